Context: an optimization exercise on an open-source flow, tuned for small area, a short achievable clock period and few clock cycles per item. The choices shown serve that exercise and are no tape-out recipe. Function was checked by simulation only, so behaviour that the tests miss may differ from the original. Order is by start time. A run may have started before the one above it ended, and the first run may already hold edits. Some runs may be left out. An edit can pass the tests and still lose a function that they never use.

[flow/config.mk]
export PLATFORM = sky130hd
export DESIGN_NAME = pedais_fx
export DESIGN_NICKNAME = pedais_fx
export VERILOG_FILES = /design/flow/design.v
export SDC_FILE = /design/flow/constraint.sdc
export NUM_CORES = 4
export LEC_CHECK = 0
export CAP_MARGIN = 20
export CORE_MARGIN = 2
export CORE_UTILIZATION = 30
export SLEW_MARGIN = 20
[flow/constraint.sdc]
create_clock -name core_clock -period 25.0 [get_ports {clk}]
set_input_delay 5.0000 -clock core_clock [delete_from_list [all_inputs] [get_ports {clk}]]
set_output_delay 5.0000 -clock core_clock [all_outputs]
set_load 0.01 [all_outputs]
[flow/design.v]
module fp_round (
    input  wire               sign,
    input  wire signed [11:0] e,
    input  wire        [27:0] m,
    output reg         [31:0] z
);
    reg [27:0] sm;
    reg  [7:0] ef;
    reg        lost;
    reg  [5:0] sh;
    reg [27:0] dropped;
    reg        inc;
    reg [30:0] mag;
    always @* begin
        sm      = m;
        ef      = e[7:0];
        lost    = 1'b0;
        sh      = 6'd0;
        dropped = 28'd0;
        if (e <= 12'sd0) begin
            if (e < -12'sd26) begin
                sm   = 28'd0;
                lost = |m;
            end else begin
                sh      = 6'd1 - e[5:0];
                sm      = m >> sh;
                dropped = m << (6'd28 - sh);
                lost    = |dropped;
            end
            ef = 8'd0;
        end
        inc = sm[3] & (sm[4] | (|sm[2:0]) | lost);
        mag = {ef, sm[26:4]} + {30'd0, inc};
        if (e >= 12'sd255)
            z = {sign, 8'hFF, 23'd0};
        else
            z = {sign, mag};
    end
endmodule
module fp_mul (
    input  wire [31:0] a,
    input  wire [31:0] b,
    output reg  [31:0] z
);
    wire [7:0] ea = a[30:23];
    wire [7:0] eb = b[30:23];
    wire a_nan  = (ea == 8'hFF) && (a[22:0] != 23'd0);
    wire b_nan  = (eb == 8'hFF) && (b[22:0] != 23'd0);
    wire a_inf  = (ea == 8'hFF) && (a[22:0] == 23'd0);
    wire b_inf  = (eb == 8'hFF) && (b[22:0] == 23'd0);
    wire a_zero = (a[30:0] == 31'd0);
    wire b_zero = (b[30:0] == 31'd0);
    wire sign   = a[31] ^ b[31];
    wire [23:0] ma = {ea != 8'd0, a[22:0]};
    wire [23:0] mb = {eb != 8'd0, b[22:0]};
    wire  [8:0] xa = (ea == 8'd0) ? 9'd1 : {1'b0, ea};
    wire  [8:0] xb = (eb == 8'd0) ? 9'd1 : {1'b0, eb};
    wire [47:0] p = ma * mb;
    reg  [5:0] lz;
    reg        found;
    integer    i;
    always @* begin
        lz    = 6'd0;
        found = 1'b0;
        for (i = 47; i >= 0; i = i - 1)
            if (!found && p[i]) begin
                lz    = 6'd47 - i[5:0];
                found = 1'b1;
            end
    end
    wire        [47:0] pn = p << lz;
    wire signed [11:0] e  = $signed({3'd0, xa}) + $signed({3'd0, xb})
                            - 12'sd126 - $signed({6'd0, lz});
    wire        [27:0] m  = {pn[47:21], |pn[20:0]};
    wire        [31:0] r;
    fp_round u_round (.sign(sign), .e(e), .m(m), .z(r));
    always @* begin
        if (a_nan || b_nan || (a_inf && b_zero) || (b_inf && a_zero))
            z = 32'h7FC00000;
        else if (a_inf || b_inf)
            z = {sign, 8'hFF, 23'd0};
        else if (a_zero || b_zero)
            z = {sign, 31'd0};
        else
            z = r;
    end
endmodule
module fp_add (
    input  wire [31:0] a,
    input  wire [31:0] b,
    output reg  [31:0] z
);
    wire a_nan = (a[30:23] == 8'hFF) && (a[22:0] != 23'd0);
    wire b_nan = (b[30:23] == 8'hFF) && (b[22:0] != 23'd0);
    wire a_inf = (a[30:23] == 8'hFF) && (a[22:0] == 23'd0);
    wire b_inf = (b[30:23] == 8'hFF) && (b[22:0] == 23'd0);
    wire        swap = a[30:0] < b[30:0];
    wire [31:0] big  = swap ? b : a;
    wire [31:0] sml  = swap ? a : b;
    wire [23:0] mbig = {big[30:23] != 8'd0, big[22:0]};
    wire [23:0] msml = {sml[30:23] != 8'd0, sml[22:0]};
    wire  [7:0] xbig = (big[30:23] == 8'd0) ? 8'd1 : big[30:23];
    wire  [7:0] xsml = (sml[30:23] == 8'd0) ? 8'd1 : sml[30:23];
    wire  [7:0] d    = xbig - xsml;
    wire        sub  = big[31] ^ sml[31];
    wire [26:0] ma_al     = {mbig, 3'b000};
    wire [26:0] mb_ext = {msml, 3'b000};
    reg  [26:0] mb_al;
    reg  [26:0] mb_lost;
    always @* begin
        mb_lost = 27'd0;
        if (d >= 8'd27)
            mb_al = {26'd0, |mb_ext};
        else begin
            mb_al     = mb_ext >> d;
            mb_lost = mb_ext << (8'd27 - d);
            mb_al[0]  = mb_al[0] | (|mb_lost);
        end
    end
    wire [27:0] sum = sub ? ({1'b0, ma_al} - {1'b0, mb_al}) : ({1'b0, ma_al} + {1'b0, mb_al});
    reg  [4:0] lz;
    reg        found;
    integer    i;
    always @* begin
        lz    = 5'd0;
        found = 1'b0;
        for (i = 27; i >= 0; i = i - 1)
            if (!found && sum[i]) begin
                lz    = 5'd27 - i[4:0];
                found = 1'b1;
            end
    end
    wire        [27:0] sum_n = sum << lz;
    wire signed [11:0] e  = $signed({4'd0, xbig}) + 12'sd1 - $signed({7'd0, lz});
    wire        [31:0] r;
    fp_round u_round (.sign(big[31]), .e(e), .m(sum_n), .z(r));
    always @* begin
        if (a_nan || b_nan || (a_inf && b_inf && (a[31] != b[31])))
            z = 32'h7FC00000;
        else if (a_inf)
            z = a;
        else if (b_inf)
            z = b;
        else if (sum == 28'd0)
            z = {sub ? 1'b0 : big[31], 31'd0};
        else
            z = r;
    end
endmodule
module fp_div (
    input  wire        clk,
    input  wire        rst,
    input  wire        start,
    input  wire [31:0] a,
    input  wire [31:0] b,
    output reg         done,
    output reg  [31:0] z
);
    wire [7:0] ea = a[30:23];
    wire [7:0] eb = b[30:23];
    wire a_nan  = (ea == 8'hFF) && (a[22:0] != 23'd0);
    wire b_nan  = (eb == 8'hFF) && (b[22:0] != 23'd0);
    wire a_inf  = (ea == 8'hFF) && (a[22:0] == 23'd0);
    wire b_inf  = (eb == 8'hFF) && (b[22:0] == 23'd0);
    wire a_zero = (a[30:0] == 31'd0);
    wire b_zero = (b[30:0] == 31'd0);
    wire sign   = a[31] ^ b[31];
    wire [23:0] ma = {ea != 8'd0, a[22:0]};
    wire [23:0] mb = {eb != 8'd0, b[22:0]};
    reg [4:0] lza, lzb;
    reg       fa, fb;
    integer   i;
    always @* begin
        lza = 5'd0;
        lzb = 5'd0;
        fa  = 1'b0;
        fb  = 1'b0;
        for (i = 23; i >= 0; i = i - 1) begin
            if (!fa && ma[i]) begin
                lza = 5'd23 - i[4:0];
                fa  = 1'b1;
            end
            if (!fb && mb[i]) begin
                lzb = 5'd23 - i[4:0];
                fb  = 1'b1;
            end
        end
    end
    wire        [23:0] na = ma << lza;
    wire        [23:0] nb = mb << lzb;
    wire signed [11:0] xa = ((ea == 8'd0) ? 12'sd1 : $signed({4'd0, ea})) - $signed({7'd0, lza});
    wire signed [11:0] xb = ((eb == 8'd0) ? 12'sd1 : $signed({4'd0, eb})) - $signed({7'd0, lzb});
    wire               lt = na < nb;
    localparam IDLE = 2'd0, RUN = 2'd1, PACK = 2'd2;
    reg         [1:0] state;
    reg         [4:0] count;
    reg        [25:0] rem;
    reg        [23:0] dvs;
    reg        [26:0] q;
    reg signed [11:0] qe;
    reg               qs;
    reg               special;
    reg        [31:0] special_z;
    wire        [31:0] r;
    fp_round u_round (.sign(qs), .e(qe), .m({q, rem != 26'd0}), .z(r));
    wire        ge      = rem >= {2'b00, dvs};
    wire [25:0] rem_sub = ge ? (rem - {2'b00, dvs}) : rem;
    always @(posedge clk) begin
        if (rst) begin
            state <= IDLE;
            done  <= 1'b0;
        end else begin
            done <= 1'b0;
            case (state)
                IDLE: if (start) begin
                    qs      <= sign;
                    special <= 1'b1;
                    if (a_nan || b_nan || (a_inf && b_inf) || (a_zero && b_zero))
                        special_z <= 32'h7FC00000;
                    else if (a_inf || b_zero)
                        special_z <= {sign, 8'hFF, 23'd0};
                    else if (a_zero || b_inf)
                        special_z <= {sign, 31'd0};
                    else
                        special <= 1'b0;
                    rem   <= lt ? {1'b0, na, 1'b0} : {2'b00, na};
                    dvs   <= nb;
                    qe    <= xa - xb + (lt ? 12'sd126 : 12'sd127);
                    q     <= 27'd0;
                    count <= 5'd0;
                    state <= RUN;
                end
                RUN: begin
                    q     <= {q[25:0], ge};
                    rem   <= {rem_sub[24:0], 1'b0};
                    count <= count + 5'd1;
                    if (count == 5'd26)
                        state <= PACK;
                end
                PACK: begin
                    z     <= special ? special_z : r;
                    done  <= 1'b1;
                    state <= IDLE;
                end
                default: state <= IDLE;
            endcase
        end
    end
endmodule
module pedais_fx (
    input  wire        clk,
    input  wire        rst,
    input  wire        start,
    input  wire        load,
    input  wire        op,       
    input  wire  [1:0] ksel,     
    input  wire        tone,
    input  wire        lvl,
    input  wire        mix,
    input  wire [31:0] p0,
    input  wire [31:0] p1,
    input  wire [31:0] p2,
    input  wire [31:0] p3,
    input  wire [31:0] x,
    output wire        ready,
    output reg         done,
    output reg  [31:0] y
);
    localparam [31:0] F_ONE  = 32'h3F800000;
    localparam [31:0] F_MONE = 32'hBF800000;
    localparam [31:0] F_TEN  = 32'h41200000;
    localparam [4:0] IDLE      = 5'd0,
                     L_TONE    = 5'd1,
                     L_TONE_W  = 5'd2,
                     L_LVL     = 5'd3,
                     L_LVL_W   = 5'd4,
                     L_MIX     = 5'd5,
                     W_MUL     = 5'd6,
                     W_DIV     = 5'd7,
                     W_DIV_W   = 5'd8,
                     W_TONE    = 5'd9,
                     W_LVL     = 5'd10,
                     W_MIX_A   = 5'd11,
                     W_MIX_B   = 5'd12,
                     W_MIX_C   = 5'd13,
                     C_CMP     = 5'd14,
                     C_DIV     = 5'd15,
                     C_DIV_W   = 5'd16,
                     C_ADD     = 5'd17,
                     C_OUT     = 5'd18;
    reg  [4:0] state;
    reg        c_op, c_tone, c_lvl, c_mix;
    reg  [1:0] c_ksel;
    reg [31:0] c_p0, c_p1, c_p2, c_p3;
    reg [31:0] c_ts;     
    reg [31:0] c_ls;     
    reg [31:0] c_omix;   
    reg [31:0] s_x;
    reg [31:0] acc;
    reg [31:0] tmp;
    assign ready = (state == IDLE);
    function automatic f_gt(input [31:0] a, input [31:0] b);
        reg a_nan, b_nan;
        begin
            a_nan = (a[30:23] == 8'hFF) && (a[22:0] != 23'd0);
            b_nan = (b[30:23] == 8'hFF) && (b[22:0] != 23'd0);
            if (a_nan || b_nan || (a[30:0] == 31'd0 && b[30:0] == 31'd0))
                f_gt = 1'b0;
            else if (a[31] != b[31])
                f_gt = !a[31];
            else if (!a[31])
                f_gt = a[30:0] > b[30:0];
            else
                f_gt = a[30:0] < b[30:0];
        end
    endfunction
    wire [31:0] kf = (c_ksel == 2'd0) ? 32'h41200000 :
                     (c_ksel == 2'd1) ? 32'h41A00000 : 32'h41F00000;
    reg  [31:0] mul_a, mul_b, add_a, add_b, div_a, div_b;
    reg         div_go;
    wire [31:0] mul_z, add_z, div_z;
    wire        div_done;
    fp_mul u_mul (.a(mul_a), .b(mul_b), .z(mul_z));
    fp_add u_add (.a(add_a), .b(add_b), .z(add_z));
    fp_div u_div (.clk(clk), .rst(rst), .start(div_go), .a(div_a), .b(div_b),
                  .done(div_done), .z(div_z));
    wire [31:0] x_abs = {1'b0, s_x[30:0]};
    always @* begin
        mul_a  = acc;
        mul_b  = c_ls;
        add_a  = tmp;
        add_b  = acc;
        div_a  = c_p1;
        div_b  = F_TEN;
        div_go = 1'b0;
        case (state)
            L_TONE:  begin div_a = c_p1; div_go = 1'b1; end
            L_LVL:   begin div_a = c_p2; div_go = 1'b1; end
            L_MIX:   begin add_a = F_ONE; add_b = {~c_p3[31], c_p3[30:0]}; end
            W_MUL:   begin mul_a = s_x; mul_b = c_p0; end
            W_DIV:   begin div_a = acc; div_b = kf; div_go = 1'b1; end
            W_TONE:  begin mul_a = acc; mul_b = c_ts; end
            W_LVL:   begin mul_a = acc; mul_b = c_ls; end
            W_MIX_A: begin mul_a = acc; mul_b = c_p3; end
            W_MIX_B: begin mul_a = s_x; mul_b = c_omix; end
            W_MIX_C: begin add_a = tmp; add_b = acc; end
            C_CMP:   begin
                mul_a = s_x; mul_b = c_ls;
                add_a = x_abs; add_b = {~c_p0[31], c_p0[30:0]};
            end
            C_DIV:   begin div_a = acc; div_b = c_p1; div_go = 1'b1; end
            C_ADD:   begin add_a = c_p0; add_b = acc; end
            C_OUT:   begin mul_a = acc; mul_b = c_ls; end
            default: ;
        endcase
    end
    always @(posedge clk) begin
        if (rst) begin
            state <= IDLE;
            done  <= 1'b0;
        end else begin
            done <= 1'b0;
            case (state)
                IDLE: if (start) begin
                    if (load) begin
                        c_op   <= op;
                        c_ksel <= ksel;
                        c_tone <= tone;
                        c_lvl  <= lvl;
                        c_mix  <= mix;
                        c_p0   <= p0;
                        c_p1   <= p1;
                        c_p2   <= p2;
                        c_p3   <= p3;
                        if (op)
                            state <= L_LVL;
                        else if (tone)
                            state <= L_TONE;
                        else if (lvl)
                            state <= L_LVL;
                        else if (mix)
                            state <= L_MIX;
                        else
                            state <= IDLE;
                    end else begin
                        s_x   <= x;
                        state <= c_op ? C_CMP : W_MUL;
                    end
                end
                L_TONE:   state <= L_TONE_W;
                L_TONE_W: if (div_done) begin
                    c_ts <= div_z;
                    if (c_lvl)
                        state <= L_LVL;
                    else if (c_mix)
                        state <= L_MIX;
                    else
                        state <= IDLE;
                end
                L_LVL:    state <= L_LVL_W;
                L_LVL_W:  if (div_done) begin
                    c_ls <= div_z;
                    if (!c_op && c_mix)
                        state <= L_MIX;
                    else
                        state <= IDLE;
                end
                L_MIX: begin
                    c_omix <= add_z;
                    state  <= IDLE;
                end
                W_MUL: begin
                    acc   <= mul_z;
                    state <= W_DIV;
                end
                W_DIV:   state <= W_DIV_W;
                W_DIV_W: if (div_done) begin
                    if (f_gt(div_z, F_ONE))
                        acc <= F_ONE;
                    else if (f_gt(F_MONE, div_z))
                        acc <= F_MONE;
                    else
                        acc <= div_z;
                    if (c_tone)
                        state <= W_TONE;
                    else if (c_lvl)
                        state <= W_LVL;
                    else if (c_mix)
                        state <= W_MIX_A;
                    else
                        state <= W_MIX_C;
                end
                W_TONE: begin
                    acc <= mul_z;
                    if (c_lvl)
                        state <= W_LVL;
                    else if (c_mix)
                        state <= W_MIX_A;
                    else
                        state <= W_MIX_C;
                end
                W_LVL: begin
                    acc <= mul_z;
                    state <= c_mix ? W_MIX_A : W_MIX_C;
                end
                W_MIX_A: begin
                    tmp   <= mul_z;
                    state <= W_MIX_B;
                end
                W_MIX_B: begin
                    acc   <= mul_z;
                    state <= W_MIX_C;
                end
                W_MIX_C: begin
                    y     <= c_mix ? add_z : acc;
                    done  <= 1'b1;
                    state <= IDLE;
                end
                C_CMP: begin
                    if (f_gt(x_abs, c_p0)) begin
                        acc   <= add_z;
                        state <= C_DIV;
                    end else begin
                        y     <= mul_z;
                        done  <= 1'b1;
                        state <= IDLE;
                    end
                end
                C_DIV:   state <= C_DIV_W;
                C_DIV_W: if (div_done) begin
                    acc   <= div_z;
                    state <= C_ADD;
                end
                C_ADD: begin
                    acc   <= s_x[31] ? {~add_z[31], add_z[30:0]} : add_z;
                    state <= C_OUT;
                end
                C_OUT: begin
                    y     <= mul_z;
                    done  <= 1'b1;
                    state <= IDLE;
                end
                default: state <= IDLE;
            endcase
        end
    end
endmodule
[flow/run.sh]
#!/bin/bash
# synth_recipe.tcl (not shown) runs the flow's synth.tcl, then flattens the netlist and writes it again
# the make line also repeats each setting of config.mk as NAME=value (left out here)
make -C /OpenROAD-flow-scripts/flow DESIGN_CONFIG=/design/flow/config.mk WORK_HOME=/design/flow/orfs CLKGATE_MAP_FILE= SYNTH_SCRIPT=/design/flow/synth_recipe.tcl finish
==> flow_metrics.py, run 1 <==
metrics = {
    "placement": {
        "gp_congestion": 1.04,
        "portBuffers": 203,
        "hpwl_microns": 281000,
        "dp.cells": 12322,
    },
    "clock_network": {
        "htree_num_levels": 2,
        "numCtsBuffers": 54,
        "clock-sinks": 498,
        "ctsResizeCount": 0,
        "insertion_delay_ps": 680,
        "cts_tree": "built",
        "clk_pin_slew_ps": 70,
        "postCtsSetupRepairBufs": 0,
        "cts_root_buffer": "clkbuf_16",
        "cts_buffer_depth": 3,
        "ctsHoldBuffers": 0,
    },
    "outcome": {
        "outcome": "finished clean",
    },
    "synth": {
        "synth_top_area_share": 0.198,
        "synth_cell_types": 123,
        "synth_ff_type": "edfxtp_1",
        "syn_avg_cell_area_sq_um": 8.02,
        "synth_area_leaders": "edfxtp_1 (20%), fa_1 (14%), ha_1 (6.8%)",
        "synth_cells": 9229,
        "synthMuxAreaShare": 0.0517,
        "synth_comb_area_leader": "compound AO/OA/AOI/OAI gates",
        "yosysTopAreaCell": "edfxtp_1",
        "ys_warn_count": 5,
        "yosys.area_share.simple": 0.209,
        "ys_seq_elements": 498,
        "synth_compound_area_frac": 0.235,
        "synth_edf_count": 489,
        "ys_seq_area_frac": 0.201,
        "synth-async-reset-ratio": 0,
        "yosys.area_share.adder": 0.203,
        "synth_xor_area_frac": 0.0270,
        "syn_area_sq_um": 74100,
    },
    "routing": {
        "dr_wl_met3_microns": 37900,
        "wire_per_inst_microns": 28.7,
        "vias": 77105,
        "ant_nets": 0,
        "drc_errors": 0,
        "wl_met1_microns": 145000,
        "drt-pass1-iter-count": 10,
        "via_per_inst": 6.20,
        "routed_wirelength_microns": 357000,
        "dr_wl_met2_microns": 150000,
        "top_layer": "met5",
        "drt-initial-drc-count": 11191,
    },
    "worst_setup_path": {
        "required_ps": 25420,
        "cp_common_cell": "a211oi_1",
        "cp-end-kind": "flip-flop",
        "path_class": "reg2reg",
        "crit_arrival_ps": 23370,
        "cp-start-kind": "flip-flop",
        "cp_slowest_cell": "a211oi_4",
        "cpLargestDelayFamily": "compound AO/OA/AOI/OAI gates",
        "critPathMaxStageDelay_ps": 810,
        "crit_buf_inv": 10,
        "path_max_fanout": 62,
    },
    "global_routing": {
        "antenna_found_initial": 28,
        "overflow": 0,
        "track_usage": 0.274,
        "first_global_vias": 73946,
        "grt_max_degree": 67,
        "grt_pass1_wl_microns": 516000,
    },
    "die": {
        "dieHeight_microns": 501,
        "core-area_sq_um": 246000,
        "initial_utilization": 0.301,
        "io_pins": 204,
        "fp.dieArea_sq_um": 251000,
        "rows": 182,
        "die_w_microns": 501,
    },
    "sta": {
        "hold_viol": 0,
        "worst_pin_slew_ps": 1290,
        "setup_tns_ps": 0,
        "fmax_mhz": 43.6,
        "slew_headroom": 0.134,
        "finClkSkew_ps": 42.6,
        "setup_viol": 0,
        "fin_crit_sh": 0.918,
        "rsz0062_at_grt": "no",
        "slew_viol_final": 0,
        "period_minus_slack_ps": 22950,
    },
    "finish": {
        "final_cells": 12437,
        "drive_above_1_share": 0.0721,
        "fillers": 25674,
        "multiInputGateArea_sq_um": 54100,
        "area_growth_pct": 10.7,
        "seqCellArea_sq_um": 14900,
        "nNetsFinal": 10232,
    },
    "run": {
        "maxCapViolCount": 0,
    },
    "hold_path": {
        "hold_class": "reg2reg",
    },
}
worst paths after layout:
check | slack [ps] | start | endpoint | cells after the start
setup / recovery | 2050 | state[1] | y[27] | 75
hold reg to reg | 570 | u_div.special_z[31] | u_div.z[31] | 1
hold / removal | 570 | u_div.special_z[31] | u_div.z[31] | 1
setup reg to reg | 2050 | state[1] | y[27] | 75
cells by family (layout without fill, tap and decap cells):
logic type	count (synthesis)	after routing
XOR/XNOR	225	225
multiplexers	329	329
adder cells (fa/ha/maj)	900	900
other	0	12
AND/OR/NAND/NOR	3325	3325
AO/OA/AOI/OAI	2541	2541
flip-flops	498	498
buffers and inverters	1411	1387
metrics by stage:
step                      cell area (sq um)  hold WS, ps  utilization  worst slack [ps]
after floorplan                       74100          444            -              6500
after global placement                80000          537        0.325              3000
after detailed placement              80000          548        0.325              2690
after CTS                             81800          570        0.333              2650
after global routing                  81900          599        0.333               614
final                                 82000          571        0.334              2050
final cells by class:
type / count / area share
clock buffer: 62 / 0.0171
tap: 3220 / 0.0492
sequential: 498 / 0.181
multi-input combinational: 7320 / 0.660
inverter: 849 / 0.0389
antenna: 12 / 0.000366
clock inverter: 37 / 0.00566
timing repair buffer: 439 / 0.0470
synth_stat cells, types with 148 or more instances:
| cell type | instances |
|---|---|
| ha_1 | 400 |
| nor3_1 | 264 |
| a21oi_1 | 625 |
| nor2_1 | 925 |
| nand2_1 | 1059 |
| o21ai_0 | 404 |
| fa_1 | 500 |
| xnor2_1 | 148 |
| clkbuf_1 | 455 |
| inv_1 | 832 |
| edfxtp_1 | 489 |
| a22oi_1 | 175 |
| mux2i_1 | 210 |
| nand3_1 | 240 |
layout by cell type, fill, tap and decap left out, drive strengths merged, types with 148 or more instances in the layout:
| cell type | Yosys | final |
|---|---|---|
| nand2 | 1061 | 1061 |
| nor2 | 929 | 929 |
| inv | 841 | 844 |
| a21oi | 627 | 627 |
| fa | 500 | 500 |
| edfxtp | 489 | 489 |
| o21ai | 431 | 431 |
| ha | 400 | 400 |
| nor3 | 267 | 267 |
| nand3 | 242 | 242 |
| buf | 107 | 234 |
| mux2i | 210 | 210 |
| clkdlybuf4s50 | 0 | 203 |
| a22oi | 175 | 175 |
| xnor2 | 148 | 148 |
layer usage:
metal  vias to the layer above  global-route usage
met3                       902              0.0612
met2                      4860               0.407
met4                        16               0.148
met1                     38048               0.367
li1                      33279                   -
met5                         -                   0
Testbench counts, summed over its fixed seeds: cycles 82,100, items 2,945.
Power of run 1 is left out: the tool's default activity adds up to more than one toggle a clock period on the data nets, which glitch-free logic cannot reach.
==> run 2: changes to the inputs <==
==> flow/design.v (replaced) <==
module fp_round (
    input  wire               sign,
    input  wire signed [11:0] e,
    input  wire        [27:0] m,
    output reg         [31:0] z
);
    reg [27:0] sm;
    reg  [7:0] ef;
    reg        lost;
    reg  [5:0] sh;
    reg [27:0] mask;
    reg        inc;
    reg [30:0] base, ones, on;
    reg [30:0] mag;
    integer    d, j;
    always @* begin
        sm      = m;
        ef      = e[7:0];
        lost    = 1'b0;
        sh      = 6'd0;
        mask    = 28'd0;
        if (e <= 12'sd0) begin
            if (e < -12'sd26) begin
                sm   = 28'd0;
                lost = |m;
            end else begin
                sh      = 6'd1 - e[5:0];
                sm      = m >> sh;
                for (j = 0; j < 28; j = j + 1)
                    mask[j] = (j < sh);
                lost    = |(m & mask);
            end
            ef = 8'd0;
        end
        inc  = sm[3] & (sm[4] | (|sm[2:0]) | lost);
        base = {ef, sm[26:4]};
        ones = {base[29:0], 1'b1};
        for (d = 1; d < 31; d = d * 2) begin
            on = ones;
            for (j = d; j < 31; j = j + 1)
                on[j] = ones[j] & ones[j-d];
            ones = on;
        end
        mag = base ^ (ones & {31{inc}});
        if (e >= 12'sd255)
            z = {sign, 8'hFF, 23'd0};
        else
            z = {sign, mag};
    end
endmodule
module pfx_add #(
    parameter W = 28
) (
    input  wire [W-1:0] a,
    input  wire [W-1:0] b,
    input  wire         ci,
    output wire [W-1:0] s,
    output wire         co
);
    reg [W-1:0] g, p, gg, pp, gn, pn;
    integer     d, j;
    always @* begin
        g  = a & b;
        p  = a ^ b;
        gg = g;
        gg[0] = g[0] | (p[0] & ci);
        pp = p;
        for (d = 1; d < W; d = d * 2) begin
            gn = gg;
            pn = pp;
            for (j = d; j < W; j = j + 1) begin
                gn[j] = gg[j] | (pp[j] & gg[j-d]);
                pn[j] = pp[j] & pp[j-d];
            end
            gg = gn;
            pp = pn;
        end
    end
    assign s  = p ^ {gg[W-2:0], ci};
    assign co = gg[W-1];
endmodule
module fp_fin (
    input  wire               sign,
    input  wire signed [11:0] e,
    input  wire        [27:0] m,
    input  wire         [1:0] spec,
    output reg         [31:0] z
);
    wire [31:0] r;
    fp_round u_round (.sign(sign), .e(e), .m(m), .z(r));
    always @* begin
        case (spec)
            2'd1:    z = 32'h7FC00000;
            2'd2:    z = {sign, 8'hFF, 23'd0};
            2'd3:    z = {sign, 31'd0};
            default: z = r;
        endcase
    end
endmodule
module fp_mul_a (
    input  wire        [31:0] a,
    input  wire        [31:0] b,
    output wire        [47:0] ps,
    output wire        [47:0] pc,
    output wire signed [11:0] e,
    output wire               sign,
    output wire         [1:0] spec    
);
    wire [7:0] ea = a[30:23];
    wire [7:0] eb = b[30:23];
    wire a_nan  = (ea == 8'hFF) && (a[22:0] != 23'd0);
    wire b_nan  = (eb == 8'hFF) && (b[22:0] != 23'd0);
    wire a_inf  = (ea == 8'hFF) && (a[22:0] == 23'd0);
    wire b_inf  = (eb == 8'hFF) && (b[22:0] == 23'd0);
    wire a_zero = (a[30:0] == 31'd0);
    wire b_zero = (b[30:0] == 31'd0);
    assign sign = a[31] ^ b[31];
    wire [23:0] ma = {ea != 8'd0, a[22:0]};
    wire [23:0] mb = {eb != 8'd0, b[22:0]};
    wire  [8:0] xa = (ea == 8'd0) ? 9'd1 : {1'b0, ea};
    wire  [8:0] xb = (eb == 8'd0) ? 9'd1 : {1'b0, eb};
    booth24cs u_mul (.a(ma), .b(mb), .s(ps), .c(pc));
    assign e = $signed({3'd0, xa}) + $signed({3'd0, xb}) - 12'sd126;
    assign spec = (a_nan || b_nan || (a_inf && b_zero) || (b_inf && a_zero)) ? 2'd1 :
                  (a_inf || b_inf) ? 2'd2 :
                  (a_zero || b_zero) ? 2'd3 : 2'd0;
endmodule
module fp_mul_b (
    input  wire        [47:0] ps,
    input  wire        [47:0] pc,
    input  wire signed [11:0] e0,
    output wire signed [11:0] e,
    output wire        [27:0] m
);
    wire [47:0] p;
    wire        co;
    pfx_add #(.W(48)) u_fin (.a(ps), .b(pc), .ci(1'b0), .s(p), .co(co));
    reg  [5:0] lz;
    reg        found;
    integer    i;
    always @* begin
        lz    = 6'd0;
        found = 1'b0;
        for (i = 47; i >= 0; i = i - 1)
            if (!found && p[i]) begin
                lz    = 6'd47 - i[5:0];
                found = 1'b1;
            end
    end
    wire [47:0] pn = p << lz;
    reg  [47:0] smask;
    always @* begin
        for (i = 0; i < 48; i = i + 1)
            smask[i] = (i + lz <= 20);
    end
    assign e = e0 - $signed({6'd0, lz});
    assign m = {pn[47:21], |(p & smask)};
endmodule
module booth24cs (
    input  wire [23:0] a,
    input  wire [23:0] b,
    output wire [47:0] s,
    output wire [47:0] c
);
    wire [26:0] bx = {2'b00, b, 1'b0};
    reg  [47:0] r0, r1, r2, r3, r4, r5, r6, r7, r8, r9, r10, r11, r12, nv;
    reg  [47:0] row;
    reg  [25:0] mag;
    reg         neg;
    reg   [2:0] t;
    integer     i;
    always @* begin
        nv = 48'd0;
        {r0, r1, r2, r3, r4, r5, r6, r7, r8, r9, r10, r11, r12} = {13{48'd0}};
        for (i = 0; i < 13; i = i + 1) begin
            t   = bx[2*i +: 3];
            neg = t[2] & ~(t[1] & t[0]);
            case (t)
                3'b001, 3'b010, 3'b101, 3'b110: mag = {2'b00, a};
                3'b011, 3'b100:                 mag = {1'b0, a, 1'b0};
                default:                        mag = 26'd0;
            endcase
            mag     = mag ^ {26{neg}};
            mag[25] = ~mag[25];
            row     = {22'd0, mag} << (2*i);
            nv[2*i] = neg;
            case (i)
                0: r0 = row;   1: r1 = row;   2: r2 = row;   3: r3 = row;
                4: r4 = row;   5: r5 = row;   6: r6 = row;   7: r7 = row;
                8: r8 = row;   9: r9 = row;   10: r10 = row; 11: r11 = row;
                default: r12 = row;
            endcase
        end
    end
    function automatic [95:0] csa(input [47:0] x, input [47:0] y, input [47:0] z);
        csa = {x ^ y ^ z, ((x & y) | (x & z) | (y & z)) << 1};
    endfunction
    wire [47:0] KC = 48'h555556000000;
    wire [95:0] c1a = csa(r0, r1, r2);
    wire [95:0] c1b = csa(r3, r4, r5);
    wire [95:0] c1c = csa(r6, r7, r8);
    wire [95:0] c1d = csa(r9, r10, r11);
    wire [95:0] c1e = csa(r12, nv, KC);
    wire [95:0] c2a = csa(c1a[95:48], c1a[47:0], c1b[95:48]);
    wire [95:0] c2b = csa(c1b[47:0], c1c[95:48], c1c[47:0]);
    wire [95:0] c2c = csa(c1d[95:48], c1d[47:0], c1e[95:48]);
    wire [95:0] c3a = csa(c2a[95:48], c2a[47:0], c2b[95:48]);
    wire [95:0] c3b = csa(c2b[47:0], c2c[95:48], c2c[47:0]);
    wire [95:0] c4a = csa(c3a[95:48], c3a[47:0], c3b[95:48]);
    wire [95:0] c5a = csa(c4a[95:48], c4a[47:0], c3b[47:0]);
    wire [95:0] c6a = csa(c5a[95:48], c5a[47:0], c1e[47:0]);
    assign s = c6a[95:48];
    assign c = c6a[47:0];
endmodule
module fp_add_a (
    input  wire [31:0] a,
    input  wire [31:0] b,
    output wire [26:0] ma_al,
    output reg  [26:0] mb_al,
    output wire  [7:0] xbig,
    output wire        bsign,    
    output wire        sub,
    output wire  [1:0] spec,     
    output wire        ssign     
);
    wire a_nan = (a[30:23] == 8'hFF) && (a[22:0] != 23'd0);
    wire b_nan = (b[30:23] == 8'hFF) && (b[22:0] != 23'd0);
    wire a_inf = (a[30:23] == 8'hFF) && (a[22:0] == 23'd0);
    wire b_inf = (b[30:23] == 8'hFF) && (b[22:0] == 23'd0);
    wire        a_ge;
    wire [30:0] cmp_unused;
    pfx_add #(.W(31)) u_cmp (.a(a[30:0]), .b(~b[30:0]), .ci(1'b1), .s(cmp_unused), .co(a_ge));
    wire        swap = !a_ge;
    wire [31:0] big  = swap ? b : a;
    wire [31:0] sml  = swap ? a : b;
    wire [23:0] mbig = {big[30:23] != 8'd0, big[22:0]};
    wire [23:0] msml = {sml[30:23] != 8'd0, sml[22:0]};
    assign      xbig = (big[30:23] == 8'd0) ? 8'd1 : big[30:23];
    wire  [7:0] xsml = (sml[30:23] == 8'd0) ? 8'd1 : sml[30:23];
    wire  [7:0] d    = xbig - xsml;
    assign      sub  = big[31] ^ sml[31];
    assign      bsign = big[31];
    assign      ma_al  = {mbig, 3'b000};
    wire [26:0] mb_ext = {msml, 3'b000};
    reg  [26:0] mb_lost;
    always @* begin
        mb_lost = 27'd0;
        if (d >= 8'd27)
            mb_al = {26'd0, |mb_ext};
        else begin
            mb_al    = mb_ext >> d;
            mb_lost  = mb_ext << (8'd27 - d);
            mb_al[0] = mb_al[0] | (|mb_lost);
        end
    end
    assign spec  = (a_nan || b_nan || (a_inf && b_inf && (a[31] != b[31]))) ? 2'd1 :
                   (a_inf || b_inf) ? 2'd2 : 2'd0;
    assign ssign = a_inf ? a[31] : b[31];
endmodule
module fp_add_b (
    input  wire        [26:0] ma_al,
    input  wire        [26:0] mb_al,
    input  wire         [7:0] xbig,
    input  wire               bsign,
    input  wire               sub,
    input  wire         [1:0] spec_in,
    input  wire               ssign,
    output wire signed [11:0] e,
    output wire        [27:0] m,
    output wire               sign,
    output wire         [1:0] spec
);
    wire [27:0] sum;
    wire        sum_co;
    pfx_add #(.W(28)) u_sum (.a({1'b0, ma_al}), .b({1'b0, mb_al} ^ {28{sub}}), .ci(sub),
                             .s(sum), .co(sum_co));
    reg  [4:0] lz;
    reg        found;
    integer    i;
    always @* begin
        lz    = 5'd0;
        found = 1'b0;
        for (i = 27; i >= 0; i = i - 1)
            if (!found && sum[i]) begin
                lz    = 5'd27 - i[4:0];
                found = 1'b1;
            end
    end
    assign m = sum << lz;
    assign e = $signed({4'd0, xbig}) + 12'sd1 - $signed({7'd0, lz});
    wire zero = (sum == 28'd0);
    assign spec = (spec_in != 2'd0) ? spec_in : zero ? 2'd3 : 2'd0;
    assign sign = (spec_in == 2'd2) ? ssign : (zero && sub) ? 1'b0 : bsign;
endmodule
module fp_div_pre (
    input  wire        [31:0] a,
    input  wire        [31:0] b,
    output wire        [25:0] rem,
    output wire        [23:0] dvs,
    output wire signed [11:0] qe,
    output wire               qs,
    output wire         [1:0] spec    
);
    wire [7:0] ea = a[30:23];
    wire [7:0] eb = b[30:23];
    wire a_nan  = (ea == 8'hFF) && (a[22:0] != 23'd0);
    wire b_nan  = (eb == 8'hFF) && (b[22:0] != 23'd0);
    wire a_inf  = (ea == 8'hFF) && (a[22:0] == 23'd0);
    wire b_inf  = (eb == 8'hFF) && (b[22:0] == 23'd0);
    wire a_zero = (a[30:0] == 31'd0);
    wire b_zero = (b[30:0] == 31'd0);
    assign qs   = a[31] ^ b[31];
    wire [23:0] ma = {ea != 8'd0, a[22:0]};
    wire [23:0] mb = {eb != 8'd0, b[22:0]};
    reg [4:0] lza, lzb;
    reg       fa, fb;
    integer   i;
    always @* begin
        lza = 5'd0;
        lzb = 5'd0;
        fa  = 1'b0;
        fb  = 1'b0;
        for (i = 23; i >= 0; i = i - 1) begin
            if (!fa && ma[i]) begin
                lza = 5'd23 - i[4:0];
                fa  = 1'b1;
            end
            if (!fb && mb[i]) begin
                lzb = 5'd23 - i[4:0];
                fb  = 1'b1;
            end
        end
    end
    wire        [23:0] na = ma << lza;
    wire        [23:0] nb = mb << lzb;
    wire signed [11:0] xa = ((ea == 8'd0) ? 12'sd1 : $signed({4'd0, ea})) - $signed({7'd0, lza});
    wire signed [11:0] xb = ((eb == 8'd0) ? 12'sd1 : $signed({4'd0, eb})) - $signed({7'd0, lzb});
    wire               ge;
    wire        [23:0] cmp_unused;
    pfx_add #(.W(24)) u_cmp (.a(na), .b(~nb), .ci(1'b1), .s(cmp_unused), .co(ge));
    wire               lt = !ge;
    assign rem  = lt ? {1'b0, na, 1'b0} : {2'b00, na};
    assign dvs  = nb;
    assign qe   = xa - xb + (lt ? 12'sd126 : 12'sd127);
    assign spec = (a_nan || b_nan || (a_inf && b_inf) || (a_zero && b_zero)) ? 2'd1 :
                  (a_inf || b_zero) ? 2'd2 :
                  (a_zero || b_inf) ? 2'd3 : 2'd0;
endmodule
module fp_srt_steps #(
    parameter N = 4
) (
    input  wire [27:0] wsi,
    input  wire [27:0] wci,
    input  wire [23:0] dvs,
    input  wire [26:0] qpi,
    input  wire [26:0] qni,
    output reg  [27:0] wso,
    output reg  [27:0] wco,
    output reg  [26:0] qpo,
    output reg  [26:0] qno
);
    wire [27:0] d2  = {3'b000, dvs, 1'b0};
    reg  [27:0] vs, vc, xd;
    reg   [3:0] est;
    reg         qpos, qneg;
    integer     k;
    always @* begin
        wso = wsi;
        wco = wci;
        qpo = qpi;
        qno = qni;
        for (k = 0; k < N; k = k + 1) begin
            vs   = {wso[26:0], 1'b0};
            vc   = {wco[26:0], 1'b0};
            est  = vs[27:24] + vc[27:24];
            qpos = !est[3];                    
            qneg = est[3] && (est != 4'hF);    
            xd   = qpos ? ~d2 : qneg ? d2 : 28'd0;
            wso  = vs ^ vc ^ xd;
            wco  = {((vs[26:0] & vc[26:0]) | (vs[26:0] & xd[26:0]) | (vc[26:0] & xd[26:0])), qpos};
            qpo  = {qpo[25:0], qpos};
            qno  = {qno[25:0], qneg};
        end
    end
endmodule
module fp_srt_fix (
    input  wire [27:0] ws,
    input  wire [27:0] wc,
    input  wire [23:0] dvs,
    input  wire [26:0] qp,
    input  wire [26:0] qn,
    output wire [26:0] q,
    output wire        sticky
);
    wire [27:0] w, w2, cs_s, cs_c;
    wire        co0, co1, co2;
    wire [27:0] d2 = {3'b000, dvs, 1'b0};
    pfx_add #(.W(28)) u_w (.a(ws), .b(wc), .ci(1'b0), .s(w), .co(co0));
    assign cs_s = ws ^ wc ^ d2;
    assign cs_c = {((ws[26:0] & wc[26:0]) | (ws[26:0] & d2[26:0]) | (wc[26:0] & d2[26:0])), 1'b0};
    pfx_add #(.W(28)) u_w2 (.a(cs_s), .b(cs_c), .ci(1'b0), .s(w2), .co(co1));
    wire neg = w[27];
    wire [26:0] qq;
    pfx_add #(.W(27)) u_q (.a(qp), .b(~qn), .ci(!neg), .s(qq), .co(co2));
    assign q      = qq;
    assign sticky = neg ? (w2 != 28'd0) : (w != 28'd0);
endmodule
module pedais_fx (
    input  wire        clk,
    input  wire        rst,
    input  wire        start,
    input  wire        load,
    input  wire        op,       
    input  wire  [1:0] ksel,     
    input  wire        tone,
    input  wire        lvl,
    input  wire        mix,
    input  wire [31:0] p0,
    input  wire [31:0] p1,
    input  wire [31:0] p2,
    input  wire [31:0] p3,
    input  wire [31:0] x,
    output wire        ready,
    output reg         done,
    output reg  [31:0] y
);
    localparam [31:0] F_ONE  = 32'h3F800000;
    localparam [31:0] F_TEN  = 32'h41200000;
    localparam [31:0] F_MZ   = 32'h80000000;
    localparam SPS = 3;                        
    localparam DST = (27 + SPS - 1) / SPS;     
    localparam P   = 6 + DST;                  
    localparam NS  = P + 12;                   
    localparam KR  = P + 7;                    
    localparam NB  = 4;                        
    localparam [1:0] K_SMP = 2'd0, K_LD = 2'd1, K_LD2 = 2'd2;
    reg [31:0] F0 [0:NB-1];    
    reg [31:0] F1 [0:NB-1];    
    reg [31:0] F2 [0:NB-1];    
    reg [31:0] F3 [0:NB-1];    
    reg [31:0] F4 [0:NB-1];    
    reg [31:0] cF0, cF3;
    reg  [5:0] cFL;            
    reg  [5:0] cnt [0:NB-1];   
    reg  [1:0] cb;             
    wire [1:0] nb = (cb == NB - 1) ? 2'd0 : cb + 2'd1;
    reg        ready_r, pend2;
    reg        i_acc, i_ld;
    reg [31:0] i_x, i_p0, i_p1, i_p2, i_p3;
    reg  [5:0] i_fl;           
    wire       t_ld = i_acc && i_ld;            
    wire [1:0] nbe  = t_ld ? ((nb == NB - 1) ? 2'd0 : nb + 2'd1) : nb;
    assign ready = ready_r && (cnt[nbe] <= 6'd2);
    wire acc    = start && ready;
    reg [NS:1] v;
    reg  [1:0] k1, b1;
    reg [31:0] x1;
    reg [31:0] a1_a, a1_b;     
    localparam SBW = 43;
    wire [SBW-1:0] sb1;
    reg  [SBW*(NS-1)-1:0] sbs;    
    wire  [5:0] fl1  = cFL;
    wire [31:0] f0_1 = cF0;
    wire [31:0] f3_1 = cF3;
    wire [31:0] xa1  = {1'b0, x1[30:0]};
    wire x1_nan = (x1[30:23] == 8'hFF) && (x1[22:0] != 23'd0);
    wire t1_nan = (f0_1[30:23] == 8'hFF) && (f0_1[22:0] != 23'd0);
    wire t1_gt;
    wire [30:0] t1_unused;
    pfx_add #(.W(31)) u_gt1 (.a(xa1[30:0]), .b(~f0_1[30:0]), .ci(1'b0), .s(t1_unused), .co(t1_gt));
    wire above1 = !x1_nan && !t1_nan &&
                  (f0_1[31] ? (xa1[30:0] != 31'd0 || f0_1[30:0] != 31'd0) : t1_gt);
    assign sb1 = {above1, fl1, k1, b1, x1};
    wire [47:0] m1_ps, m1_pc; wire signed [11:0] m1_e; wire m1_s; wire [1:0] m1_sp;
    fp_mul_a u_m1a (.a(x1), .b(f0_1), .ps(m1_ps), .pc(m1_pc), .e(m1_e), .sign(m1_s), .spec(m1_sp));
    wire [26:0] a1_ma, a1_mb; wire [7:0] a1_x; wire a1_bs, a1_sub, a1_ss; wire [1:0] a1_sp;
    fp_add_a u_a1a (.a(a1_a), .b(a1_b), .ma_al(a1_ma), .mb_al(a1_mb), .xbig(a1_x), .bsign(a1_bs),
                    .sub(a1_sub), .spec(a1_sp), .ssign(a1_ss));
    reg [47:0] r2_ps, r2_pc; reg signed [11:0] r2_me; reg r2_ms; reg [1:0] r2_msp;
    reg [26:0] r2_ma, r2_mb; reg [7:0] r2_ax; reg r2_abs, r2_asub, r2_ass; reg [1:0] r2_asp;
    wire signed [11:0] m2_e; wire [27:0] m2_m;
    fp_mul_b u_m1b (.ps(r2_ps), .pc(r2_pc), .e0(r2_me), .e(m2_e), .m(m2_m));
    wire signed [11:0] a2_e; wire [27:0] a2_m; wire a2_s; wire [1:0] a2_sp;
    fp_add_b u_a1b (.ma_al(r2_ma), .mb_al(r2_mb), .xbig(r2_ax), .bsign(r2_abs), .sub(r2_asub),
                    .spec_in(r2_asp), .ssign(r2_ass), .e(a2_e), .m(a2_m), .sign(a2_s), .spec(a2_sp));
    reg signed [11:0] r3_me; reg [27:0] r3_mm; reg r3_ms; reg [1:0] r3_msp;
    reg signed [11:0] r3_ae; reg [27:0] r3_am; reg r3_as; reg [1:0] r3_asp;
    wire [SBW-1:0] sb3 = sbs[((3)-2)*SBW +: SBW];
    wire [1:0] b3 = sb3[33:32];
    wire [1:0] k3 = sb3[35:34];
    wire [5:0] fl3 = sb3[41:36];
    wire [31:0] m3, d3;
    fp_fin u_m1c (.sign(r3_ms), .e(r3_me), .m(r3_mm), .spec(r3_msp), .z(m3));
    fp_fin u_a1c (.sign(r3_as), .e(r3_ae), .m(r3_am), .spec(r3_asp), .z(d3));
    wire [31:0] kf3 = (fl3[4:3] == 2'd0) ? 32'h41200000 :
                      (fl3[4:3] == 2'd1) ? 32'h41A00000 : 32'h41F00000;
    wire [31:0] dd3 = (k3 == K_SMP) ? (fl3[5] ? d3 : m3) :
                      (k3 == K_LD && !fl3[5] && fl3[2]) ? F1[b3] : F2[b3];
    wire [31:0] dv3 = (k3 == K_SMP) ? (fl3[5] ? F1[b3] : kf3) : F_TEN;
    reg [31:0] r4_dd, r4_dv;
    wire [25:0] p_rem; wire [23:0] p_dvs; wire signed [11:0] p_qe; wire p_qs; wire [1:0] p_sp;
    fp_div_pre u_dpre (.a(r4_dd), .b(r4_dv), .rem(p_rem), .dvs(p_dvs), .qe(p_qe),
                       .qs(p_qs), .spec(p_sp));
    localparam DW = 28 + 28 + 24 + 27 + 27 + 12 + 1 + 2;
    reg  [DW*(DST+1)-1:0] ds;
    wire [DW*(DST+1)-1:0] ds_in;
    assign ds_in[0 +: DW] = {2'b00, p_rem, 28'd0, p_dvs, 27'd0, 27'd0, p_qe, p_qs, p_sp};
    genvar g;
    generate
        for (g = 0; g < DST; g = g + 1) begin : dstep
            localparam integer NSTEP = (g < DST - 1) ? SPS : 27 - SPS * (DST - 1);
            wire [DW-1:0] di = ds[g*DW +: DW];
            wire [27:0] wso, wco; wire [26:0] qpo, qno;
            fp_srt_steps #(.N(NSTEP)) u_st (.wsi(di[DW-1 -: 28]), .wci(di[DW-29 -: 28]),
                                            .dvs(di[DW-57 -: 24]), .qpi(di[DW-81 -: 27]),
                                            .qni(di[DW-108 -: 27]), .wso(wso), .wco(wco),
                                            .qpo(qpo), .qno(qno));
            assign ds_in[(g+1)*DW +: DW] = {wso, wco, di[DW-57 -: 24], qpo, qno, di[14:0]};
        end
    endgenerate
    wire [DW-1:0] dF = ds[DST*DW +: DW];
    wire [26:0] fq; wire fst;
    fp_srt_fix u_dfix (.ws(dF[DW-1 -: 28]), .wc(dF[DW-29 -: 28]), .dvs(dF[DW-57 -: 24]),
                       .qp(dF[DW-81 -: 27]), .qn(dF[DW-108 -: 27]), .q(fq), .sticky(fst));
    reg [26:0] rP_q; reg rP_st; reg [14:0] rP_x;
    wire [31:0] qP;
    fp_fin u_dpost (.sign(rP_x[2]), .e(rP_x[14:3]), .m({rP_q, rP_st}), .spec(rP_x[1:0]), .z(qP));
    wire [SBW-1:0] sbP = sbs[((P)-2)*SBW +: SBW];
    wire [1:0] bP = sbP[33:32];
    wire [1:0] kP = sbP[35:34];
    wire [5:0] flP = sbP[41:36];
    wire wr_ts = v[P] && (kP == K_LD) && !flP[5] && flP[2];
    wire wr_ls = v[P] && (((kP == K_LD) && (flP[5] || !flP[2])) || (kP == K_LD2));
    reg [31:0] rA_q;
    reg [31:0] rA_t;    
    wire [SBW-1:0] sbA = sbs[((P+1)-2)*SBW +: SBW];
    wire [1:0] bA = sbA[33:32];
    wire [5:0] flA = sbA[41:36];
    wire q_nan = (rA_q[30:23] == 8'hFF) && (rA_q[22:0] != 23'd0);
    wire q_big = !q_nan && (rA_q[30:0] > 31'h3F800000);
    wire [31:0] clipA = q_big ? {rA_q[31], 31'h3F800000} : rA_q;
    wire [31:0] tsA = flA[2] ? F1[bA] : F_ONE;
    wire [47:0] mt_ps, mt_pc; wire signed [11:0] mt_e; wire mt_s; wire [1:0] mt_sp;
    fp_mul_a u_mta (.a(clipA), .b(tsA), .ps(mt_ps), .pc(mt_pc), .e(mt_e), .sign(mt_s), .spec(mt_sp));
    wire [26:0] c2_ma, c2_mb; wire [7:0] c2_x; wire c2_bs, c2_sub, c2_ss; wire [1:0] c2_sp;
    fp_add_a u_a2a (.a(rA_t), .b(rA_q), .ma_al(c2_ma), .mb_al(c2_mb), .xbig(c2_x), .bsign(c2_bs),
                    .sub(c2_sub), .spec(c2_sp), .ssign(c2_ss));
    reg [47:0] rB_ps, rB_pc; reg signed [11:0] rB_me; reg rB_ms; reg [1:0] rB_msp;
    reg [26:0] rB_ma, rB_mb; reg [7:0] rB_ax; reg rB_abs, rB_asub, rB_ass; reg [1:0] rB_asp;
    wire signed [11:0] mtB_e; wire [27:0] mtB_m;
    fp_mul_b u_mtb (.ps(rB_ps), .pc(rB_pc), .e0(rB_me), .e(mtB_e), .m(mtB_m));
    wire signed [11:0] c2B_e; wire [27:0] c2B_m; wire c2B_s; wire [1:0] c2B_sp;
    fp_add_b u_a2b (.ma_al(rB_ma), .mb_al(rB_mb), .xbig(rB_ax), .bsign(rB_abs), .sub(rB_asub),
                    .spec_in(rB_asp), .ssign(rB_ass), .e(c2B_e), .m(c2B_m), .sign(c2B_s), .spec(c2B_sp));
    reg signed [11:0] rC_me; reg [27:0] rC_mm; reg rC_ms; reg [1:0] rC_msp;
    reg signed [11:0] rC_ae; reg [27:0] rC_am; reg rC_as; reg [1:0] rC_asp;
    wire [SBW-1:0] sbC = sbs[((P+3)-2)*SBW +: SBW];
    wire [5:0] flC = sbC[41:36];
    wire [31:0] xC = sbC[31:0];
    wire [31:0] wC, cC;
    fp_fin u_mtc (.sign(rC_ms), .e(rC_me), .m(rC_mm), .spec(rC_msp), .z(wC));
    fp_fin u_a2c (.sign(rC_as), .e(rC_ae), .m(rC_am), .spec(rC_asp), .z(cC));
    wire [31:0] oC = !flC[5] ? wC : !sbC[42] ? xC : {cC[31] ^ xC[31], cC[30:0]};
    reg [31:0] rD_v;
    wire [SBW-1:0] sbD = sbs[((P+4)-2)*SBW +: SBW];
    wire [1:0] bD = sbD[33:32];
    wire [5:0] flD = sbD[41:36];
    wire [31:0] lsD = (!flD[5] && !flD[1]) ? F_ONE : F2[bD];
    wire [47:0] ml_ps, ml_pc; wire signed [11:0] ml_e; wire ml_s; wire [1:0] ml_sp;
    fp_mul_a u_mla (.a(rD_v), .b(lsD), .ps(ml_ps), .pc(ml_pc), .e(ml_e), .sign(ml_s), .spec(ml_sp));
    reg [47:0] rE_ps, rE_pc; reg signed [11:0] rE_me; reg rE_ms; reg [1:0] rE_msp;
    wire signed [11:0] mlE_e; wire [27:0] mlE_m;
    fp_mul_b u_mlb (.ps(rE_ps), .pc(rE_pc), .e0(rE_me), .e(mlE_e), .m(mlE_m));
    reg signed [11:0] rF_me; reg [27:0] rF_mm; reg rF_ms; reg [1:0] rF_msp;
    wire [31:0] sF;
    fp_fin u_mlc (.sign(rF_ms), .e(rF_me), .m(rF_mm), .spec(rF_msp), .z(sF));
    reg [31:0] rG_s;
    wire [SBW-1:0] sbG = sbs[((P+7)-2)*SBW +: SBW];
    wire [1:0] bG = sbG[33:32];
    wire [5:0] flG = sbG[41:36];
    wire mixG = !flG[5] && flG[0];
    wire [31:0] p3G = mixG ? F3[bG] : F_ONE;
    wire [47:0] mp_ps, mp_pc; wire signed [11:0] mp_e; wire mp_s; wire [1:0] mp_sp;
    fp_mul_a u_mpa (.a(rG_s), .b(p3G), .ps(mp_ps), .pc(mp_pc), .e(mp_e), .sign(mp_s), .spec(mp_sp));
    wire [47:0] mo_ps, mo_pc; wire signed [11:0] mo_e; wire mo_s; wire [1:0] mo_sp;
    fp_mul_a u_moa (.a(sbG[31:0]), .b(F4[bG]), .ps(mo_ps), .pc(mo_pc), .e(mo_e), .sign(mo_s), .spec(mo_sp));
    reg [47:0] rH_ps, rH_pc; reg signed [11:0] rH_me; reg rH_ms; reg [1:0] rH_msp;
    reg [47:0] rH_os, rH_oc; reg signed [11:0] rH_oe; reg rH_os_s; reg [1:0] rH_osp;
    wire signed [11:0] mpH_e; wire [27:0] mpH_m;
    fp_mul_b u_mpb (.ps(rH_ps), .pc(rH_pc), .e0(rH_me), .e(mpH_e), .m(mpH_m));
    wire signed [11:0] moH_e; wire [27:0] moH_m;
    fp_mul_b u_mob (.ps(rH_os), .pc(rH_oc), .e0(rH_oe), .e(moH_e), .m(moH_m));
    reg signed [11:0] rI_me; reg [27:0] rI_mm; reg rI_ms; reg [1:0] rI_msp;
    reg signed [11:0] rI_oe; reg [27:0] rI_om; reg rI_os; reg [1:0] rI_osp;
    wire [SBW-1:0] sbI = sbs[((P+9)-2)*SBW +: SBW];
    wire [5:0] flI = sbI[41:36];
    wire [31:0] uI, wI;
    fp_fin u_mpc (.sign(rI_ms), .e(rI_me), .m(rI_mm), .spec(rI_msp), .z(uI));
    fp_fin u_moc (.sign(rI_os), .e(rI_oe), .m(rI_om), .spec(rI_osp), .z(wI));
    wire [31:0] vI = (!flI[5] && flI[0]) ? wI : F_MZ;
    reg [31:0] rJ_u, rJ_v;
    wire [26:0] a3_ma, a3_mb; wire [7:0] a3_x; wire a3_bs, a3_sub, a3_ss; wire [1:0] a3_sp;
    fp_add_a u_a3a (.a(rJ_u), .b(rJ_v), .ma_al(a3_ma), .mb_al(a3_mb), .xbig(a3_x), .bsign(a3_bs),
                    .sub(a3_sub), .spec(a3_sp), .ssign(a3_ss));
    reg [26:0] rK_ma, rK_mb; reg [7:0] rK_ax; reg rK_abs, rK_asub, rK_ass; reg [1:0] rK_asp;
    wire signed [11:0] a3K_e; wire [27:0] a3K_m; wire a3K_s; wire [1:0] a3K_sp;
    fp_add_b u_a3b (.ma_al(rK_ma), .mb_al(rK_mb), .xbig(rK_ax), .bsign(rK_abs), .sub(rK_asub),
                    .spec_in(rK_asp), .ssign(rK_ass), .e(a3K_e), .m(a3K_m), .sign(a3K_s), .spec(a3K_sp));
    reg signed [11:0] rL_ae; reg [27:0] rL_am; reg rL_as; reg [1:0] rL_asp;
    wire [SBW-1:0] sbL = sbs[((NS)-2)*SBW +: SBW];
    wire [31:0] yL;
    fp_fin u_a3c (.sign(rL_as), .e(rL_ae), .m(rL_am), .spec(rL_asp), .z(yL));
    integer i;
    always @(posedge clk) begin
        i_ld  <= load;
        i_x   <= x;
        i_p0  <= p0;
        i_p1  <= p1;
        i_p2  <= p2;
        i_p3  <= p3;
        i_fl  <= {op, ksel, tone, lvl, mix};
        x1    <= i_x;
        a1_a  <= (pend2 || i_ld) ? F_ONE : {1'b0, i_x[30:0]};
        a1_b  <= (pend2 || i_ld) ? {~i_p3[31], i_p3[30:0]} : {~cF0[31], cF0[30:0]};
        k1    <= pend2 ? K_LD2 : (i_ld ? K_LD : K_SMP);
        b1    <= t_ld ? nb : cb;
        sbs   <= {sbs[SBW*(NS-2)-1:0], sb1};
        {r2_ps, r2_pc, r2_me, r2_ms, r2_msp} <= {m1_ps, m1_pc, m1_e, m1_s, m1_sp};
        {r2_ma, r2_mb, r2_ax, r2_abs, r2_asub, r2_ass, r2_asp} <=
            {a1_ma, a1_mb, a1_x, a1_bs, a1_sub, a1_ss, a1_sp};
        {r3_me, r3_mm, r3_ms, r3_msp} <= {m2_e, m2_m, r2_ms, r2_msp};
        {r3_ae, r3_am, r3_as, r3_asp} <= {a2_e, a2_m, a2_s, a2_sp};
        r4_dd <= dd3;
        r4_dv <= dv3;
        ds    <= ds_in;
        rP_q  <= fq;
        rP_st <= fst;
        rP_x  <= dF[14:0];
        rA_q  <= qP;
        rA_t  <= F0[bP];
        {rB_ps, rB_pc, rB_me, rB_ms, rB_msp} <= {mt_ps, mt_pc, mt_e, mt_s, mt_sp};
        {rB_ma, rB_mb, rB_ax, rB_abs, rB_asub, rB_ass, rB_asp} <=
            {c2_ma, c2_mb, c2_x, c2_bs, c2_sub, c2_ss, c2_sp};
        {rC_me, rC_mm, rC_ms, rC_msp} <= {mtB_e, mtB_m, rB_ms, rB_msp};
        {rC_ae, rC_am, rC_as, rC_asp} <= {c2B_e, c2B_m, c2B_s, c2B_sp};
        rD_v  <= oC;
        {rE_ps, rE_pc, rE_me, rE_ms, rE_msp} <= {ml_ps, ml_pc, ml_e, ml_s, ml_sp};
        {rF_me, rF_mm, rF_ms, rF_msp} <= {mlE_e, mlE_m, rE_ms, rE_msp};
        rG_s  <= sF;
        {rH_ps, rH_pc, rH_me, rH_ms, rH_msp} <= {mp_ps, mp_pc, mp_e, mp_s, mp_sp};
        {rH_os, rH_oc, rH_oe, rH_os_s, rH_osp} <= {mo_ps, mo_pc, mo_e, mo_s, mo_sp};
        {rI_me, rI_mm, rI_ms, rI_msp} <= {mpH_e, mpH_m, rH_ms, rH_msp};
        {rI_oe, rI_om, rI_os, rI_osp} <= {moH_e, moH_m, rH_os_s, rH_osp};
        rJ_u  <= uI;
        rJ_v  <= vI;
        {rK_ma, rK_mb, rK_ax, rK_abs, rK_asub, rK_ass, rK_asp} <=
            {a3_ma, a3_mb, a3_x, a3_bs, a3_sub, a3_ss, a3_sp};
        {rL_ae, rL_am, rL_as, rL_asp} <= {a3K_e, a3K_m, a3K_s, a3K_sp};
        y     <= yL;
        if (t_ld) begin
            F0[nb] <= i_p0;
            F1[nb] <= i_p1;
            F2[nb] <= i_p2;
            F3[nb] <= i_p3;
            cF0    <= i_p0;
            cF3    <= i_p3;
            cFL    <= i_fl;
        end
        if (v[3] && k3 == K_LD)
            F4[b3] <= d3;
        if (wr_ts)
            F1[bP] <= qP;
        if (wr_ls)
            F2[bP] <= qP;
        if (rst) begin
            i_acc   <= 1'b0;
            v       <= {NS{1'b0}};
            done    <= 1'b0;
            ready_r <= 1'b1;
            pend2   <= 1'b0;
            cb      <= 2'd0;
            for (i = 0; i < NB; i = i + 1)
                cnt[i] <= 6'd0;
        end else begin
            i_acc   <= acc;
            v       <= {v[NS-1:1], i_acc | pend2};
            done    <= v[NS] && (sbL[35:34] == K_SMP);
            pend2   <= t_ld && !i_fl[5] && i_fl[2] && i_fl[1];
            ready_r <= !(acc && load && !op && tone && lvl);
            if (t_ld)
                cb <= nb;
            for (i = 0; i < NB; i = i + 1)
                if ((i_acc | pend2) && (t_ld ? nb : cb) == i)
                    cnt[i] <= KR;
                else if (cnt[i] != 6'd0)
                    cnt[i] <= cnt[i] - 6'd1;
        end
    end
endmodule
==> flow/flow/run.sh (new file) <==
#!/bin/bash
# The standard layout (standard.sh: ORFS synthesis to final layout, with
# the settings of config.mk), except that the timing repair after clock-tree
# synthesis and after global routing aims for SETUP_SLACK_MARGIN ns of setup
# slack at the design's clock period instead of 0 ns. The clock period and
# all constraints are unchanged; only how hard repair_timing works changes.
# Each step's full output stays in ORFS's own logs under orfs/logs; make's
# output goes to standard.log here.
set -euo pipefail
export SETUP_SLACK_MARGIN=17.5
bash standard.sh > standard.log 2>&1
==> flow/standard.sh (new file) <==
#!/bin/bash
# synth_recipe.tcl (not shown) runs the flow's synth.tcl, then flattens the netlist and writes it again
# the make line also repeats each setting of config.mk as NAME=value (left out here)
make -C /OpenROAD-flow-scripts/flow DESIGN_CONFIG=/design/flow/config.mk WORK_HOME=/design/flow/orfs CLKGATE_MAP_FILE= SYNTH_SCRIPT=/design/flow/synth_recipe.tcl "${@:-finish}"
--- a/flow/config.mk
+++ b/flow/config.mk
@@ -7,5 +7,9 @@
 export LEC_CHECK = 0
+export ABC_CLOCK_PERIOD_IN_PS = 7000
 export CAP_MARGIN = 20
 export CORE_MARGIN = 2
-export CORE_UTILIZATION = 30
+export CORE_UTILIZATION = 40
+export PLACE_DENSITY = 0.5
 export SLEW_MARGIN = 20
+export SYNTH_HIERARCHICAL = 1
+export TNS_END_PERCENT = 20
removed: flow/run.sh
==> flow_metrics.py, run 2 <==
metrics = {
    "worst_setup_path": {
        "required_ps": 20000,
        "crit_start": "cb[1]",
        "reg2reg_slack_ps": 17380,
        "cp_slowest_cell": "dfxtp_4",
        "r2r-start": "sbs[634]",
        "cp-end-kind": "output pin",
        "path_class": "reg2out",
        "crit_arrival_ps": 2790,
        "cp-start-kind": "flip-flop",
        "critPathMaxStageDelay_ps": 390,
        "path_max_fanout": 7,
        "r2r_end": "rB_ps[17]",
        "worstSetupEndpoint": "ready",
        "path_cells": "inv_4 > ha_4 > nand3b_1 > and3b_2 > nor4b_4 > buf_2",
        "reg2reg_depth": 19,
    },
    "placement": {
        "pre_cts_ws_ps": 16010,
        "portBuffers": 203,
        "gp_congestion": 0.939,
        "hpwl_microns": 870000,
    },
    "finish": {
        "reg_top3": "ds: 1174 flops, sbs: 866 flops",
        "final_common_cell": "dfxtp_1",
        "multiInputGateArea_sq_um": 207000,
        "area_growth_pct": 8.30,
        "fillers": 79236,
        "nNetsFinal": 37146,
        "seqCellArea_sq_um": 96400,
        "top_register": "ds",
        "largest_reg_flops": 1174,
        "drive_above_1_share": 0.102,
        "layout_common_cells": "dfxtp_1 (3751), inv_1 (3228), nand2_1 (2550)",
    },
    "die": {
        "dieHeight_microns": 909,
        "initial_utilization": 0.401,
        "io_pins": 204,
        "fp.dieArea_sq_um": 826000,
        "die_w_microns": 909,
        "rows": 332,
        "core-area_sq_um": 817000,
    },
    "sta": {
        "fmax_mhz": 128,
        "setup_tns_ps": 0,
        "setup_viol": 0,
        "slew_headroom": 0.184,
        "finClkSkew_ps": 82.0,
        "hold_viol": 0,
        "rsz0062_at_grt": "yes",
        "worst_slack_ps": 17210,
        "slew_viol_final": 0,
        "period_minus_slack_ps": 7790,
        "worst_pin_slew_ps": 1220,
        "fin_crit_sh": 0.311,
    },
    "clock_network": {
        "cts_buffer_depth": 4,
        "clk_pin_slew_ps": 60,
        "cts_tree": "built",
        "ctsHoldBuffers": 0,
        "numCtsBuffers": 519,
        "cts_root_buffer": "clkbuf_16",
        "insertion_delay_ps": 1140,
        "htree_num_levels": 6,
        "clock-sinks": 4472,
    },
    "routing": {
        "wire_per_inst_microns": 25.8,
        "drc_errors": 0,
        "drt-initial-drc-count": 23912,
        "routed_wirelength_microns": 1150000,
        "drt-pass1-iter-count": 7,
        "ant_nets": 0,
        "vias": 255847,
        "via_per_inst": 5.74,
    },
    "global_routing": {
        "grt_pass1_wl_microns": 1720000,
        "overflow": 0,
        "antenna_found_initial": 55,
        "grt_max_degree": 97,
        "track_usage": 0.270,
        "first_global_vias": 255792,
    },
    "synth": {
        "ys_warn_count": 22,
        "syn_area_sq_um": 328000,
        "synth_cells": 34409,
        "syn_avg_cell_area_sq_um": 9.52,
    },
    "run": {
        "maxCapViolCount": 0,
    },
    "outcome": {
        "outcome": "finished clean",
    },
    "hold_path": {
        "hold_class": "reg2reg",
    },
}
## run 2: cell type report
class / count / share of cell area
Clock inverter: 264 / 0.00990
Inverter: 3357 / 0.0358
Clock buffer: 679 / 0.0409
Tap cell: 10855 / 0.0383
Timing Repair Buffer: 794 / 0.0187
Sequential cell: 4472 / 0.272
Multi-Input combinational cell: 24099 / 0.584
Timing Repair inverter: 7 / 0.0000987
Antenna cell: 77 / 0.000543
## run 2: worst min path at each step
stage / start / endpoint / slack (ps) / cells after the start
floorplan: ds[894] / ds[1043] / 310 / 0
finish: ds[895] / ds[1044] / 270 / 0
CTS: ds[895] / ds[1044] / 290 / 0
global route: sbs[647] / sbs[690] / 300 / 0
detailed placement: sbs[549] / sbs[592] / 310 / 0
global placement: sbs[33] / sbs[76] / 310 / 0
## run 2: metal layers
layer | track usage | share of wire
met4 | 0.0968 | 0.042
met2 | 0.438 | 0.46
met1 | 0.370 | 0.44
met5 | 0 | 0.00010
met3 | 0.0339 | 0.061
## run 2: through the flow
stage,instance area [sq um],util,cells,hold slack (ps)
floorplan,328000,-,34471,310
detailed placement,334000,0.409,43435,312
CTS,353000,0.432,44433,292
global placement,334000,0.409,43433,310
finish,355000,0.434,44604,273
global route,355000,0.434,44538,297
## run 2: repair_timing
item                       in CTS  in global routing
resized for setup              52                151
setup buffers                  25                 78
setup endpoints to repair     525                667
gates cloned                   30                 14
pin swaps                      20                 33
## run 2: critical path: cells and delay by family, from the launching register on
family	cells	cell delay, ps
fa+ha+maj	1	270
buf+inv	2	250
flops	1	390
simple gates	3	750
Testbench counts for the RTL of run 2, summed over its fixed seeds: cycles 3,392, items 2,945.
Power of run 2 is left out for the same reason.
==> run 3: changes to the inputs <==
--- a/flow/design.v
+++ b/flow/design.v
@@ -446,3 +446,3 @@
     wire [1:0] nb = (cb == NB - 1) ? 2'd0 : cb + 2'd1;
-    reg        ready_r, pend2;
+    reg        ready_q, pend2;
     reg        i_acc, i_ld;
@@ -452,4 +452,20 @@
     wire [1:0] nbe  = t_ld ? ((nb == NB - 1) ? 2'd0 : nb + 2'd1) : nb;
-    assign ready = ready_r && (cnt[nbe] <= 6'd2);
+    assign ready = ready_q;
     wire acc    = start && ready;
+    reg  [5:0] cnt_n [0:NB-1];
+    integer    n;
+    always @* begin
+        for (n = 0; n < NB; n = n + 1)
+            if ((i_acc | pend2) && (t_ld ? nb : cb) == n)
+                cnt_n[n] = KR;
+            else if (cnt[n] != 6'd0)
+                cnt_n[n] = cnt[n] - 6'd1;
+            else
+                cnt_n[n] = 6'd0;
+    end
+    wire [1:0] cb_n   = t_ld ? nb : cb;
+    wire [1:0] nb_n   = (cb_n == NB - 1) ? 2'd0 : cb_n + 2'd1;
+    wire [1:0] nb2_n  = (nb_n == NB - 1) ? 2'd0 : nb_n + 2'd1;
+    wire       free_a = cnt_n[nb_n] <= 6'd2;     
+    wire       free_b = cnt_n[nb2_n] <= 6'd2;    
     reg [NS:1] v;
@@ -678,3 +694,3 @@
             done    <= 1'b0;
-            ready_r <= 1'b1;
+            ready_q <= 1'b1;
             pend2   <= 1'b0;
@@ -688,10 +704,7 @@
             pend2   <= t_ld && !i_fl[5] && i_fl[2] && i_fl[1];
-            ready_r <= !(acc && load && !op && tone && lvl);
-            if (t_ld)
-                cb <= nb;
+            ready_q <= !(acc && load && !op && tone && lvl) &&
+                       ((acc && load) ? free_b : free_a);
+            cb      <= cb_n;
             for (i = 0; i < NB; i = i + 1)
-                if ((i_acc | pend2) && (t_ld ? nb : cb) == i)
-                    cnt[i] <= KR;
-                else if (cnt[i] != 6'd0)
-                    cnt[i] <= cnt[i] - 6'd1;
+                cnt[i] <= cnt_n[i];
         end
--- a/flow/flow/run.sh
+++ b/flow/flow/run.sh
@@ -9,3 +9,3 @@
 set -euo pipefail
-export SETUP_SLACK_MARGIN=17.5
+export SETUP_SLACK_MARGIN=18
 bash standard.sh > standard.log 2>&1
==> flow_metrics.py, run 3 <==
metrics = {
    "sta": {
        "setup_viol": 0,
        "worst_pin_slew_ps": 1280,
        "fin_crit_sh": 0.282,
        "period_minus_slack_ps": 7060,
        "holdWs_ps": 265,
        "slew_headroom": 0.139,
        "hold_viol": 0,
        "slew_viol_final": 0,
        "fmax_mhz": 142,
        "rsz0062_at_grt": "yes",
        "setup_tns_ps": 0,
        "finClkSkew_ps": 135,
    },
    "routing": {
        "dr_wl_met3_microns": 78700,
        "vias": 256010,
        "via_per_inst": 5.76,
        "drt-pass1-iter-count": 8,
        "wl_met1_microns": 510000,
        "drt-initial-drc-count": 23168,
        "routed_wirelength_microns": 1170000,
        "ant_nets": 0,
        "dr_wl_met2_microns": 524000,
        "wire_per_inst_microns": 26.3,
        "top_layer": "met5",
        "drc_errors": 0,
    },
    "die": {
        "rows": 332,
        "initial_utilization": 0.401,
        "fp.dieArea_sq_um": 824000,
        "io_pins": 204,
        "die_w_microns": 908,
        "core-area_sq_um": 816000,
        "dieHeight_microns": 908,
    },
    "synth": {
        "synth_cells": 34001,
        "syn_avg_cell_area_sq_um": 9.61,
        "ys_warn_count": 24,
        "syn_area_sq_um": 327000,
    },
    "clock_network": {
        "cts_root_buffer": "clkbuf_16",
        "cts_tree": "built",
        "clock-sinks": 4472,
        "numCtsBuffers": 482,
        "htree_num_levels": 5,
        "ctsHoldBuffers": 0,
        "cts_buffer_depth": 4,
        "clk_pin_slew_ps": 60,
        "insertion_delay_ps": 1140,
    },
    "worst_setup_path": {
        "reg2reg_slack_ps": 18030,
        "crit_buf_inv": 1,
        "cp_slowest_cell": "clkdlybuf4s50_1",
        "cpLargestDelayFamily": "buffers and inverters",
        "crit_start": "ready_q",
        "cp-end-kind": "output pin",
        "critPathMaxStageDelay_ps": 580,
        "cp-start-kind": "flip-flop",
        "r2r_end": "ds[573]",
        "crit_arrival_ps": 2060,
        "required_ps": 20000,
        "worstSetupEndpoint": "ready",
        "path_max_fanout": 3,
        "r2r-start": "ds[443]",
        "reg2reg_depth": 25,
        "path_class": "reg2out",
        "path_cells": "clkdlybuf4s50_1",
        "worst-path-stages": 1,
    },
    "global_routing": {
        "grt_max_degree": 101,
        "overflow": 0,
        "track_usage": 0.272,
        "antenna_found_initial": 87,
        "first_global_vias": 255588,
        "grt_pass1_wl_microns": 1730000,
    },
    "hold_path": {
        "hold_class": "reg2reg",
    },
    "finish": {
        "top_register": "ds",
        "final_common_cell": "dfxtp_1",
        "seqCellArea_sq_um": 96400,
        "nNetsFinal": 36976,
        "multiInputGateArea_sq_um": 208000,
        "largest_reg_flops": 1174,
        "reg_top3": "ds: 1174 flops, sbs: 866 flops",
        "area_growth_pct": 9.17,
        "layout_common_cells": "dfxtp_1 (3744), inv_1 (3244), nand2_1 (2289)",
        "stdcell_area_sq_um": 357000,
        "fillers": 78913,
        "drive_above_1_share": 0.118,
    },
    "placement": {
        "hpwl_microns": 875000,
        "place_area_sq_um": 333000,
        "gp_congestion": 0.940,
        "portBuffers": 203,
    },
    "outcome": {
        "outcome": "finished clean",
    },
    "run": {
        "maxCapViolCount": 0,
    },
}
[run 3: cell count changes in the layout (fill, tap and decap cells not counted), sizes merged, moves of 65 or more]
cell   before   now
mux2      617   703
and2      528   593
nor3      614   544
nand2    2563  2322
mux2i    1423  1230
nor2     1742  1572
buf       589   755
[run 3: layout make-up]
cell class	instances	share of cell area
sequential	4472	0.270
multi-input combinational	23769	0.582
clock buffer	634	0.0378
timing repair inverter	7	0.000130
tap	10855	0.0381
clock inverter	277	0.0103
timing repair buffer	980	0.0244
antenna	88	0.000617
inverter	3371	0.0362
[run 3: timing repair]
item / CTS / global route
resized for setup: 154 / 490
setup buffers: 63 / 197
endpoints found under the hold margin: 0 / 0
pin swaps: 35 / 114
gates cloned: 37 / 38
endpoints found under the setup margin: 733 / 774
[run 3: worst min path at each step]
stage / slack, ps / endpoint / depth (start not counted) / from
floorplan: 310 / ds[1043] / 0 / ds[894]
global placement: 310 / ds[1093] / 0 / ds[941]
detailed placement: 310 / ds[1066] / 0 / ds[914]
CTS: 250 / ds[746] / 0 / ds[597]
global route: 260 / sbs[226] / 0 / sbs[183]
finish: 260 / ds[746] / 0 / ds[597]
[run 3: per-stage QoR]
stage / cells / setup slack (ps) / utilization
2_1_floorplan: 34063 / 18190 / -
3_3_place_gp: 43112 / 16250 / 0.408
3_5_place_dp: 43114 / 16120 / 0.408
4_1_cts: 44125 / 17770 / 0.432
5_1_grt: 44420 / 17720 / 0.437
6_report: 44453 / 17940 / 0.437
[run 3: worst reg2reg max path: stages (launching register included)]
cell,delay [ps]
dfxtp_1,400
ha_1,250
a21o_1,190
a21oi_4,370
xor2_4,130
buf_4,220
mux2_2,280
fa_1,540
inv_1,90
ha_1,300
a21o_1,180
a21oi_2,240
xor3_4,410
inv_1,260
a31oi_4,100
a21oi_1,220
fa_1,480
inv_1,130
ha_1,230
a21o_1,170
a21oi_1,180
xnor2_1,240
xnor2_4,170
buf_8,290
mux2i_1,320
fa_1,450
[run 3: layer usage]
metal,GRT usage,vias to the layer above
li1,-,116549
met1,0.373,127161
met2,0.434,10062
met3,0.0377,2212
met4,0.111,26
met5,0,-
Testbench counts for the RTL of run 3, summed over its fixed seeds: cycles 3,392, items 2,945.
Power of run 3 is left out for the same reason.
==> run 4: changes to the inputs <==
--- a/flow/config.mk
+++ b/flow/config.mk
@@ -9,4 +9,6 @@
 export CAP_MARGIN = 20
+export CELL_PAD_IN_SITES_DETAIL_PLACEMENT = 1
+export CELL_PAD_IN_SITES_GLOBAL_PLACEMENT = 2
 export CORE_MARGIN = 2
-export CORE_UTILIZATION = 40
+export CORE_UTILIZATION = 38
 export PLACE_DENSITY = 0.5
==> flow_metrics.py, run 4 <==
metrics = {
    "finish": {
        "stdcell_area_sq_um": 360000,
        "top_register": "ds",
        "fillers": 95439,
        "multiInputGateArea_sq_um": 208000,
        "nNetsFinal": 37112,
        "area_growth_pct": 10.3,
        "reg_top3": "ds: 1174 flops, sbs: 866 flops",
        "largest_reg_flops": 1174,
        "final_common_cell": "dfxtp_1",
        "drive_above_1_share": 0.123,
        "final_cells": 45244,
        "seqCellArea_sq_um": 96400,
        "layout_common_cells": "dfxtp_1 (3752), inv_1 (3239), nand2_1 (2289)",
    },
    "worst_setup_path": {
        "crit_start": "ready_q",
        "required_ps": 20000,
        "critPathMaxStageDelay_ps": 560,
        "r2r_end": "rH_ps[27]",
        "path_max_fanout": 3,
        "crit_arrival_ps": 2060,
        "crit_buf_inv": 1,
        "cp-end-kind": "output pin",
        "reg2reg_depth": 19,
        "cpLargestDelayFamily": "buffers and inverters",
        "path_cells": "clkdlybuf4s50_1",
        "r2r-start": "sbs[893]",
        "worst-path-stages": 1,
        "cp_slowest_cell": "clkdlybuf4s50_1",
        "cp-start-kind": "flip-flop",
        "path_class": "reg2out",
        "worstSetupEndpoint": "ready",
        "reg2reg_slack_ps": 18050,
    },
    "routing": {
        "via_per_inst": 5.73,
        "wire_per_inst_microns": 29.2,
        "drt-initial-drc-count": 20829,
        "drc_errors": 0,
        "ant_nets": 0,
        "drt-pass1-iter-count": 8,
        "vias": 259183,
        "routed_wirelength_microns": 1320000,
    },
    "sta": {
        "rsz0062_at_grt": "yes",
        "slew_headroom": 0.0729,
        "slew_viol_final": 0,
        "hold_viol": 0,
        "setup_viol": 0,
        "setup_tns_ps": 0,
        "worst_pin_slew_ps": 1380,
        "fmax_mhz": 142,
        "fin_crit_sh": 0.282,
        "finClkSkew_ps": 104,
        "period_minus_slack_ps": 7060,
    },
    "clock_network": {
        "cts_buffer_depth": 4,
        "htree_num_levels": 6,
        "ctsHoldBuffers": 0,
        "numCtsBuffers": 531,
        "insertion_delay_ps": 1190,
        "clock-sinks": 4472,
        "cts_tree": "built",
        "clk_pin_slew_ps": 70,
        "cts_root_buffer": "clkbuf_16",
    },
    "placement": {
        "portBuffers": 203,
        "dp.cells": 43804,
        "gp_congestion": 0.925,
        "place_area_sq_um": 335000,
        "hpwl_microns": 1000000,
    },
    "global_routing": {
        "grt_max_degree": 97,
        "track_usage": 0.294,
        "first_global_vias": 269748,
        "grt_pass1_wl_microns": 1920000,
        "overflow": 0,
        "antenna_found_initial": 124,
    },
    "die": {
        "core-area_sq_um": 857000,
        "dieHeight_microns": 931,
        "die_w_microns": 931,
        "initial_utilization": 0.381,
        "rows": 340,
        "fp.dieArea_sq_um": 868000,
        "io_pins": 204,
    },
    "hold_path": {
        "hold_class": "reg2reg",
        "worstHoldStart": "ds[1345]",
    },
    "outcome": {
        "outcome": "finished clean",
    },
    "synth": {
        "ys_warn_count": 24,
        "syn_area_sq_um": 327000,
        "syn_avg_cell_area_sq_um": 9.61,
        "synth_cells": 34001,
    },
    "run": {
        "maxCapViolCount": 0,
    },
}
run 4: cell types whose count changed in the layout (fill, tap and decap cells not counted), sizes merged, moves of 3 or more:
| cell | delta |
|---|---|
| buf | +96 |
| clkbuf | +55 |
| clkinv | +8 |
| inv | +3 |
| nand3b | -3 |
| xor2 | -6 |
| clkinvlp | -5 |
| diode | +45 |
run 4: layout make-up:
class,count,area share
Sequential cell,4472,0.267
Clock buffer,692,0.0410
Inverter,3371,0.0360
Antenna cell,133,0.000923
Timing Repair inverter,12,0.000229
Clock inverter,276,0.0109
Timing Repair Buffer,1073,0.0262
Tap cell,11457,0.0398
Multi-Input combinational cell,23758,0.578
run 4: layer usage:
| metal | up-vias | global-route usage | part of all wire |
|---|---|---|---|
| met5 | - | 0 | 0.00025 |
| met4 | 48 | 0.0846 | 0.032 |
| met3 | 1661 | 0.0369 | 0.054 |
| met2 | 7147 | 0.474 | 0.46 |
| met1 | 133544 | 0.414 | 0.46 |
| li1 | 116783 | - | - |
run 4: repair_timing:
item                                    4_1_cts  5_1_grt
cloned                                       29       36
setup buffers                                57      216
pin swaps                                    30      125
endpoints found under the setup margin     1008     1013
resized for setup                           161      605
run 4: through the flow:
step / util / hold slack (ps) / worst slack [ps]
2_1_floorplan: - / 310 / 18190
3_3_place_gp: 0.390 / 310 / 16170
3_5_place_dp: 0.390 / 313 / 16150
4_1_cts: 0.414 / 293 / 17730
5_1_grt: 0.420 / 303 / 17740
6_report: 0.420 / 298 / 17940
run 4: worst min-delay path by stage:
stage,slack (ps),end,cells after the start
after floorplan,310,ds[1043],0
after global placement,310,sbs[1066],0
after detailed placement,310,ds[1229],0
after CTS,290,sbs[32],0
after global routing,300,rP_x[4],0
final,300,rP_x[4],0
Power of run 4 is left out for the same reason.

## what the ideal ports hide
The flow's constraints put no driver on any port. The routed layouts listed below were extracted and timed again, unchanged, in two steps.
Step 1, drivers: a clkbuf_16 drives clk and a buf_2 each remaining input, both assumed.
Step 2, shift: input delay + t, output delay - t, t = (earliest + latest rising clock arrival at the registers) / 2. This alone moves slack from input paths to output paths.
Slacks: no drivers / after step 1 / after step 2; pairs: no drivers / after step 1.
run	shift t [ns]	setup WS [ns]	worst setup path at the end	slew at the worst register clock pin (ns)	pins driven straight from the clock port
run 1	0.728	2.045 / 2.045 / 2.045	register to register	0.08 / 0.08	1
run 2	1.252	17.215 / 17.066 / 17.376	register to register	0.08 / 0.08	1
run 3	1.232	17.938 / 17.782 / 18.030	register to register	0.08 / 0.08	1
run 4	1.289	17.944 / 17.785 / 18.053	register to register	0.08 / 0.08	1
After both steps setup and hold are still met in every run listed.
